This design comes from an exercise in tuning for small area, a short achievable clock period and few clock cycles per item on the open sky130 flow, not from production work. RTL that was checked went through simulation tests only; none was proved equivalent to the original. Order is by start time. A run may have started before the one above it ended, and the first run may already hold edits. Some runs may be left out. An edit can pass the tests and still lose a function that they never use. Only the layout flow was run in run 2; the RTL was not checked for function there.

### flow/design.v
module nmx_sched_check #(
    parameter [31:0] EVMAX = 32'd4096
) (
    input  wire [159:0] dur,       
    input  wire [31:0]  chunks,
    input  wire [31:0]  images,
    input  wire [31:0]  layers,
    input  wire [15:0]  actv,
    output reg          err,
    output reg  [7:0]   code,
    output reg  [31:0]  index,
    output reg  [31:0]  value,
    output reg  [31:0]  limit
);
    localparam [7:0] E_CFG_VARIANT  = 8'h10;
    localparam [7:0] E_CFG_DURATION = 8'h11;
    localparam [7:0] E_CFG_COUNT    = 8'h12;
    localparam [7:0] E_CFG_LAYERS   = 8'h13;
    localparam [7:0] E_CFG_CAPACITY = 8'h14;
    wire [4:0]  per_chunk = 5'd1 + 5'd3 * layers[4:0];
    wire [36:0] per_image = chunks * per_chunk + 37'd1;
    wire [68:0] total     = images * per_image;
    wire [31:0] total_sat = (|total[68:32]) ? 32'hFFFF_FFFF : total[31:0];
    integer l, s;
    reg found;
    always @* begin
        err   = 1'b0;
        code  = 8'h00;
        index = 32'd0;
        value = 32'd0;
        limit = 32'd0;
        found = 1'b0;
        if ($signed(layers) < 1 || $signed(layers) > 8) begin
            found = 1'b1;
            code  = E_CFG_LAYERS;
            index = 32'd0;
            value = layers;
            limit = 32'd8;
        end
        if (!found) begin
            for (l = 0; l < 8; l = l + 1) begin
                if (!found && l < layers && actv[2*l+1]) begin
                    found = 1'b1;
                    code  = E_CFG_VARIANT;
                    index = l;
                    value = {30'd0, actv[2*l +: 2]};
                    limit = 32'd1;
                end
            end
        end
        if (!found) begin
            for (s = 0; s < 5; s = s + 1) begin
                if (!found && dur[32*s+31]) begin
                    found = 1'b1;
                    code  = E_CFG_DURATION;
                    index = s;
                    value = dur[32*s +: 32];
                    limit = 32'h7FFF_FFFF;
                end
            end
        end
        if (!found && $signed(chunks) <= 0) begin
            found = 1'b1;
            code  = E_CFG_COUNT;
            index = 32'd0;
            value = chunks;
            limit = 32'h7FFF_FFFF;
        end
        if (!found && $signed(images) <= 0) begin
            found = 1'b1;
            code  = E_CFG_COUNT;
            index = 32'd1;
            value = images;
            limit = 32'h7FFF_FFFF;
        end
        if (!found && total > {37'd0, EVMAX}) begin
            found = 1'b1;
            code  = E_CFG_CAPACITY;
            index = 32'd0;
            value = total_sat;
            limit = EVMAX;
        end
        err = found;
    end
endmodule
module nmx_sched (
    input  wire         clk,
    input  wire         rst,          
    input  wire         cfg_valid,
    output wire         cfg_ready,
    input  wire [159:0] dur,          
    input  wire [31:0]  chunks,
    input  wire [31:0]  images,
    input  wire [31:0]  layers,
    input  wire [15:0]  actv,
    output wire         ev_valid,
    input  wire         ev_ready,
    output wire [2:0]   ev_stage,
    output wire [3:0]   ev_layer,
    output wire [31:0]  ev_image,
    output wire [31:0]  ev_chunk,
    output wire [63:0]  ev_start,
    output wire [63:0]  ev_end,
    output wire         done,
    output wire         err,
    output wire [7:0]   err_code,
    output wire [31:0]  err_index,
    output wire [31:0]  err_value,
    output wire [31:0]  err_limit,
    output wire [31:0]  evcount
);
    localparam [31:0] EVMAX = 32'd4096;
    localparam [1:0] S_IDLE  = 2'd0;
    localparam [1:0] S_CHECK = 2'd1;
    localparam [1:0] S_EMIT  = 2'd2;
    localparam [1:0] S_DONE  = 2'd3;
    reg [1:0]   state;
    reg [159:0] dur_r;
    reg [31:0]  chunks_r;
    reg [31:0]  images_r;
    reg [31:0]  layers_r;
    reg [15:0]  actv_r;
    reg [63:0]  free_t [0:4];
    reg [63:0]  accept_t;      
    reg [63:0]  ready_t;       
    reg [2:0]   stage;         
    reg [3:0]   layer;
    reg [31:0]  img;
    reg [31:0]  chk;
    reg [31:0]  n;
    reg         err_r;
    reg [7:0]   code_r;
    reg [31:0]  index_r;
    reg [31:0]  value_r;
    reg [31:0]  limit_r;
    wire        c_err;
    wire [7:0]  c_code;
    wire [31:0] c_index, c_value, c_limit;
    nmx_sched_check #(.EVMAX(EVMAX)) u_check (
        .dur(dur_r), .chunks(chunks_r), .images(images_r), .layers(layers_r), .actv(actv_r),
        .err(c_err), .code(c_code), .index(c_index), .value(c_value), .limit(c_limit)
    );
    wire [63:0] src   = (stage == 3'd0) ? accept_t : ready_t;
    wire [63:0] fr    = free_t[stage];
    wire [63:0] st    = (fr > src) ? fr : src;
    wire [63:0] en    = st + {32'd0, dur_r[32*stage +: 32]};
    wire last_layer = ({28'd0, layer} == layers_r - 32'd1);
    wire last_chunk = (chk == chunks_r - 32'd1);
    wire last_image = (img == images_r - 32'd1);
    assign cfg_ready = (state == S_IDLE);
    assign ev_valid  = (state == S_EMIT);
    assign ev_stage  = stage;
    assign ev_layer  = (stage == 3'd0 || stage == 3'd4) ? 4'hF : layer;
    assign ev_image  = img;
    assign ev_chunk  = (stage == 3'd4) ? 32'hFFFF_FFFF : chk;
    assign ev_start  = st;
    assign ev_end    = en;
    assign done      = (state == S_DONE);
    assign err       = err_r;
    assign err_code  = code_r;
    assign err_index = index_r;
    assign err_value = value_r;
    assign err_limit = limit_r;
    assign evcount   = n;
    integer k;
    always @(posedge clk) begin
        if (rst) begin
            state <= S_IDLE;
        end else begin
            case (state)
                S_IDLE: begin
                    if (cfg_valid) begin
                        dur_r    <= dur;
                        chunks_r <= chunks;
                        images_r <= images;
                        layers_r <= layers;
                        actv_r   <= actv;
                        state    <= S_CHECK;
                    end
                end
                S_CHECK: begin
                    err_r   <= c_err;
                    code_r  <= c_code;
                    index_r <= c_index;
                    value_r <= c_value;
                    limit_r <= c_limit;
                    for (k = 0; k < 5; k = k + 1)
                        free_t[k] <= 64'd0;
                    accept_t <= 64'd0;
                    ready_t  <= 64'd0;
                    stage    <= 3'd0;
                    layer    <= 4'd0;
                    img      <= 32'd0;
                    chk      <= 32'd0;
                    n        <= 32'd0;
                    state    <= c_err ? S_DONE : S_EMIT;
                end
                S_EMIT: begin
                    if (ev_ready) begin
                        free_t[stage] <= en;
                        n <= n + 32'd1;
                        case (stage)
                            3'd0: begin
                                ready_t <= en;
                                stage   <= 3'd1;
                            end
                            3'd1: begin
                                if (layer == 4'd0)
                                    accept_t <= st;
                                ready_t <= en;
                                stage   <= 3'd2;
                            end
                            3'd2: begin
                                ready_t <= en;
                                stage   <= 3'd3;
                            end
                            3'd3: begin
                                ready_t <= en;
                                if (!last_layer) begin
                                    layer <= layer + 4'd1;
                                    stage <= 3'd1;
                                end else begin
                                    layer <= 4'd0;
                                    if (!last_chunk) begin
                                        chk   <= chk + 32'd1;
                                        stage <= 3'd0;
                                    end else begin
                                        stage <= 3'd4;
                                    end
                                end
                            end
                            default: begin
                                chk <= 32'd0;
                                if (!last_image) begin
                                    img   <= img + 32'd1;
                                    stage <= 3'd0;
                                end else begin
                                    state <= S_DONE;
                                end
                            end
                        endcase
                    end
                end
                S_DONE: begin
                    state <= S_IDLE;
                end
                default: state <= S_IDLE;
            endcase
        end
    end
endmodule
### flow/constraint.sdc
create_clock -name core_clock -period 16.0 [get_ports {clk}]
set_input_delay 3.2000 -clock core_clock [delete_from_list [all_inputs] [get_ports {clk}]]
set_output_delay 3.2000 -clock core_clock [all_outputs]
set_load 0.01 [all_outputs]
### flow/run.sh
#!/bin/bash
# synth_recipe.tcl (not shown) runs the flow's synth.tcl, then flattens the netlist and writes it again
# the make line also repeats each setting of config.mk as NAME=value (left out here)
make -C /OpenROAD-flow-scripts/flow DESIGN_CONFIG=/design/flow/config.mk WORK_HOME=/design/flow/orfs CLKGATE_MAP_FILE= SYNTH_SCRIPT=/design/flow/synth_recipe.tcl finish
### flow/config.mk
export PLATFORM = sky130hd
export DESIGN_NAME = nmx_sched
export DESIGN_NICKNAME = nmx_sched
export VERILOG_FILES = /design/flow/design.v
export SDC_FILE = /design/flow/constraint.sdc
export NUM_CORES = 4
export LEC_CHECK = 0
export CAP_MARGIN = 20
export CORE_MARGIN = 2
export CORE_UTILIZATION = 40
export PLACE_DENSITY = 0.6
export SLEW_MARGIN = 20
==> out/qor.yml, run 1 <==
final_layout:
  areaGrowthSynthToFinish_pct: 14.3
  drive_gt1_share_pct: 8.10
  seqCellArea_mm2: 0.0319
  mostFrequentLayoutCells: "inv_1, fa_1, edfxtp_1"
  multi_input_comb_area_mm2: 0.0581
  layout_commonest_cell: "inv_1"
  fillCellCount: 22263
  fin_nets: 11500
  instances_no_fill: 12940
  stdcell_area_mm2: 0.111
yosys:
  syn_area_mm2: 0.0969
  netlist_instances: 9262
  async_flop_share_pct: 0
  synthDistinctLibCells: 93
  post_synth.cell_area_avg_um2: 10.5
  synth-seq-cells: 1064
  ys_warn_count: 2
  yosysSeqAreaShare_pct: 32.9
  synth_edf_count: 1059
  ys.flop_type: "edfxtp_1"
setup_path:
  critPathLaunch: "layers_r[1]"
  crit_required_ns: 16.48
  crit_path_frequent_cell: "fa_1"
  cp.arrival_ns: 15.91
  critPathLaunchType: "flip-flop"
  rr_endpoint: "value_r[22]"
  crit_fanout: 24
  cp_slowest_stage_delay_ns: 0.58
  reg2regPathDepth: 58
  r2r_slack_ns: 0.58
  endpoint: "value_r[22]"
  r2r_start: "layers_r[1]"
  slowest_stage: "fa_1"
  cp-end-kind: "flip-flop"
  criticalPathCategory: "reg2reg"
cts:
  clkTransAtPathRegs_ns: 0.07
  cts_num_sinks: 1064
  cts_buffers: 113
  postCtsHoldBufs: 0
  cts_tree: "built"
  cts.htree.levels: 3
  clockBufferDepth: 3
  insertion_delay_ns: 0.85
  ctsRootBufferMaster: "clkbuf_16"
sta:
  finalMaxSlewViolations: 0
  finalCritPeriodShare_pct: 96.4
  period_needed_ns: 15.42
  worst_slew_pin_slew_ns: 1.20
  finalHoldViolCount: 0
  setup_tns_ns: 0
  fmax_mhz: 64.8
  max-slew-margin-rel_pct: 18.9
  hold_slack_ns: 0.607
  fin_skew_ns: 0.138
  finalSetupViolCount: 0
hold_path:
  hp-class: "reg2reg"
die:
  die_w_um: 496
  io_pins: 615
  dieArea_mm2: 0.246
  std_cell_rows: 180
  die_y_um: 496
  core_area_mm2: 0.241
  start_util_pct: 40.3
placed_design:
  post_dp_cell_area_mm2: 0.107
  dp_cells: 12712
  gp_congestion: 0.931
  post-dp-hpwl_mm: 250
  portBuffers: 580
routing:
  drt_first_pass_iters: 6
  wl_mm: 330
  drtIter0Drc: 7026
  via_per_inst: 5.53
  wl_per_cell_um: 25.5
  drc: 0
  ant_nets: 0
  vias: 71607
grt:
  grt_pass1_vias: 74018
  grt_use_total_pct: 26.9
  overflow: 0
  antenna_found_initial: 36
  grt_pass1_wl_mm: 492
  grt_max_degree: 171
run_status:
  status: "no timing/DRC/antenna violations"
run:
  cap_viol_max_count: 0
-- cells in the mapped netlist, types with 10 or more instances --
cell type,instances,area (µm²)
inv_1,1380,5180
fa_1,1138,22800
edfxtp_1,1059,31800
nand2_1,919,3450
nor2_1,819,3070
and2_1,717,4490
clkbuf_1,471,1770
ha_1,437,5470
a21oi_1,249,1250
o21ai_0,168,841
mux4_2,159,3580
xor2_1,157,1380
xnor2_1,147,1290
mux2i_1,131,1310
nor3_1,108,541
nand3_1,106,531
a211oi_1,83,623
nand4_1,77,482
a21o_1,69,518
buf_4,64,480
nand2b_1,61,382
nor2b_1,60,375
or2_2,58,363
mux2_2,57,642
nor4_1,38,238
and3_1,37,231
or3_1,37,231
a22o_1,36,315
o21a_1,35,263
a221oi_1,33,289
o22ai_1,32,200
o211ai_1,26,195
buf_2,23,115
o21bai_1,23,173
buf_1,19,71.3
and4_1,18,158
or4_1,18,135
a31oi_1,16,100
o31ai_1,15,113
nor3b_1,10,75.1
-- registers in the layout (all words and copies together), names as in the netlist, 32 cells and up, named ones only --
signal,cells
images_r,32
value_r,32
layers_r,32
chk,32
chunks_r,32
free_t,512
ready_t,64
accept_t,64
dur_r,160
n,32
img,32
-- layer usage --
metal  share of wire (%)  track usage [%]  routed length, µm
met5               0.046                0                153
met4                 3.2             7.92              10400
met3                 8.8             5.03              29100
met2                  46             42.8             152000
met1                  42             37.5             138000
-- worst max-delay path, delay by kind of cell (launching register included) --
| kind | cells | cell delay [ns] |
|---|---|---|
| buffers and inverters | 13 | 1.63 |
| flip-flops | 1 | 0.44 |
| XOR/XNOR | 2 | 0.31 |
| adder cells (fa/ha/maj) | 14 | 6.62 |
| AO/OA/AOI/OAI | 17 | 3.70 |
| AND/OR/NAND/NOR | 12 | 2.43 |
-- kinds of logic after synthesis --
family,after synthesis,synth area share [%]
other cells,1,0.00387
mux,347,5.71
flops,1064,32.9
compound gates,893,6.01
fa+ha+maj,1576,29.2
buf+inv,1960,7.88
xor+xnor,306,2.79
simple gates,3115,15.5
-- timing repair --
action	CTS	global route
pin swaps	0	4
endpoints found under the setup margin	36	37
resized for setup	4	30
setup buffers	0	5
-- per-stage QoR --
step | worst slack [ns] | util (%)
after floorplan | 1.21 | -
after global placement | -0.330 | 44.4
after detailed placement | -0.289 | 44.4
after CTS | 0.0462 | 45.9
after global routing | -0.0364 | 46.0
final | 0.575 | 46.0
-- how the worst min path moves through the flow --
stage,slack [ns],from,depth (start not counted),end
after CTS,0.60,state[1],2,state[1]
final,0.61,state[1],2,state[1]
after global placement,0.59,state[1],2,state[1]
after floorplan,0.52,state[1],2,state[1]
after global routing,0.62,state[1],2,state[1]
after detailed placement,0.59,state[1],2,state[1]
-- final cells by class --
class / count / share of cell area (%)
Multi-Input combinational cell: 6271 / 52.4
Sequential cell: 1064 / 28.8
Timing Repair Buffer: 818 / 7.08
Inverter: 1381 / 4.68
Tap cell: 3185 / 3.60
Clock buffer: 134 / 2.62
Clock inverter: 77 / 0.817
Antenna cell: 10 / 0.0226
Testbench counts, summed over its fixed seeds: cycles 15,983, events 15,023.
Power of run 1 is not shown: default switching activity piles up to over one toggle a cycle in this logic, so the estimate is an artifact.
==> run 2, diff against run 1 <==
==> flow/design.v (replaced) <==
module nmx_sched_check (
    input  wire        lay_hi0,    
    input  wire [3:0]  lay_lo,     
    input  wire [7:0]  av_odd,     
    input  wire [4:0]  dneg,       
    input  wire        ch_bad,     
    input  wire        im_bad,     
    output reg         err,
    output reg  [2:0]  code,
    output reg  [2:0]  index,
    output wire [4:0]  vsel        
);
    wire lay_bad = ~lay_hi0 | (lay_lo == 4'd0) | (lay_lo > 4'd8);
    reg [7:0] below;               
    integer l, s;
    always @* begin
        for (l = 0; l < 8; l = l + 1)
            below[l] = (l < lay_lo);
    end
    wire [7:0] vbad = av_odd & below;
    always @* begin
        err   = 1'b1;
        code  = 3'd0;
        index = 3'd0;
        if (lay_bad) begin
            code = 3'd3;
        end else if (|vbad) begin
            code = 3'd0;
            for (l = 7; l >= 0; l = l - 1)
                if (vbad[l]) index = l;
        end else if (|dneg) begin
            code = 3'd1;
            for (s = 4; s >= 0; s = s - 1)
                if (dneg[s]) index = s;
        end else if (ch_bad) begin
            code = 3'd2;
        end else if (im_bad) begin
            code  = 3'd2;
            index = 3'd1;
        end else begin
            err = 1'b0;
        end
    end
    assign vsel = {code == 3'd2 &  index[0],
                   code == 3'd2 & ~index[0],
                   code == 3'd1,
                   code == 3'd0,
                   code == 3'd3};
endmodule
module nmx_sched (
    input  wire         clk,
    input  wire         rst,          
    input  wire         cfg_valid,
    output wire         cfg_ready,
    input  wire [159:0] dur,          
    input  wire [31:0]  chunks,
    input  wire [31:0]  images,
    input  wire [31:0]  layers,
    input  wire [15:0]  actv,
    output wire         ev_valid,
    input  wire         ev_ready,
    output wire [2:0]   ev_stage,
    output wire [3:0]   ev_layer,
    output wire [31:0]  ev_image,
    output wire [31:0]  ev_chunk,
    output wire [63:0]  ev_start,
    output wire [63:0]  ev_end,
    output wire         done,
    output wire         err,
    output wire [7:0]   err_code,
    output wire [31:0]  err_index,
    output wire [31:0]  err_value,
    output wire [31:0]  err_limit,
    output wire [31:0]  evcount
);
    localparam TW = 43;
    reg         q_lay_hi0;
    reg  [3:0]  q_lay_lo;
    reg  [7:0]  q_av_odd;
    reg  [4:0]  q_dneg;
    reg         q_ch_bad, q_im_bad;
    wire        f_err;
    wire [2:0]  f_code, f_index;
    wire [4:0]  vsel;
    nmx_sched_check u_check (
        .lay_hi0(q_lay_hi0), .lay_lo(q_lay_lo), .av_odd(q_av_odd), .dneg(q_dneg),
        .ch_bad(q_ch_bad), .im_bad(q_im_bad),
        .err(f_err), .code(f_code), .index(f_index), .vsel(vsel)
    );
    reg [31:0] fval;
    integer i;
    always @* begin
        fval = ({32{vsel[0]}} & layers) | ({32{vsel[3]}} & chunks) | ({32{vsel[4]}} & images);
        for (i = 0; i < 5; i = i + 1)
            if (vsel[2] && f_index == i) fval = fval | dur[32*i +: 32];
        if (vsel[1]) fval = fval | {30'd0, 1'b1, actv[{f_index, 1'b0}]};
    end
    localparam [2:0] E_IDLE = 3'd0, E_INIT = 3'd1, E_P1 = 3'd2, E_MOVE = 3'd3,
                     E_P2 = 3'd4, E_CHK = 3'd5, E_RDY = 3'd6, E_HOLD = 3'd7;
    reg  [2:0]  eng;
    reg  [32:0] r1, r2;
    reg  [31:0] mq;
    reg         ok_r;                 
    wire [4:0]  pc_q  = {q_lay_lo, 1'b0} + {1'b0, q_lay_lo} + 5'd1;
    wire [32:0] esum  = {1'b0, r1[31:0]} + {1'b0, r2[31:0]};
    wire [32:0] r1_add = {r1[32] | r2[32] | esum[32], esum[31:0]};
    wire [32:0] r2_dbl = {r2[32] | r2[31], r2[30:0], 1'b0};
    wire        mq_end = ~|mq[31:1];
    wire        n_small = ~r1[32] & ~|r1[31:13] & ~(r1[12] & |r1[11:0]);
    reg          slot_free;           
    reg          run_pend;            
    reg  [30:0]  d0_r, d1_r, d2_r, d3_r, d4_r;
    reg  [9:0]   ch_r, im_r;
    reg  [3:0]   ly_r;
    reg          ev_v;
    reg  [2:0]   stg;
    reg  [2:0]   lay;
    reg  [9:0]   chk, img;
    reg          last_l, last_c, last_i;
    reg  [TW-1:0] ost, oen;
    reg  [TW-1:0] fr1, fr2, fr3, fr4, acc;
    reg  [4:0]   fv;                  
    reg          done_r, err_r;
    reg  [2:0]   ecode, eidx;
    reg  [12:0]  evcnt;
    wire out_idle = ~ev_v & ~run_pend;
    wire rdy      = (eng == E_RDY) & (ok_r ? slot_free : out_idle);
    wire accept   = cfg_valid & rdy;
    wire take     = ev_v & ev_ready;
    wire is_last  = (stg == 3'd4) & last_i;
    wire start    = run_pend & ~ev_v;
    reg [2:0] nst;
    always @* begin
        case (stg)
            3'd0: nst = 3'd1;
            3'd1: nst = 3'd2;
            3'd2: nst = 3'd3;
            3'd3: nst = !last_l ? 3'd1 : (!last_c ? 3'd0 : 3'd4);
            default: nst = 3'd0;
        endcase
        if (start) nst = 3'd0;
    end
    wire [4:0] sel  = {nst == 3'd4, nst == 3'd3, nst == 3'd2, nst == 3'd1, nst == 3'd0};
    wire [4:0] asel = sel & fv & {5{~start}};
    wire [TW-1:0] a = ({TW{asel[0]}} & acc) | ({TW{asel[1]}} & fr1) | ({TW{asel[2]}} & fr2) |
                      ({TW{asel[3]}} & fr3) | ({TW{asel[4]}} & fr4);
    wire [TW-1:0] b = oen & {TW{~sel[0]}};
    wire [30:0] dd = ({31{sel[0]}} & d0_r) | ({31{sel[1]}} & d1_r) | ({31{sel[2]}} & d2_r) |
                     ({31{sel[3]}} & d3_r) | ({31{sel[4]}} & d4_r);
    wire          a_ge = (a >= b);
    wire [TW-1:0] ea = a + {12'd0, dd};
    wire [TW-1:0] eb = b + {12'd0, dd};
    wire [TW-1:0] nst_t = a_ge ? a : b;
    wire [TW-1:0] nen_t = a_ge ? ea : eb;
    wire [2:0] lay_n = lay + 3'd1;
    wire [9:0] chk_n = chk + 10'd1;
    wire [9:0] img_n = img + 10'd1;
    always @(posedge clk) begin
        q_lay_hi0 <= ~|layers[31:4];
        q_lay_lo  <= layers[3:0];
        q_av_odd  <= {actv[15], actv[13], actv[11], actv[9], actv[7], actv[5], actv[3], actv[1]};
        q_dneg    <= {dur[159], dur[127], dur[95], dur[63], dur[31]};
        q_ch_bad  <= chunks[31] | ~|chunks;
        q_im_bad  <= images[31] | ~|images;
        if (slot_free) begin
            d0_r <= dur[30:0];
            d1_r <= dur[62:32];
            d2_r <= dur[94:64];
            d3_r <= dur[126:96];
            d4_r <= dur[158:128];
            ch_r <= chunks[9:0];
            im_r <= images[9:0];
            ly_r <= layers[3:0];
        end
        case (eng)
            E_INIT: begin
                if (f_err) begin
                    r1 <= {1'b0, fval};
                end else begin
                    r1 <= 33'd1;
                    r2 <= {1'b0, chunks};
                    mq <= {27'd0, pc_q};
                end
            end
            E_P1, E_P2: begin
                if (mq[0]) r1 <= r1_add;
                r2 <= r2_dbl;
                mq <= mq >> 1;
            end
            E_MOVE: begin
                r2 <= r1;
                r1 <= 33'd0;
                mq <= images;
            end
            E_CHK: ok_r <= ~f_err & n_small;
            default: ;
        endcase
        if (rst) begin
            eng       <= E_IDLE;
            slot_free <= 1'b1;
            run_pend  <= 1'b0;
            ev_v      <= 1'b0;
            done_r    <= 1'b0;
        end else begin
            done_r <= 1'b0;
            case (eng)
                E_IDLE:  if (cfg_valid) eng <= E_INIT;
                E_INIT:  eng <= f_err ? E_CHK : E_P1;
                E_P1:    if (mq_end) eng <= E_MOVE;
                E_MOVE:  eng <= E_P2;
                E_P2:    if (mq_end) eng <= E_CHK;
                E_CHK:   eng <= E_RDY;
                E_RDY:   if (accept) eng <= E_HOLD;
                default: if (start || !run_pend) eng <= cfg_valid ? E_INIT : E_IDLE;
            endcase
            if (accept) begin
                ecode <= f_err ? f_code : 3'd4;
                eidx  <= f_err ? f_index : 3'd0;
                if (ok_r) begin
                    run_pend  <= 1'b1;
                    slot_free <= 1'b0;
                end else begin
                    done_r <= 1'b1;
                    err_r  <= 1'b1;
                end
            end
            if (start) begin
                run_pend <= 1'b0;
                ev_v     <= 1'b1;
                stg      <= 3'd0;
                lay      <= 3'd0;
                chk      <= 10'd0;
                img      <= 10'd0;
                last_l   <= (ly_r == 4'd1);
                last_c   <= (ch_r == 10'd1);
                last_i   <= (im_r == 10'd1);
                fv       <= 5'd0;
                ost      <= nst_t;
                oen      <= nen_t;
                evcnt    <= r1[12:0];
            end
            if (take) begin
                if (is_last) begin
                    ev_v   <= 1'b0;
                    done_r <= 1'b1;
                    err_r  <= 1'b0;
                end else begin
                    ost <= nst_t;
                    oen <= nen_t;
                    case (stg)
                        3'd1: begin fr1 <= oen; fv[1] <= 1'b1; end
                        3'd2: begin fr2 <= oen; fv[2] <= 1'b1; end
                        3'd3: begin fr3 <= oen; fv[3] <= 1'b1; end
                        3'd4: begin fr4 <= oen; fv[4] <= 1'b1; end
                        default: ;
                    endcase
                    if (stg == 3'd1 && lay == 3'd0) begin
                        acc   <= ost;
                        fv[0] <= 1'b1;
                    end
                    stg <= nst;
                    case (stg)
                        3'd3: begin
                            if (!last_l) begin
                                lay    <= lay_n;
                                last_l <= ({1'b0, lay_n} == ly_r - 4'd1);
                            end else begin
                                lay    <= 3'd0;
                                last_l <= (ly_r == 4'd1);
                                if (!last_c) begin
                                    chk    <= chk_n;
                                    last_c <= (chk_n == ch_r - 10'd1);
                                end
                            end
                            if (last_l && last_c && last_i)
                                slot_free <= 1'b1;    
                        end
                        3'd4: begin
                            chk    <= 10'd0;
                            last_c <= (ch_r == 10'd1);
                            img    <= img_n;
                            last_i <= (img_n == im_r - 10'd1);
                        end
                        default: ;
                    endcase
                end
            end
        end
    end
    assign cfg_ready = rdy;
    assign ev_valid  = ev_v;
    assign ev_stage  = stg;
    wire   s04       = (stg == 3'd0) | (stg == 3'd4);
    assign ev_layer  = {s04, lay | {3{s04}}};
    assign ev_image  = {22'd0, img};
    assign ev_chunk  = {{22{stg[2]}}, chk | {10{stg[2]}}};
    assign ev_start  = {{(64-TW){1'b0}}, ost};
    assign ev_end    = {{(64-TW){1'b0}}, oen};
    assign done      = done_r;
    assign err       = err_r;
    assign err_code  = {5'b00010, ecode};
    assign err_index = {29'd0, eidx};
    assign err_value = r1[31:0] | {32{r1[32]}};
    assign err_limit = (ecode == 3'd3) ? 32'd8 :
                       (ecode == 3'd0) ? 32'd1 :
                       (ecode == 3'd4) ? 32'd4096 : 32'h7FFF_FFFF;
    assign evcount   = {19'd0, evcnt};
endmodule
==> out/qor.yml, run 2 <==
grt:
  grt_use_total_pct: 27.3  # +0.41 points
  antenna_found_initial: 29  # -19%
  overflow: 0  # unchanged
  grt_max_degree: 85  # -50%
  grt_pass1_vias: 25477  # -66%
  grt_util_met1_pct: 35.7  # -1.9 points
  busiest_layer: "met2"
  grt_use_met2_pct: 42.9  # +0.090 points
  use_met3_pct: 6.86  # +1.8 points
  grt_pass1_wl_mm: 179  # -64%
yosys:
  synth_top_area_cell: "edfxtp_1"
  synth_compound_area_share_pct: 14.7  # +8.7 points
  synth_edf_count: 633  # -40%
  synth.most_common_cell: "edfxtp_1"
  post_synth.cell_area_avg_um2: 11.3  # +7.8%
  ys.flop_type: "edfxtp_1"
  synth-simple-area-share_pct: 14.1  # -1.4 points
  yosys.area_share.adder_pct: 4.63  # -25 points
  async_flop_share_pct: 0  # unchanged
  synth-xor-area-share_pct: 2.92  # +0.13 points
  synth_mux_area_share_pct: 1.70  # -4.0 points
  syn_area_mm2: 0.0351  # -64%
  ys_warn_count: 2  # unchanged
  synthDistinctLibCells: 99  # +6.5%
  yosysSeqAreaShare_pct: 55.7  # +23 points
  synth_area_leaders: "edfxtp_1, ha_1, nand2_1"
  synth_comb_area_leader: "compound AO/OA/AOI/OAI gates"
  synth_top_cell_area_share_pct: 54.2  # +21 points
  synth-seq-cells: 660  # -38%
  netlist_instances: 3110  # -66%
  synthTopCellsByCount: "edfxtp_1, nand2_1, nor2_1"
routing:
  wl_per_cell_um: 26.7  # +4.9%
  via_per_inst: 5.76  # +4.0%
  vias: 27412  # -62%
  drt_first_pass_iters: 7  # +1
  drc: 0  # unchanged
  ant_nets: 0  # unchanged
  drtIter0Drc: 3198  # -54%
  wl_mm: 127  # -61%
sta:
  worst_slew_pin_slew_ns: 1.15  # -0.0511 ns
  finalHoldViolCount: 0  # unchanged
  fin_skew_ns: 0.0347  # -0.103 ns
  finalCritPeriodShare_pct: 50.7  # -46 points
  fmax_mhz: 123  # +90%
  fin_ws_ns: 7.90  # +7.32 ns
  period_needed_ns: 8.10  # -7.32 ns
  rsz0062_at_grt: "false"
  finalMaxSlewViolations: 0  # unchanged
  max-slew-margin-rel_pct: 23.0  # +4.1 points
  finalSetupViolCount: 0  # unchanged
  setup_tns_ns: 0  # unchanged
setup_path:
  crit_required_ns: 16.38  # -0.10 ns
  cp.arrival_ns: 8.48  # -7.43 ns
  r2r_slack_ns: 7.90  # +7.32 ns
  critPathLaunchType: "flip-flop"
  cp-end-kind: "flip-flop"
  crit_fanout: 54  # +130%
  criticalPathCategory: "reg2reg"
final_layout:
  areaGrowthSynthToFinish_pct: 22.6
  layout_commonest_cell: "edfxtp_1"
  drive_gt1_share_pct: 8.41  # +0.31 points
  fin_nets: 3935  # -66%
  instances_no_fill: 4761  # -63%
  mostFrequentLayoutCells: "edfxtp_1, clkdlybuf4s50_1, nand2_1"
cts:
  insertion_delay_ns: 0.64  # -0.21 ns
  cts_buffers: 76  # -33%
  cts.htree.levels: 3  # unchanged
  cts_num_sinks: 660  # -38%
  ctsRootBufferMaster: "clkbuf_16"
  postCtsHoldBufs: 0  # unchanged
  post_cts_resized: 0  # -4
  cts_tree: "built"
  clockBufferDepth: 3  # unchanged
  cts_setup_buffers: 0  # unchanged
  clkTransAtPathRegs_ns: 0.06  # about the same
placed_design:
  post-dp-hpwl_mm: 93.2  # -63%
  portBuffers: 496  # -14%
  gp_congestion: 0.978  # +5.1%
  dp_cells: 4608  # -64%
  place_ws_ns: 7.89  # +8.18 ns
die:
  io_pins: 615  # unchanged
  die_y_um: 300  # -40%
  core_area_mm2: 0.0869  # -64%
  dieArea_mm2: 0.0901  # -63%
  std_cell_rows: 108  # -40%
  start_util_pct: 40.4  # +0.12 points
  die_w_um: 300  # -40%
run_status:
  status: "no timing/DRC/antenna violations"
run:
  cap_viol_max_count: 0  # unchanged
hold_path:
  hp-class: "reg2reg"
run 2: cell count changes after synthesis, moves of 426 or more:
cell / previous run / this run
nand2_1: 919 / 409
fa_1: 1138 / 3
inv_1: 1380 / 55
edfxtp_1: 1059 / 633
and2_1: 717 / 14
nor2_1: 819 / 217
run 2: layer usage:
metal  part of all wire, %  routed length [µm]  up-vias
li1                      -                   -    12362
met1                    39               50100    13296
met2                    46               58100     1469
met3                    10               12800      263
met4                   4.8                6120       22
met5                  0.12                 148        -
run 2: worst max-delay path: stages, from the launching register on:
cell	delay [ns]
dfxtp_1	0.44
nor2b_2	0.58
buf_4	0.37
nor4b_4	0.07
buf_4	0.33
a222oi_1	0.71
nand3_1	0.21
ha_1	0.25
a21oi_1	0.17
o21ai_0	0.21
a22oi_1	0.21
nand3_1	0.16
nor3_4	0.22
buf_4	0.46
nor2_1	0.10
a21oi_1	0.32
ha_1	0.29
a21o_1	0.17
a21o_1	0.20
a211oi_1	0.42
nor3_1	0.18
nor2_1	0.19
o2111ai_1	0.18
a41oi_1	0.79
nor2b_1	0.13
xnor2_1	0.16
mux2_2	0.28
run 2: worst paths after layout:
| kind | startpoint | endpoint | cells after the start |
|---|---|---|---|
| max | run_pend | oen[33] | 26 |
| min | ost[9] | acc[9] | 0 |
| max reg2reg | run_pend | oen[33] | 26 |
| min reg2reg | ost[9] | acc[9] | 0 |
run 2: cell families (layout without fill, tap and decap cells):
family	Yosys count	in the layout
and+or+nand+nor	1037	1037
AOI/OAI and AO/OA	732	732
DFF	660	660
buffers and inverters	381	746
adders and majority gates	128	128
xor gates and xnor gates	117	117
muxes	53	53
other	2	133
run 2: area by class of cell:
| type | count | area [µm²] |
|---|---|---|
| Multi-Input combinational cell | 2185 | 14000 |
| Inverter | 59 | 225 |
| Clock buffer | 93 | 2070 |
| Antenna cell | 15 | 37.5 |
| Clock inverter | 45 | 360 |
| Sequential cell | 660 | 19600 |
| Tap cell | 1155 | 1450 |
| Timing Repair Buffer | 549 | 5360 |
| Fill cell | 7727 | 43900 |
run 2: stage by stage:
stage	hold slack (ns)	utilization, %	area [µm²]
after floorplan	0.488	-	35500
after global placement	0.467	46.7	40500
after detailed placement	0.473	46.7	40500
after CTS	0.479	49.5	43000
after global routing	0.493	49.5	43000
final	0.469	49.5	43000
Power of run 2 is not shown: the default activity estimate is doubtful for this run.
==> run 3, diff against run 2 <==
==> flow/design.v (replaced) <==
module nmx_sched_check (
    input  wire        lay_hi0,    
    input  wire [3:0]  lay_lo,     
    input  wire [7:0]  av_odd,     
    input  wire [4:0]  dneg,       
    input  wire        ch_bad,     
    input  wire        im_bad,     
    output reg         err,
    output reg  [2:0]  code,
    output reg  [2:0]  index,
    output wire [4:0]  vsel        
);
    wire lay_bad = ~lay_hi0 | (lay_lo == 4'd0) | (lay_lo > 4'd8);
    reg [7:0] below;               
    integer l, s;
    always @* begin
        for (l = 0; l < 8; l = l + 1)
            below[l] = (l < lay_lo);
    end
    wire [7:0] vbad = av_odd & below;
    always @* begin
        err   = 1'b1;
        code  = 3'd0;
        index = 3'd0;
        if (lay_bad) begin
            code = 3'd3;
        end else if (|vbad) begin
            code = 3'd0;
            for (l = 7; l >= 0; l = l - 1)
                if (vbad[l]) index = l;
        end else if (|dneg) begin
            code = 3'd1;
            for (s = 4; s >= 0; s = s - 1)
                if (dneg[s]) index = s;
        end else if (ch_bad) begin
            code = 3'd2;
        end else if (im_bad) begin
            code  = 3'd2;
            index = 3'd1;
        end else begin
            err = 1'b0;
        end
    end
    assign vsel = {code == 3'd2 &  index[0],
                   code == 3'd2 & ~index[0],
                   code == 3'd1,
                   code == 3'd0,
                   code == 3'd3};
endmodule
module nmx_sched (
    input  wire         clk,
    input  wire         rst,          
    input  wire         cfg_valid,
    output wire         cfg_ready,
    input  wire [159:0] dur,          
    input  wire [31:0]  chunks,
    input  wire [31:0]  images,
    input  wire [31:0]  layers,
    input  wire [15:0]  actv,
    output wire         ev_valid,
    input  wire         ev_ready,
    output wire [2:0]   ev_stage,
    output wire [3:0]   ev_layer,
    output wire [31:0]  ev_image,
    output wire [31:0]  ev_chunk,
    output wire [63:0]  ev_start,
    output wire [63:0]  ev_end,
    output wire         done,
    output wire         err,
    output wire [7:0]   err_code,
    output wire [31:0]  err_index,
    output wire [31:0]  err_value,
    output wire [31:0]  err_limit,
    output wire [31:0]  evcount
);
    localparam TW = 43;
    reg         q_lay_hi0;
    reg  [3:0]  q_lay_lo;
    reg  [7:0]  q_av_odd;
    reg  [4:0]  q_dneg;
    reg         q_ch_bad, q_im_bad;
    wire        f_err;
    wire [2:0]  f_code, f_index;
    wire [4:0]  vsel;
    integer i;
    nmx_sched_check u_check (
        .lay_hi0(q_lay_hi0), .lay_lo(q_lay_lo), .av_odd(q_av_odd), .dneg(q_dneg),
        .ch_bad(q_ch_bad), .im_bad(q_im_bad),
        .err(f_err), .code(f_code), .index(f_index), .vsel(vsel)
    );
    localparam [2:0] E_IDLE = 3'd0, E_INIT = 3'd1, E_P1 = 3'd2, E_MOVE = 3'd3,
                     E_P2 = 3'd4, E_CHK = 3'd5, E_RDY = 3'd6, E_HOLD = 3'd7;
    reg  [2:0]  eng;
    reg  [32:0] r1, r2;
    reg  [4:0]  ek;                   
    reg         ebit;                 
    reg         ok_r;                 
    reg  [4:0]  q_pc;                 
    reg  [2:0]  q_pcmsb;
    reg  [4:0]  q_immsb;              
    reg         c_err;
    reg  [2:0]  c_code, c_index;
    reg  [4:0]  c_vsel;
    wire        p1    = (eng == E_P1);
    wire        abit  = p1 ? q_pc[ek[2:0]] : ebit;
    wire        cin   = p1 & (ek == 5'd0);
    wire [33:0] esum  = {1'b0, r1[31:0], 1'b0} + {2'b0, r2[31:0] & {32{abit}}} + {33'd0, cin};
    wire        e_ovf = r1[32] | r1[31] | (abit & r2[32]) | esum[33] | esum[32];
    wire [32:0] r1_nx = {e_ovf, esum[31:0] | {32{e_ovf}}};
    wire [4:0]  ek_m1 = ek - 5'd1;
    wire        n_small = ~r1[32] & ~|r1[31:13] & ~(r1[12] & |r1[11:0]);
    reg  [4:0]  immsb;
    always @* begin
        immsb = 5'd0;
        for (i = 0; i < 32; i = i + 1)
            if (images[i]) immsb = i;
    end
    wire [4:0] pc_in = {layers[3:0], 1'b0} + {1'b0, layers[3:0]} + 5'd1;
    wire [2:0] pcmsb_in = pc_in[4] ? 3'd4 : pc_in[3] ? 3'd3 : 3'd2;
    reg [31:0] fval;
    always @* begin
        fval = ({32{c_vsel[0]}} & layers) | ({32{c_vsel[3]}} & chunks) | ({32{c_vsel[4]}} & images);
        for (i = 0; i < 5; i = i + 1)
            if (c_vsel[2] && c_index == i) fval = fval | dur[32*i +: 32];
        if (c_vsel[1]) fval = fval | {30'd0, 1'b1, actv[{c_index, 1'b0}]};
    end
    reg          slot_free;           
    reg          run_pend;            
    reg  [30:0]  d0_r, d1_r, d2_r, d3_r, d4_r;
    reg  [9:0]   ch_r, im_r;
    reg  [3:0]   ly_r;
    reg          ev_v;
    reg  [2:0]   stg;
    reg  [3:0]   lo;                  
    reg  [9:0]   chk;                 
    reg          is4;
    reg  [9:0]   img;
    reg          last_l, last_c, last_i;
    reg  [TW-1:0] ost, oen;
    reg  [TW-1:0] fr1, fr2, fr3, fr4, acc;
    reg  [4:0]   fv;                  
    reg  [4:0]   asel;                
    reg  [4:0]   dsel;                
    reg          bsel;                
    reg          done_r, err_r;
    reg  [2:0]   ecode, eidx;
    reg          lim_dc, lim0, lim3, lim12;    
    reg  [12:0]  evcnt;
    reg          rdy_r;
    wire out_idle = ~ev_v & ~run_pend;
    wire accept   = cfg_valid & rdy_r;
    reg          p_step;              
    reg  [4:0]   p_wr;                
    wire take     = ev_v & ev_ready;
    wire is_last  = is4 & last_i;
    wire step     = ev_ready & p_step;
    wire start    = run_pend & ~ev_v;
    wire load     = step | start;
    wire [TW-1:0] a = ({TW{asel[0]}} & acc) | ({TW{asel[1]}} & fr1) | ({TW{asel[2]}} & fr2) |
                      ({TW{asel[3]}} & fr3) | ({TW{asel[4]}} & fr4);
    wire [30:0] dd = ({31{dsel[0]}} & d0_r) | ({31{dsel[1]}} & d1_r) | ({31{dsel[2]}} & d2_r) |
                     ({31{dsel[3]}} & d3_r) | ({31{dsel[4]}} & d4_r);
    wire          use_a = ~bsel | (a >= oen);
    wire [TW-1:0] ea = a + {12'd0, dd};
    wire [TW-1:0] eb = oen + {12'd0, dd};
    wire [TW-1:0] nst_t = ({TW{use_a}} & a)  | ({TW{~use_a}} & oen);
    wire [TW-1:0] nen_t = ({TW{use_a}} & ea) | ({TW{~use_a}} & eb);
    reg [2:0] ns;
    always @* begin
        case (stg)
            3'd0: ns = 3'd1;
            3'd1: ns = 3'd2;
            3'd2: ns = 3'd3;
            3'd3: ns = !last_l ? 3'd1 : (!last_c ? 3'd0 : 3'd4);
            default: ns = 3'd0;
        endcase
        if (start) ns = 3'd0;
    end
    wire [2:0] lay   = lo[2:0] & {3{~lo[3]}};
    wire [2:0] lay_n = lay + 3'd1;
    wire [9:0] chk_n = chk + 10'd1;
    wire [9:0] img_n = img + 10'd1;
    reg  [3:0] lo_n;
    reg  [9:0] ck_n;
    reg  [9:0] im_n2;
    reg        ll_n, lc_n, li_n;
    always @* begin
        lo_n  = lo;
        ck_n  = chk;
        im_n2 = img;
        ll_n  = last_l;
        lc_n  = last_c;
        li_n  = last_i;
        if (start) begin
            lo_n  = 4'hF;
            ck_n  = 10'd0;
            im_n2 = 10'd0;
            ll_n  = (ly_r == 4'd1);
            lc_n  = (ch_r == 10'd1);
            li_n  = (im_r == 10'd1);
        end else begin
            case (stg)
                3'd0: lo_n = 4'd0;
                3'd3: begin
                    if (!last_l) begin
                        lo_n = {1'b0, lay_n};
                        ll_n = ({1'b0, lay_n} == ly_r - 4'd1);
                    end else begin
                        lo_n = 4'hF;
                        ll_n = (ly_r == 4'd1);
                        if (!last_c) begin
                            ck_n = chk_n;
                            lc_n = (chk_n == ch_r - 10'd1);
                        end else begin
                            ck_n = 10'h3FF;
                        end
                    end
                end
                3'd4: begin
                    ck_n  = 10'd0;
                    lc_n  = (ch_r == 10'd1);
                    im_n2 = img_n;
                    li_n  = (img_n == im_r - 10'd1);
                end
                default: ;
            endcase
        end
    end
    reg [2:0] ns2;
    always @* begin
        case (ns)
            3'd0: ns2 = 3'd1;
            3'd1: ns2 = 3'd2;
            3'd2: ns2 = 3'd3;
            3'd3: ns2 = !ll_n ? 3'd1 : (!lc_n ? 3'd0 : 3'd4);
            default: ns2 = 3'd0;
        endcase
    end
    wire [4:0] wr_n = start ? 5'd0 :
                      {stg == 3'd4, stg == 3'd3, stg == 3'd2, stg == 3'd1,
                       stg == 3'd1 && lay == 3'd0};
    wire [4:0] fv_n   = start ? 5'd0 : (fv | wr_n);
    wire [4:0] oh2    = {ns2 == 3'd4, ns2 == 3'd3, ns2 == 3'd2, ns2 == 3'd1, ns2 == 3'd0};
    wire       last_n = (ns == 3'd4) & li_n;
    reg  [2:0] eng_n;
    reg        slot_n, pend_n, evv_n;
    always @* begin
        eng_n = eng;
        case (eng)
            E_IDLE:  if (cfg_valid) eng_n = E_INIT;
            E_INIT:  eng_n = E_P1;
            E_P1:    if (ek == 5'd0) eng_n = E_MOVE;
            E_MOVE:  eng_n = E_P2;
            E_P2:    if (ek == 5'd0) eng_n = E_CHK;
            E_CHK:   eng_n = E_RDY;
            E_RDY:   if (accept) eng_n = E_HOLD;
            default: if (start || !run_pend) eng_n = cfg_valid ? E_INIT : E_IDLE;
        endcase
        slot_n = slot_free;
        pend_n = run_pend;
        evv_n  = ev_v;
        if (accept && ok_r) begin
            slot_n = 1'b0;
            pend_n = 1'b1;
        end
        if (start) begin
            pend_n = 1'b0;
            evv_n  = 1'b1;
        end
        if (take && is_last) evv_n = 1'b0;
        if (step && last_n) slot_n = 1'b1;    
    end
    wire [2:0] stg_x  = load ? ns : stg;
    wire [3:0] lo_x   = load ? lo_n : lo;
    wire       last_x = load ? ((ns == 3'd4) & li_n) : is_last;
    wire       pstep_n = ~rst & evv_n & ~last_x;
    wire [4:0] pwr_n  = {5{pstep_n}} & {stg_x == 3'd4, stg_x == 3'd3, stg_x == 3'd2, stg_x == 3'd1,
                                        (stg_x == 3'd1) & (lo_x[2:0] == 3'd0)};
    wire ok_n  = (eng == E_CHK) ? (~c_err & n_small) : ok_r;
    wire rdy_n = (eng_n == E_RDY) & (ok_n ? slot_n : (~evv_n & ~pend_n));
    always @(posedge clk) begin
        q_lay_hi0 <= ~|layers[31:4];
        q_lay_lo  <= layers[3:0];
        q_av_odd  <= {actv[15], actv[13], actv[11], actv[9], actv[7], actv[5], actv[3], actv[1]};
        q_dneg    <= {dur[159], dur[127], dur[95], dur[63], dur[31]};
        q_ch_bad  <= chunks[31] | ~|chunks;
        q_im_bad  <= images[31] | ~|images;
        if (slot_free) begin
            d0_r <= dur[30:0];
            d1_r <= dur[62:32];
            d2_r <= dur[94:64];
            d3_r <= dur[126:96];
            d4_r <= dur[158:128];
            ch_r <= chunks[9:0];
            im_r <= images[9:0];
            ly_r <= layers[3:0];
        end
        q_pc    <= pc_in;
        q_pcmsb <= pcmsb_in;
        q_immsb <= immsb;
        c_err   <= f_err;
        c_code  <= f_code;
        c_index <= f_index;
        c_vsel  <= vsel;
        case (eng)
            E_INIT: begin
                r1 <= 33'd0;
                r2 <= {1'b0, chunks};
                ek <= {2'd0, q_pcmsb};
            end
            E_P1, E_P2: begin
                r1   <= r1_nx;
                ek   <= ek_m1;
                ebit <= images[ek_m1];
            end
            E_MOVE: begin
                r2   <= r1;
                r1   <= 33'd0;
                ek   <= q_immsb;
                ebit <= images[q_immsb];
            end
            E_CHK: if (c_err) r1 <= {1'b0, fval};
            default: ;
        endcase
        ok_r <= ok_n;
        if (accept) begin
            ecode   <= c_err ? c_code : 3'd4;
            eidx    <= c_err ? c_index : 3'd0;
            lim0    <= c_err & (c_code != 3'd3);
            lim3    <= c_err & (c_code != 3'd0);
            lim12   <= ~c_err | (c_code == 3'd1) | (c_code == 3'd2);
            lim_dc  <= c_err & ((c_code == 3'd1) | (c_code == 3'd2));
        end
        if (load) begin
            ost    <= nst_t;
            oen    <= nen_t;
            stg    <= ns;
            is4    <= (ns == 3'd4);
            lo     <= lo_n;
            chk    <= ck_n;
            img    <= im_n2;
            last_l <= ll_n;
            last_c <= lc_n;
            last_i <= li_n;
            fv     <= fv_n;
            asel   <= last_n ? 5'd0 : (oh2 & fv_n);
            dsel   <= last_n ? 5'd1 : oh2;
            bsel   <= ~last_n & (ns2 != 3'd0);
        end
        if (start) evcnt <= r1[12:0];
        if (ev_ready & p_wr[1]) fr1 <= oen;
        if (ev_ready & p_wr[2]) fr2 <= oen;
        if (ev_ready & p_wr[3]) fr3 <= oen;
        if (ev_ready & p_wr[4]) fr4 <= oen;
        if (ev_ready & p_wr[0]) acc <= ost;
        p_step <= pstep_n;
        p_wr   <= pwr_n;
        if (rst) begin
            eng       <= E_IDLE;
            slot_free <= 1'b1;
            run_pend  <= 1'b0;
            ev_v      <= 1'b0;
            done_r    <= 1'b0;
            rdy_r     <= 1'b0;
            asel      <= 5'd0;
            dsel      <= 5'd1;
            bsel      <= 1'b0;
        end else begin
            eng       <= eng_n;
            slot_free <= slot_n;
            run_pend  <= pend_n;
            ev_v      <= evv_n;
            rdy_r     <= rdy_n;
            done_r    <= (accept & ~ok_r) | (take & is_last);
            if (accept & ~ok_r) err_r <= 1'b1;
            if (take & is_last) err_r <= 1'b0;
        end
    end
    assign cfg_ready = rdy_r;
    assign ev_valid  = ev_v;
    assign ev_stage  = stg;
    assign ev_layer  = lo;
    assign ev_image  = {22'd0, img};
    assign ev_chunk  = {{22{is4}}, chk};
    assign ev_start  = {{(64-TW){1'b0}}, ost};
    assign ev_end    = {{(64-TW){1'b0}}, oen};
    assign done      = done_r;
    assign err       = err_r;
    assign err_code  = {5'b00010, ecode};
    assign err_index = {29'd0, eidx};
    assign err_value = r1[31:0];
    assign err_limit = {1'b0, {18{lim_dc}}, lim12, {8{lim_dc}}, lim3, {2{lim_dc}}, lim0};
    assign evcount   = {19'd0, evcnt};
endmodule
==> flow/flow/run.sh (new file) <==
#!/bin/bash
# The standard layout (standard.sh: ORFS synthesis to finish), with
# two changes to how it is made: timing repair aims for 11.5 ns of setup
# slack against the unchanged 16 ns clock, and the port buffers are buf_2
# cells. make's full output goes to flow_make.log in this folder.
set -uo pipefail
bash standard.sh SETUP_SLACK_MARGIN=11.5 "BUFFER_PORTS_ARGS=-buffer_cell sky130_fd_sc_hd__buf_2" finish > flow_make.log 2>&1
status=$?
tail -5 flow_make.log
exit $status
==> flow/standard.sh (new file) <==
#!/bin/bash
# synth_recipe.tcl (not shown) runs the flow's synth.tcl, then flattens the netlist and writes it again
# the make line also repeats each setting of config.mk as NAME=value (left out here)
make -C /OpenROAD-flow-scripts/flow DESIGN_CONFIG=/design/flow/config.mk WORK_HOME=/design/flow/orfs CLKGATE_MAP_FILE= SYNTH_SCRIPT=/design/flow/synth_recipe.tcl "${@:-finish}"
removed: flow/run.sh
==> out/qor.yml, run 3 <==
placed_design:
  portBuffers: 496  # unchanged
  gp_congestion: 0.952  # -2.6%
  post-dp-hpwl_mm: 92.3  # -0.99%
routing:
  wl_met3_mm: 11.6  # -9.6%
  drtIter0Drc: 3322  # +3.9%
  ant_nets: 0  # unchanged
  wl_mm: 132  # +3.6%
  wl_met2_mm: 61.5  # +5.8%
  drt_first_pass_iters: 8  # +1
  via_per_inst: 5.81  # +0.87%
  drc: 0  # unchanged
  wl_per_cell_um: 26.6  # -0.37%
  maxUsedRoutingLayer: "met5"
  vias: 28754  # +4.9%
  wirelength_met1_mm: 52.5  # +4.8%
grt:
  grt_pass1_vias: 27546  # +8.1%
  overflow: 0  # unchanged
  grt_use_total_pct: 27.4  # +0.033 points
  grt_pass1_wl_mm: 187  # +4.5%
  antenna_found_initial: 29  # unchanged
  grt_max_degree: 96  # +13%
yosys:
  netlist_instances: 3165  # +1.8%
  yosysSeqAreaShare_pct: 54.6  # -1.1 points
  synth.most_common_cell: "edfxtp_1"
  synthDistinctLibCells: 78  # -21%
  post_synth.cell_area_avg_um2: 11.4  # +1.1%
  synth_edf_count: 606  # -4.3%
  synth_top_area_cell: "edfxtp_1"
  syn_area_mm2: 0.0361  # +2.9%
  ys_warn_count: 2  # unchanged
  synthTopCellsByCount: "edfxtp_1, nand2_1, buf_4"
  async_flop_share_pct: 0  # unchanged
  synth-seq-cells: 682  # +3.3%
  synth_top_cell_area_share_pct: 50.4  # -3.8 points
  synth_area_leaders: "edfxtp_1, ha_1, buf_4"
  ys.flop_type: "edfxtp_1"
setup_path:
  crit_required_ns: 12.80  # -3.58 ns
  cp.arrival_ns: 1.44  # -7.04 ns
  slowest_stage: "edfxtp_1"
  critPathLaunchType: "flip-flop"
  r2r_slack_ns: 11.54  # +3.64 ns
  cp_slowest_stage_delay_ns: 0.46  # -0.33 ns
  criticalPathCategory: "reg2out"
  cp-end-kind: "output port"
  crit_fanout: 14  # -74%
  crit_chain: "buf_6 -> buf_2"
cts:
  cts_num_sinks: 682  # +3.3%
  cts_tree: "built"
  insertion_delay_ns: 0.65  # about the same
  clkTransAtPathRegs_ns: 0.06  # about the same
  postCtsHoldBufs: 0  # unchanged
  clockBufferDepth: 3  # unchanged
  cts_buffers: 80  # +5.3%
  cts.htree.levels: 3  # unchanged
  ctsRootBufferMaster: "clkbuf_16"
hold_path:
  hp-class: "reg2reg"
sta:
  rsz0062_at_grt: "true"
  finalMaxSlewViolations: 0  # unchanged
  finalSetupViolCount: 0  # unchanged
  hold_slack_ns: 0.451  # -0.0181 ns
  fmax_mhz: 216  # +75%
  fin_skew_ns: 0.0477  # +0.0130 ns
  finalHoldViolCount: 0  # unchanged
  period_needed_ns: 4.64  # -3.47 ns
  setup_tns_ns: 0  # unchanged
  max-slew-margin-rel_pct: 24.4  # +1.4 points
  worst_slew_pin_slew_ns: 1.13  # -0.0237 ns
  finalCritPeriodShare_pct: 29.0  # -22 points
final_layout:
  areaGrowthSynthToFinish_pct: 19.6
  mostFrequentLayoutCells: "edfxtp_1, buf_2, nand2_1"
  utilization_pct: 48.1  # -1.4 points
  drive_gt1_share_pct: 24.4  # +16 points
  fin_nets: 4131  # +5.0%
  fillCellCount: 8244  # +6.7%
  layout_commonest_cell: "edfxtp_1"
die:
  core_area_mm2: 0.0897  # +3.3%
  io_pins: 615  # unchanged
  dieArea_mm2: 0.0927  # +2.8%
  die_y_um: 304  # +1.4%
  std_cell_rows: 110  # +1.9%
  die_w_um: 304  # +1.4%
  start_util_pct: 40.2  # -0.16 points
run_status:
  status: "no timing/DRC/antenna violations"
run:
  cap_viol_max_count: 0  # unchanged
==> run 3: cell types whose count changed in the layout (fill, tap and decap cells not counted), sizes merged, moves of 49 or more <==
cell,change
buf,+611
clkdlybuf4s50,-496
nand2,-100
nor2,-71
nand3,-59
inv,+58
a22o,-52
dfxtp,+49
==> run 3: metal layers <==
| metal | track usage (%) | up-vias |
|---|---|---|
| li1 | - | 12853 |
| met5 | 0 | - |
| met4 | 11.5 | 18 |
| met1 | 35.9 | 14076 |
| met2 | 44.5 | 1497 |
| met3 | 5.07 | 310 |
==> run 3: logic make-up (layout without fill, tap and decap cells) <==
logic type | Yosys count | count (layout) | synth area share, %
buffers and inverters | 452 | 926 | 6.84
other | 2 | 135 | 0.0208
AO/OA/AOI/OAI | 779 | 781 | 15.1
adder cells (fa/ha/maj) | 161 | 161 | 5.66
XOR/XNOR | 166 | 166 | 4.03
AND/OR/NAND/NOR | 858 | 859 | 11.5
multiplexers | 65 | 65 | 2.31
flip-flops | 682 | 682 | 54.6
==> run 3: layout make-up <==
cell class | count | area [µm²] | share of cell area, %
Sequential cell | 682 | 19700 | 45.7
Multi-Input combinational cell | 2150 | 14700 | 34.1
Timing Repair Buffer | 664 | 4070 | 9.44
Clock buffer | 107 | 2240 | 5.19
Tap cell | 1176 | 1470 | 3.41
Inverter | 116 | 440 | 1.02
Clock inverter | 39 | 414 | 0.959
Antenna cell | 17 | 42.5 | 0.0986
==> run 3: final timing paths <==
check | start | endpoint | depth (start not counted)
setup / recovery | lim_dc | err_limit[28] | 2
setup reg to reg | ek[0] | r1[23] | 18
hold reg to reg | ost[38] | acc[38] | 0
hold / removal | ost[38] | acc[38] | 0
==> run 3: critical path: cells and delay by family (launching register included) <==
| kind | cells | cell delay (ns) |
|---|---|---|
| buffers and inverters | 2 | 0.33 |
| flip-flops | 1 | 0.46 |
==> run 3: what timing repair did <==
item,CTS,global route
pin swaps,6,32
gates cloned,4,1
endpoints found under the setup margin,302,258
gates resized for setup,82,60
setup buffers,101,25
hold endpoints to repair,0,0
==> run 3: through the flow <==
step	instance area (µm²)	instances	setup slack (ns)
2_1_floorplan	36600	3281	11.38
3_3_place_gp	38800	4657	10.59
3_5_place_dp	38800	4657	10.55
4_1_cts	42700	4908	11.36
5_1_grt	43100	4941	11.31
6_report	43200	4951	11.36
Testbench counts for the RTL of run 3, summed over its fixed seeds: cycles 15,466, events 15,023.
Power of run 3 is not shown: the default activity estimate is doubtful for this run.
==> run 4, diff against run 3 <==
--- a/flow/design.v
+++ b/flow/design.v
@@ -38,7 +38,8 @@
             code  = 3'd2;
             index = 3'd1;
         end else begin
-            err = 1'b0;
+            err  = 1'b0;
+            code = 3'd4;               
         end
     end
     assign vsel = {code == 3'd2 &  index[0],
@@ -88,19 +89,19 @@
         .ch_bad(q_ch_bad), .im_bad(q_im_bad),
         .err(f_err), .code(f_code), .index(f_index), .vsel(vsel)
     );
-    localparam [2:0] E_IDLE = 3'd0, E_INIT = 3'd1, E_P1 = 3'd2, E_MOVE = 3'd3,
-                     E_P2 = 3'd4, E_CHK = 3'd5, E_RDY = 3'd6, E_HOLD = 3'd7;
+    localparam [2:0] E_IDLE = 3'd0, E_P1 = 3'd2, E_P2 = 3'd4, E_CHK = 3'd5,
+                     E_RDY = 3'd6, E_HOLD = 3'd7;
     reg  [2:0]  eng;
     reg  [32:0] r1, r2;
     reg  [4:0]  ek;                   
     reg         ebit;                 
     reg         ok_r;                 
     reg  [4:0]  q_pc;                 
-    reg  [2:0]  q_pcmsb;
     reg  [4:0]  q_immsb;              
     reg         c_err;
     reg  [2:0]  c_code, c_index;
     reg  [4:0]  c_vsel;
+    reg         c_lim0, c_lim3, c_lim12, c_limdc;    
     wire        p1    = (eng == E_P1);
     wire        abit  = p1 ? q_pc[ek[2:0]] : ebit;
     wire        cin   = p1 & (ek == 5'd0);
@@ -116,7 +117,7 @@
             if (images[i]) immsb = i;
     end
     wire [4:0] pc_in = {layers[3:0], 1'b0} + {1'b0, layers[3:0]} + 5'd1;
-    wire [2:0] pcmsb_in = pc_in[4] ? 3'd4 : pc_in[3] ? 3'd3 : 3'd2;
+    wire [2:0] pcmsb_in = pc_in[4] ? 3'd4 : pc_in[3] ? 3'd3 : pc_in[2] ? 3'd2 : pc_in[1] ? 3'd1 : 3'd0;
     reg [31:0] fval;
     always @* begin
         fval = ({32{c_vsel[0]}} & layers) | ({32{c_vsel[3]}} & chunks) | ({32{c_vsel[4]}} & images);
@@ -143,8 +144,6 @@
     reg  [4:0]   dsel;                
     reg          bsel;                
     reg          done_r, err_r;
-    reg  [2:0]   ecode, eidx;
-    reg          lim_dc, lim0, lim3, lim12;    
     reg  [12:0]  evcnt;
     reg          rdy_r;
     wire out_idle = ~ev_v & ~run_pend;
@@ -242,20 +241,20 @@
     wire [4:0] fv_n   = start ? 5'd0 : (fv | wr_n);
     wire [4:0] oh2    = {ns2 == 3'd4, ns2 == 3'd3, ns2 == 3'd2, ns2 == 3'd1, ns2 == 3'd0};
     wire       last_n = (ns == 3'd4) & li_n;
+    wire e_init = cfg_valid & ((eng == E_IDLE) | ((eng == E_HOLD) & (start | ~run_pend)));
     reg  [2:0] eng_n;
     reg        slot_n, pend_n, evv_n;
     always @* begin
         eng_n = eng;
         case (eng)
-            E_IDLE:  if (cfg_valid) eng_n = E_INIT;
-            E_INIT:  eng_n = E_P1;
-            E_P1:    if (ek == 5'd0) eng_n = E_MOVE;
-            E_MOVE:  eng_n = E_P2;
+            E_P1:    if (ek == 5'd0) eng_n = E_P2;
             E_P2:    if (ek == 5'd0) eng_n = E_CHK;
             E_CHK:   eng_n = E_RDY;
             E_RDY:   if (accept) eng_n = E_HOLD;
-            default: if (start || !run_pend) eng_n = cfg_valid ? E_INIT : E_IDLE;
+            E_HOLD:  if (start || !run_pend) eng_n = E_IDLE;
+            default: ;
         endcase
+        if (e_init) eng_n = E_P1;
         slot_n = slot_free;
         pend_n = run_pend;
         evv_n  = ev_v;
@@ -296,41 +295,41 @@
             ly_r <= layers[3:0];
         end
         q_pc    <= pc_in;
-        q_pcmsb <= pcmsb_in;
         q_immsb <= immsb;
         c_err   <= f_err;
         c_code  <= f_code;
         c_index <= f_index;
         c_vsel  <= vsel;
+        c_lim0  <= f_err & (f_code != 3'd3);
+        c_lim3  <= f_err & (f_code != 3'd0);
+        c_lim12 <= ~f_err | (f_code == 3'd1) | (f_code == 3'd2);
+        c_limdc <= f_err & ((f_code == 3'd1) | (f_code == 3'd2));
         case (eng)
-            E_INIT: begin
-                r1 <= 33'd0;
-                r2 <= {1'b0, chunks};
-                ek <= {2'd0, q_pcmsb};
+            E_P1: begin
+                if (ek == 5'd0) begin
+                    r2   <= r1_nx;
+                    r1   <= 33'd0;
+                    ek   <= q_immsb;
+                    ebit <= images[q_immsb];
+                end else begin
+                    r1 <= r1_nx;
+                    ek <= ek_m1;
+                end
             end
-            E_P1, E_P2: begin
+            E_P2: begin
                 r1   <= r1_nx;
                 ek   <= ek_m1;
                 ebit <= images[ek_m1];
             end
-            E_MOVE: begin
-                r2   <= r1;
-                r1   <= 33'd0;
-                ek   <= q_immsb;
-                ebit <= images[q_immsb];
-            end
             E_CHK: if (c_err) r1 <= {1'b0, fval};
             default: ;
         endcase
-        ok_r <= ok_n;
-        if (accept) begin
-            ecode   <= c_err ? c_code : 3'd4;
-            eidx    <= c_err ? c_index : 3'd0;
-            lim0    <= c_err & (c_code != 3'd3);
-            lim3    <= c_err & (c_code != 3'd0);
-            lim12   <= ~c_err | (c_code == 3'd1) | (c_code == 3'd2);
-            lim_dc  <= c_err & ((c_code == 3'd1) | (c_code == 3'd2));
+        if (e_init) begin
+            r1 <= 33'd0;
+            r2 <= {1'b0, chunks};
+            ek <= {2'd0, pcmsb_in};
         end
+        ok_r <= ok_n;
         if (load) begin
             ost    <= nst_t;
             oen    <= nen_t;
@@ -386,9 +385,9 @@
     assign ev_end    = {{(64-TW){1'b0}}, oen};
     assign done      = done_r;
     assign err       = err_r;
-    assign err_code  = {5'b00010, ecode};
-    assign err_index = {29'd0, eidx};
+    assign err_code  = {5'b00010, c_code};
+    assign err_index = {29'd0, c_index};
     assign err_value = r1[31:0];
-    assign err_limit = {1'b0, {18{lim_dc}}, lim12, {8{lim_dc}}, lim3, {2{lim_dc}}, lim0};
+    assign err_limit = {1'b0, {18{c_limdc}}, c_lim12, {8{c_limdc}}, c_lim3, {2{c_limdc}}, c_lim0};
     assign evcount   = {19'd0, evcnt};
 endmodule
==> out/qor.yml, run 4 <==
setup_path:
  crit_buf_inv: 2  # unchanged
  crit_chain: "clkbuf_16 -> buf_2"
  critPathLaunchType: "flip-flop"
  criticalPathCategory: "reg2out"
  cp.arrival_ns: 1.37  # -0.07 ns
  slowest_stage: "dfxtp_4"
  cp_slowest_stage_delay_ns: 0.43  # -0.03 ns
  crit_fanout: 7  # -7
  crit_required_ns: 12.80  # about the same
  cp-end-kind: "output port"
  crit_family: "flip-flops"
routing:
  drtIter0Drc: 3345  # +0.69%
  vias: 28754  # unchanged
  via_per_inst: 5.80  # -0.14%
  wl_mm: 131  # -0.77%
  drc: 0  # unchanged
  drt_first_pass_iters: 8  # unchanged
  wl_per_cell_um: 26.4  # -0.91%
  ant_nets: 0  # unchanged
die:
  start_util_pct: 40.5  # +0.23 points
  dieArea_mm2: 0.0919  # -0.79%
  die_w_um: 303  # -0.40%
  io_pins: 615  # unchanged
  die_y_um: 303  # -0.40%
  core_area_mm2: 0.0885  # -1.4%
  std_cell_rows: 109  # -0.91%
sta:
  rsz0062_at_grt: "true"
  fin_skew_ns: 0.0264  # -0.0213 ns
  finalCritPeriodShare_pct: 28.6  # -0.41 points
  period_needed_ns: 4.57  # -0.0655 ns
  fmax_mhz: 219  # +1.4%
  finalMaxSlewViolations: 0  # unchanged
  setup_tns_ns: 0  # unchanged
  finalHoldViolCount: 0  # unchanged
  worst_slew_pin_slew_ns: 1.14  # +0.00643 ns
  finalSetupViolCount: 0  # unchanged
  max-slew-margin-rel_pct: 24.2  # -0.25 points
grt:
  grt_pass1_vias: 27249  # -1.1%
  antenna_found_initial: 28  # -3.4%
  grt_pass1_wl_mm: 185  # -1.1%
  grt_use_total_pct: 27.6  # +0.26 points
  overflow: 0  # unchanged
  grt_max_degree: 76  # -21%
cts:
  cts_num_sinks: 674  # -1.2%
  insertion_delay_ns: 0.64  # about the same
  ctsRootBufferMaster: "clkbuf_16"
  cts_tree: "built"
  cts.htree.levels: 3  # unchanged
  postCtsHoldBufs: 0  # unchanged
  cts_buffers: 76  # -5.0%
  clkTransAtPathRegs_ns: 0.06  # about the same
  clockBufferDepth: 3  # unchanged
yosys:
  yosysSeqAreaShare_pct: 53.3  # -1.3 points
  synth.most_common_cell: "edfxtp_1"
  synth-seq-cells: 674  # -1.2%
  synthDistinctLibCells: 86  # +10%
  synth_top_area_cell: "edfxtp_1"
  syn_area_mm2: 0.0358  # -0.80%
  ys.flop_type: "edfxtp_1"
  post_synth.cell_area_avg_um2: 11.1  # -2.5%
  synth_area_leaders: "edfxtp_1, dfxtp_1, ha_1"
  ys_warn_count: 2  # unchanged
  synthTopCellsByCount: "edfxtp_1, nand2_1, nor2_1"
  synth_edf_count: 560  # -7.6%
  synth_top_cell_area_share_pct: 47.0  # -3.4 points
  netlist_instances: 3221  # +1.8%
  async_flop_share_pct: 0  # unchanged
final_layout:
  areaGrowthSynthToFinish_pct: 19.8
  mostFrequentLayoutCells: "edfxtp_1, buf_2, nand2_1"
  drive_gt1_share_pct: 23.6  # -0.79 points
  stdcell_area_mm2: 0.0429  # -0.62%
  fillCellCount: 8059  # -2.2%
  layout_commonest_cell: "edfxtp_1"
  utilization_pct: 48.5  # +0.36 points
  fin_nets: 4148  # +0.41%
  instances_no_fill: 4958  # +0.14%
placed_design:
  gp_congestion: 0.992  # +4.2%
  portBuffers: 496  # unchanged
  dp_cells: 4710  # +1.1%
  post-dp-hpwl_mm: 93.2  # +0.97%
  post_dp_cell_area_mm2: 0.0386  # -0.63%
run:
  cap_viol_max_count: 0  # unchanged
run_status:
  status: "no timing/DRC/antenna violations"
hold_path:
  hp-class: "reg2reg"
[run 4: path summary, 6_finish.rpt]
check / startpoint / to / slack, ns / cells after the start
setup / recovery: c_limdc / err_limit[28] / 11.43 / 2
hold / removal: ost[29] / acc[29] / 0.45 / 0
setup reg to reg: asel[1] / oen[35] / 11.64 / 15
hold reg to reg: ost[29] / acc[29] / 0.45 / 0
[run 4: cell type report]
cell class | instances | area [µm²] | share of cell area, %
antenna | 15 | 37.5 | 0.0875
clock buffer | 87 | 1990 | 4.65
sequential | 674 | 19200 | 44.7
tap | 1165 | 1460 | 3.40
multi-input combinational | 2209 | 15000 | 34.9
clock inverter | 53 | 669 | 1.56
timing repair buffer | 637 | 4150 | 9.68
inverter | 118 | 447 | 1.04
[run 4: worst register-to-register path: cells and delay by family, from the launching register on]
family / cells / cell delay [ns]
AOI/OAI and AO/OA: 8 / 1.84
adders and majority gates: 1 / 0.34
buffers and inverters: 3 / 0.78
DFF: 1 / 0.32
and+or+nand+nor: 3 / 0.83
[run 4: layer usage]
metal	global-route usage, %	up-vias	routed length, µm
li1	-	13079	-
met1	36.0	13892	51300
met2	44.1	1488	60500
met3	5.38	279	12400
met4	13.7	16	6670
met5	0	-	115
[run 4: kinds of logic (layout without fill, tap and decap cells)]
kind of cell / Yosys count / after routing / synth area share (%)
DFF: 674 / 674 / 53.3
xor gates and xnor gates: 158 / 158 / 3.92
muxes: 37 / 37 / 1.45
and+or+nand+nor: 857 / 857 / 11.5
AOI/OAI and AO/OA: 883 / 883 / 17.3
adders and majority gates: 156 / 156 / 5.54
other: 2 / 133 / 0.0210
buffers and inverters: 454 / 895 / 6.95
[run 4: repair_timing]
item,CTS,global route
setup buffers,70,15
pin swaps,10,21
cloned,7,1
gates resized for setup,114,56
endpoints found under the setup margin,331,268
[run 4: through the flow]
step                setup slack (ns)  hold WS (ns)
floorplan                      10.17         0.471
detailed placement             10.37         0.431
global route                   11.39         0.456
CTS                            11.37         0.448
finish                         11.43         0.448
global placement               10.43         0.429
Testbench counts for the RTL of run 4, summed over its fixed seeds: cycles 15,431, events 15,023.
Power of run 4 is not shown: the default activity estimate is doubtful for this run.
==> run 5, diff against run 4 <==
--- a/flow/design.v
+++ b/flow/design.v
@@ -103,19 +103,22 @@
     reg  [4:0]  c_vsel;
     reg         c_lim0, c_lim3, c_lim12, c_limdc;    
     wire        p1    = (eng == E_P1);
-    wire        abit  = p1 ? q_pc[ek[2:0]] : ebit;
+    wire        abit  = ebit;
     wire        cin   = p1 & (ek == 5'd0);
     wire [33:0] esum  = {1'b0, r1[31:0], 1'b0} + {2'b0, r2[31:0] & {32{abit}}} + {33'd0, cin};
     wire        e_ovf = r1[32] | r1[31] | (abit & r2[32]) | esum[33] | esum[32];
     wire [32:0] r1_nx = {e_ovf, esum[31:0] | {32{e_ovf}}};
     wire [4:0]  ek_m1 = ek - 5'd1;
     wire        n_small = ~r1[32] & ~|r1[31:13] & ~(r1[12] & |r1[11:0]);
-    reg  [4:0]  immsb;
+    reg  [7:0]  q_nz;
+    reg  [2:0]  nib;
     always @* begin
-        immsb = 5'd0;
-        for (i = 0; i < 32; i = i + 1)
-            if (images[i]) immsb = i;
+        nib = 3'd0;
+        for (i = 0; i < 8; i = i + 1)
+            if (q_nz[i]) nib = i;
     end
+    wire [3:0] nibv = images[{nib, 2'b00} +: 4];
+    wire [4:0] immsb = {nib, nibv[3] ? 2'd3 : nibv[2] ? 2'd2 : nibv[1] ? 2'd1 : 2'd0};
     wire [4:0] pc_in = {layers[3:0], 1'b0} + {1'b0, layers[3:0]} + 5'd1;
     wire [2:0] pcmsb_in = pc_in[4] ? 3'd4 : pc_in[3] ? 3'd3 : pc_in[2] ? 3'd2 : pc_in[1] ? 3'd1 : 3'd0;
     reg [31:0] fval;
@@ -269,12 +272,9 @@
         if (take && is_last) evv_n = 1'b0;
         if (step && last_n) slot_n = 1'b1;    
     end
-    wire [2:0] stg_x  = load ? ns : stg;
-    wire [3:0] lo_x   = load ? lo_n : lo;
-    wire       last_x = load ? ((ns == 3'd4) & li_n) : is_last;
-    wire       pstep_n = ~rst & evv_n & ~last_x;
-    wire [4:0] pwr_n  = {5{pstep_n}} & {stg_x == 3'd4, stg_x == 3'd3, stg_x == 3'd2, stg_x == 3'd1,
-                                        (stg_x == 3'd1) & (lo_x[2:0] == 3'd0)};
+    wire       pstep_l = ~((ns == 3'd4) & li_n);
+    wire [4:0] pwr_l   = {5{pstep_l}} & {ns == 3'd4, ns == 3'd3, ns == 3'd2, ns == 3'd1,
+                                         (ns == 3'd1) & (lo_n[2:0] == 3'd0)};
     wire ok_n  = (eng == E_CHK) ? (~c_err & n_small) : ok_r;
     wire rdy_n = (eng_n == E_RDY) & (ok_n ? slot_n : (~evv_n & ~pend_n));
     always @(posedge clk) begin
@@ -296,6 +296,8 @@
         end
         q_pc    <= pc_in;
         q_immsb <= immsb;
+        for (i = 0; i < 8; i = i + 1)
+            q_nz[i] <= |images[4*i +: 4];
         c_err   <= f_err;
         c_code  <= f_code;
         c_index <= f_index;
@@ -312,8 +314,9 @@
                     ek   <= q_immsb;
                     ebit <= images[q_immsb];
                 end else begin
-                    r1 <= r1_nx;
-                    ek <= ek_m1;
+                    r1   <= r1_nx;
+                    ek   <= ek_m1;
+                    ebit <= q_pc[ek_m1[2:0]];
                 end
             end
             E_P2: begin
@@ -325,9 +328,10 @@
             default: ;
         endcase
         if (e_init) begin
-            r1 <= 33'd0;
-            r2 <= {1'b0, chunks};
-            ek <= {2'd0, pcmsb_in};
+            r1   <= 33'd0;
+            r2   <= {1'b0, chunks};
+            ek   <= {2'd0, pcmsb_in};
+            ebit <= 1'b1;                 
         end
         ok_r <= ok_n;
         if (load) begin
@@ -352,8 +356,13 @@
         if (ev_ready & p_wr[3]) fr3 <= oen;
         if (ev_ready & p_wr[4]) fr4 <= oen;
         if (ev_ready & p_wr[0]) acc <= ost;
-        p_step <= pstep_n;
-        p_wr   <= pwr_n;
+        if (rst) begin
+            p_step <= 1'b0;
+            p_wr   <= 5'd0;
+        end else if (load) begin
+            p_step <= pstep_l;
+            p_wr   <= pwr_l;
+        end
         if (rst) begin
             eng       <= E_IDLE;
             slot_free <= 1'b1;
==> flow/flow/run.sh (replaced) <==
#!/bin/bash
set -uo pipefail
bash standard.sh SETUP_SLACK_MARGIN=11.5 "BUFFER_PORTS_ARGS=-buffer_cell sky130_fd_sc_hd__buf_1" finish > flow_make.log 2>&1
status=$?
tail -5 flow_make.log
exit $status
--- a/flow/config.mk
+++ b/flow/config.mk
@@ -7,6 +7,6 @@
 export LEC_CHECK = 0
 export CAP_MARGIN = 20
 export CORE_MARGIN = 2
-export CORE_UTILIZATION = 40
-export PLACE_DENSITY = 0.6
+export CORE_UTILIZATION = 60
+export PLACE_DENSITY = 0.75
 export SLEW_MARGIN = 20
==> out/qor.yml, run 5 <==
sta:
  fmax_mhz: 220  # +0.75%
  rsz0062_at_grt: "true"
  period_needed_ns: 4.54  # -0.0339 ns
  setup_tns_ns: 0  # unchanged
  worst_slew_pin_slew_ns: 1.14  # +0.00238 ns
  fin_ws_ns: 11.46  # +0.0339 ns
  finalHoldViolCount: 0  # unchanged
  fin_skew_ns: 0.0238  # -0.00264 ns
  max-slew-margin-rel_pct: 24.2  # about the same
  finalMaxSlewViolations: 0  # unchanged
  finalSetupViolCount: 0  # unchanged
  finalCritPeriodShare_pct: 28.4  # -0.21 points
grt:
  antenna_found_initial: 20  # -29%
  overflow: 0  # unchanged
  grt_use_total_pct: 38.3  # +11 points
  grt_max_degree: 95  # +25%
  use_met3_pct: 7.21  # +1.8 points
  grt_pass1_wl_mm: 179  # -3.4%
  busiest_layer: "met2"
  grt_pass1_vias: 28554  # +4.8%
  grt_use_met2_pct: 60.0  # +16 points
  grt_util_met1_pct: 50.7  # +15 points
yosys:
  yosysSeqAreaShare_pct: 53.3  # -0.072 points
  netlist_instances: 3254  # +1.0%
  post_synth.cell_area_avg_um2: 11.1  # +0.11%
  synth.most_common_cell: "edfxtp_1"
  synth_top_cell_area_share_pct: 46.9  # -0.11 points
  synth_area_leaders: "edfxtp_1, dfxtp_1, ha_1"
  synth_top_area_cell: "edfxtp_1"
  ys.flop_type: "edfxtp_1"
  async_flop_share_pct: 0  # unchanged
  synthDistinctLibCells: 85  # -1.2%
  synthTopCellsByCount: "edfxtp_1, nand2_1, nor2_1"
  ys_warn_count: 2  # unchanged
  synth_edf_count: 565  # +0.89%
  syn_area_mm2: 0.0362  # +1.1%
  synth-seq-cells: 681  # +1.0%
cts:
  clkTransAtPathRegs_ns: 0.06  # about the same
  cts_tree: "built"
  insertion_delay_ns: 0.62  # -0.02 ns
  cts_buffers: 72  # -5.3%
  ctsRootBufferMaster: "clkbuf_16"
  clockBufferDepth: 3  # unchanged
  cts.htree.levels: 3  # unchanged
  cts_num_sinks: 681  # +1.0%
setup_path:
  critPathLaunchType: "flip-flop"
  crit_required_ns: 12.80  # about the same
  crit_fanout: 12  # +5
  cp-end-kind: "output port"
  criticalPathCategory: "reg2out"
  cp.arrival_ns: 1.34  # -0.03 ns
die:
  die_w_um: 250  # -18%
  std_cell_rows: 90  # -17%
  core_area_mm2: 0.0600  # -32%
  die_y_um: 250  # -18%
  io_pins: 615  # unchanged
  dieArea_mm2: 0.0623  # -32%
  start_util_pct: 60.3  # +20 points
final_layout:
  fin_nets: 4136  # -0.29%
  utilization_pct: 68.5  # +20 points
  mostFrequentLayoutCells: "edfxtp_1, buf_1, nand2_1"
  fillCellCount: 4528  # -44%
  drive_gt1_share_pct: 9.97  # -14 points
  areaGrowthSynthToFinish_pct: 13.5
  layout_commonest_cell: "edfxtp_1"
  instances_no_fill: 4557  # -8.1%
routing:
  vias: 29885  # +3.9%
  via_per_inst: 6.56  # +13%
  drtIter0Drc: 4370  # +31%
  wl_per_cell_um: 27.0  # +2.1%
  wl_mm: 123  # -6.2%
  ant_nets: 0  # unchanged
  drc: 0  # unchanged
  drt_first_pass_iters: 11  # +3
placed_design:
  post-dp-hpwl_mm: 86.5  # -7.2%
  dp_cells: 4339  # -7.9%
  gp_congestion: 1.02  # +2.5%
  place_ws_ns: 9.98  # -0.392 ns
  portBuffers: 496  # unchanged
hold_path:
  hp-class: "reg2reg"
run:
  cap_viol_max_count: 0  # unchanged
run_status:
  status: "no timing/DRC/antenna violations"
## run 5: changes by cell type in the layout (fill, tap and decap cells not counted), moves of 19 or more
cell	delta
buf_1	+461
buf_2	-448
o21ai_0	+43
a22oi_1	-42
buf_6	-41
a31oi_1	-35
and2_1	+31
nor2b_1	-31
clkbuf_2	+27
a221oi_1	+25
a22o_1	+23
a41oi_1	-22
nand2_1	+22
a21o_1	+19
## run 5: cell type report
type / count / area (µm²) / share of cell area, %
inverters: 107 / 405 / 0.986
diodes: 13 / 32.5 / 0.0792
clock buffers: 95 / 1980 / 4.82
repair buffers: 604 / 2780 / 6.76
flip-flops and latches: 681 / 19300 / 47.0
repair inverters: 2 / 15.0 / 0.0365
multi-input cells: 2235 / 15100 / 36.7
clock inverters: 38 / 482 / 1.17
well taps: 782 / 978 / 2.38
## run 5: kinds of logic (layout without fill, tap and decap cells)
logic type,count (synthesis),count (layout),share of synthesized area [%]
AOI/OAI and AO/OA,879,880,16.7
xor gates and xnor gates,158,158,3.82
adders and majority gates,157,157,5.51
buffers and inverters,455,846,6.85
DFF,681,681,53.3
muxes,47,47,2.33
other,2,131,0.0207
and+or+nand+nor,875,875,11.5
## run 5: stage by stage
stage / cell area (µm²) / hold slack, ns
final: 41100 / 0.419
after global routing: 41100 / 0.423
after CTS: 40800 / 0.420
after detailed placement: 37800 / 0.409
after global placement: 37800 / 0.409
after floorplan: 36700 / 0.368
## run 5: worst paths after layout
path	startpoint	end	slack, ns	depth (start not counted)
setup / recovery	is4	ev_chunk[16]	11.46	2
hold / removal	q_lay_hi0	c_code[1]	0.42	1
setup reg to reg	asel[0]	oen[27]	11.60	13
hold reg to reg	q_lay_hi0	c_code[1]	0.42	1
## run 5: worst max-delay path, cell delays in order, from the launching register on
cell and delay (ns):
edfxtp_1 0.43, buf_6 0.17, buf_1 0.13
## run 5: metal layers
metal / share of wire, % / up-vias
met2: 46 / 2089
met5: 0.033 / -
li1: - / 13047
met4: 5.5 / 8
met1: 37 / 14405
met3: 11 / 336
## run 5: repair_timing
item / CTS / global route
setup buffers: 61 / 8
setup endpoints to repair: 346 / 121
hold endpoints to repair: 0 / 0
hold buffers: 0 / 0
resized for setup: 42 / 58
cloned: 2 / 1
pin swaps: 1 / 7
Testbench counts for the RTL of run 5, summed over its fixed seeds: cycles 15,431, events 15,023.
Power of run 5 is not shown: the default activity estimate is doubtful for this run.
==> run 6, diff against run 5 <==
--- a/flow/config.mk
+++ b/flow/config.mk
@@ -8,5 +8,7 @@
 export CAP_MARGIN = 20
 export CORE_MARGIN = 2
 export CORE_UTILIZATION = 60
+export CTS_CLUSTER_DIAMETER = 60
+export CTS_CLUSTER_SIZE = 25
 export PLACE_DENSITY = 0.75
 export SLEW_MARGIN = 20
==> out/qor.yml, run 6 <==
sta:
  worst_slew_pin_slew_ns: 1.12  # -0.0132 ns
  finalCritPeriodShare_pct: 28.3  # -0.11 points
  period_needed_ns: 4.52  # -0.0172 ns
  finalSetupViolCount: 0  # unchanged
  setup_tns_ns: 0  # unchanged
  fmax_mhz: 221  # +0.38%
  finalHoldViolCount: 0  # unchanged
  finalMaxSlewViolations: 0  # unchanged
  max-slew-margin-rel_pct: 25.0  # +0.88 points
  fin_skew_ns: 0.0320  # +0.00825 ns
  rsz0062_at_grt: "true"
cts:
  cts_num_sinks: 681  # unchanged
  cts_tree: "built"
  cts.htree.levels: 2  # -1
  ctsRootBufferMaster: "clkbuf_16"
  insertion_delay_ns: 0.63  # about the same
  postCtsHoldBufs: 0  # unchanged
  clockBufferDepth: 3  # unchanged
  clkTransAtPathRegs_ns: 0.09  # +0.03 ns
  cts_buffers: 47  # -35%
setup_path:
  critPathLaunchType: "flip-flop"
  cp.arrival_ns: 1.32  # -0.02 ns
  criticalPathCategory: "reg2out"
  crit_required_ns: 12.80  # about the same
  cp-end-kind: "output port"
  crit_fanout: 12  # unchanged
yosys:
  synth-seq-cells: 681  # unchanged
  synth_edf_count: 565  # unchanged
  synth_area_leaders: "edfxtp_1, dfxtp_1, ha_1"
  async_flop_share_pct: 0  # unchanged
  ys.flop_type: "edfxtp_1"
  netlist_instances: 3254  # unchanged
  syn_area_mm2: 0.0362  # unchanged
  yosysSeqAreaShare_pct: 53.3  # unchanged
  synth.most_common_cell: "edfxtp_1"
  synth_top_area_cell: "edfxtp_1"
  synth_top_cell_area_share_pct: 46.9  # unchanged
  synthDistinctLibCells: 85  # unchanged
  ys_warn_count: 2  # unchanged
  post_synth.cell_area_avg_um2: 11.1  # unchanged
  synthTopCellsByCount: "edfxtp_1, nand2_1, nor2_1"
run:
  cap_viol_max_count: 0  # unchanged
die:
  start_util_pct: 60.3  # unchanged
  die_w_um: 250  # unchanged
  core_area_mm2: 0.0600  # unchanged
  dieArea_mm2: 0.0623  # unchanged
  std_cell_rows: 90  # unchanged
  die_y_um: 250  # unchanged
  io_pins: 615  # unchanged
final_layout:
  drive_gt1_share_pct: 9.55  # -0.41 points
  mostFrequentLayoutCells: "edfxtp_1, buf_1, nand2_1"
  layout_commonest_cell: "edfxtp_1"
  fillCellCount: 4620  # +2.0%
  stdcell_area_mm2: 0.0405  # -1.5%
  fin_nets: 4113  # -0.56%
  multi_input_comb_area_mm2: 0.0151  # -0.18%
  seqCellArea_mm2: 0.0193  # about the same
  utilization_pct: 67.4  # -1.1 points
  areaGrowthSynthToFinish_pct: 11.8
grt:
  grt_use_total_pct: 38.1  # -0.11 points
  overflow: 0  # unchanged
  antenna_found_initial: 21  # +5.0%
  grt_pass1_vias: 28294  # -0.91%
  grt_max_degree: 95  # unchanged
  grt_pass1_wl_mm: 178  # -0.28%
routing:
  drt_first_pass_iters: 8  # -3
  drtIter0Drc: 4333  # -0.85%
  wl_per_cell_um: 27.1  # +0.42%
  vias: 29604  # -0.94%
  via_per_inst: 6.56  # about the same
  drc: 0  # unchanged
  ant_nets: 0  # unchanged
  wl_mm: 122  # -0.55%
hold_path:
  hp-class: "reg2reg"
placed_design:
  gp_congestion: 1.02  # unchanged
  post_dp_cell_area_mm2: 0.0378  # unchanged
  post-dp-hpwl_mm: 86.5  # unchanged
  portBuffers: 496  # unchanged
run_status:
  status: "no timing/DRC/antenna violations"
## run 6: changes by cell type in the layout (fill, tap and decap cells not counted), sizes merged
cell,previous run,this run
clkinvlp,11,5
inv,112,120
diode,13,15
clkbuf,122,79
clkinv,16,15
bufinv,8,2
buf,577,579
## run 6: critical path: stages, from the launching register on
cell      delay [ns]
edfxtp_1        0.42
buf_6           0.16
buf_1           0.13
## run 6: final timing paths
kind	start	end	slack [ns]	cells after the start
worst min register to register	q_lay_hi0	c_code[1]	0.44	1
worst min-delay path	q_lay_hi0	c_code[1]	0.44	1
worst max-delay path	is4	ev_chunk[16]	11.48	2
worst max register to register	ek[0]	r2[22]	11.51	17
## run 6: per-stage QoR
stage | setup slack [ns] | std cells | hold slack [ns]
floorplan | 10.51 | 3370 | 0.368
global placement | 10.07 | 4339 | 0.409
detailed placement | 9.98 | 4339 | 0.409
CTS | 11.36 | 4485 | 0.437
global route | 11.30 | 4510 | 0.441
finish | 11.48 | 4513 | 0.438
## run 6: cell type report
class | instances | area share [%]
sequential | 681 | 47.8
multi-input combinational | 2235 | 37.2
timing repair buffer | 606 | 7.20
clock buffer | 52 | 3.06
tap | 782 | 2.42
clock inverter | 33 | 1.17
inverter | 107 | 1.00
antenna | 15 | 0.0928
timing repair inverter | 2 | 0.0371
## run 6: cell families after synthesis
| kind of cell | after synthesis | share of synthesized area [%] |
|---|---|---|
| and+or+nand+nor | 875 | 11.5 |
| AOI/OAI and AO/OA | 879 | 16.7 |
| DFF | 681 | 53.3 |
| adders and majority gates | 157 | 5.51 |
| buffers and inverters | 455 | 6.85 |
| muxes | 47 | 2.33 |
| other | 2 | 0.0207 |
| xor gates and xnor gates | 158 | 3.82 |
## run 6: what timing repair did
action	4_1_cts	5_1_grt
cloned	3	1
setup buffers	58	12
gates resized for setup	65	65
endpoints found under the setup margin	355	153
pin swaps	2	6
## run 6: per-layer routing
layer / track usage, % / wire length (µm) / vias up
li1: - / - / 12990
met1: 50.0 / 45000 / 14284
met2: 60.2 / 56500 / 1985
met3: 7.75 / 14000 / 333
met4: 20.0 / 6660 / 12
met5: 0 / 61 / -
Power of run 6 is not shown: the default activity estimate is doubtful for this run.
==> run 7, diff against run 6 <==
--- a/flow/design.v
+++ b/flow/design.v
@@ -101,7 +101,8 @@
     reg         c_err;
     reg  [2:0]  c_code, c_index;
     reg  [4:0]  c_vsel;
-    reg         c_lim0, c_lim3, c_lim12, c_limdc;    
+    reg         c_lim0, c_lim3, c_lim12;    
+    reg         c_limdc, c_limdc2;          
     wire        p1    = (eng == E_P1);
     wire        abit  = ebit;
     wire        cin   = p1 & (ek == 5'd0);
@@ -306,6 +307,7 @@
         c_lim3  <= f_err & (f_code != 3'd0);
         c_lim12 <= ~f_err | (f_code == 3'd1) | (f_code == 3'd2);
         c_limdc <= f_err & ((f_code == 3'd1) | (f_code == 3'd2));
+        c_limdc2 <= |vsel[4:2] & f_err;
         case (eng)
             E_P1: begin
                 if (ek == 5'd0) begin
@@ -389,7 +391,7 @@
     assign ev_stage  = stg;
     assign ev_layer  = lo;
     assign ev_image  = {22'd0, img};
-    assign ev_chunk  = {{22{is4}}, chk};
+    assign ev_chunk  = {{11{stg[2]}}, {11{is4}}, chk};    
     assign ev_start  = {{(64-TW){1'b0}}, ost};
     assign ev_end    = {{(64-TW){1'b0}}, oen};
     assign done      = done_r;
@@ -397,6 +399,6 @@
     assign err_code  = {5'b00010, c_code};
     assign err_index = {29'd0, c_index};
     assign err_value = r1[31:0];
-    assign err_limit = {1'b0, {18{c_limdc}}, c_lim12, {8{c_limdc}}, c_lim3, {2{c_limdc}}, c_lim0};
+    assign err_limit = {1'b0, {18{c_limdc2}}, c_lim12, {8{c_limdc}}, c_lim3, {2{c_limdc}}, c_lim0};
     assign evcount   = {19'd0, evcnt};
 endmodule
==> out/qor.yml, run 7 <==
sta:
  fmax_mhz: 219  # -0.75%
  finalSetupViolCount: 0  # unchanged
  finalCritPeriodShare_pct: 28.5  # +0.21 points
  finalMaxSlewViolations: 0  # unchanged
  max-slew-margin-rel_pct: 23.0  # -2.0 points
  period_needed_ns: 4.56  # +0.0341 ns
  rsz0062_at_grt: "true"
  finalHoldViolCount: 0  # unchanged
  setup_tns_ns: 0  # unchanged
  fin_ws_ns: 11.44  # -0.0341 ns
  worst_slew_pin_slew_ns: 1.15  # +0.0299 ns
  fin_skew_ns: 0.0373  # +0.00533 ns
hold_path:
  hold_end: "acc[37]"
  hp-class: "reg2reg"
  hp-start: "ost[37]"
  hold_depth: 0  # -1
die:
  start_util_pct: 60.5  # +0.17 points
  die_w_um: 250  # +0.23%
  std_cell_rows: 90  # unchanged
  io_pins: 615  # unchanged
  core_area_mm2: 0.0601  # +0.19%
  dieArea_mm2: 0.0626  # +0.47%
  die_y_um: 250  # +0.23%
cts:
  cts_buffers: 46  # -2.1%
  cts_tree: "built"
  cts.htree.levels: 2  # unchanged
  insertion_delay_ns: 0.64  # about the same
  clkTransAtPathRegs_ns: 0.09  # about the same
  ctsRootBufferMaster: "clkbuf_16"
  clockBufferDepth: 3  # unchanged
  cts_num_sinks: 681  # unchanged
  postCtsHoldBufs: 0  # unchanged
yosys:
  syn_area_mm2: 0.0364  # +0.47%
  netlist_instances: 3237  # -0.52%
  synth_edf_count: 565  # unchanged
  synth.most_common_cell: "edfxtp_1"
  async_flop_share_pct: 0  # unchanged
  yosysSeqAreaShare_pct: 53.0  # -0.25 points
  synth_top_cell_area_share_pct: 46.6  # -0.22 points
  ys_warn_count: 2  # unchanged
  synth_area_leaders: "edfxtp_1, dfxtp_1, ha_1"
  synth-seq-cells: 681  # unchanged
  ys.flop_type: "edfxtp_1"
  synth_top_area_cell: "edfxtp_1"
  synthTopCellsByCount: "edfxtp_1, nor2_1, a21oi_1"
  synthDistinctLibCells: 96  # +13%
  post_synth.cell_area_avg_um2: 11.2  # +1.0%
grt:
  antenna_found_initial: 13  # -38%
  grt_pass1_wl_mm: 178  # -0.33%
  grt_use_total_pct: 37.6  # -0.50 points
  grt_max_degree: 86  # -9.5%
  grt_util_met1_pct: 47.9  # -2.1 points
  busiest_layer: "met2"
  grt_pass1_vias: 28440  # +0.52%
  use_met3_pct: 7.48  # -0.27 points
  grt_use_met2_pct: 61.9  # +1.7 points
  overflow: 0  # unchanged
routing:
  vias: 29565  # -0.13%
  drt_first_pass_iters: 10  # +2
  via_per_inst: 6.54  # -0.24%
  drc: 0  # unchanged
  drtIter0Drc: 4174  # -3.7%
  ant_nets: 0  # unchanged
  wl_mm: 122  # +0.14%
  wl_per_cell_um: 27.1  # about the same
setup_path:
  r2r_slack_ns: 11.57  # +0.06 ns
  cp-end-kind: "output port"
  reg2regPathDepth: 14  # -3
  cp.arrival_ns: 1.36  # +0.04 ns
  critPathLaunchType: "flip-flop"
  r2r_start: "dsel[1]"
  criticalPathCategory: "reg2out"
  crit_fanout: 10  # -2
  rr_endpoint: "oen[42]"
  crit_required_ns: 12.80  # about the same
final_layout:
  fin_nets: 4119  # +0.15%
  stdcell_area_mm2: 0.0409  # +1.0%
  multi_input_comb_area_mm2: 0.0153  # +1.3%
  layout_commonest_cell: "edfxtp_1"
  instances_no_fill: 4518  # +0.11%
  seqCellArea_mm2: 0.0193  # unchanged
  areaGrowthSynthToFinish_pct: 12.4
  drive_gt1_share_pct: 10.6  # +1.1 points
  mostFrequentLayoutCells: "edfxtp_1, buf_1, nor2_1"
  fillCellCount: 4605  # -0.32%
placed_design:
  post-dp-hpwl_mm: 86.8  # +0.36%
  place_ws_ns: 9.90  # -0.0802 ns
  post_dp_cell_area_mm2: 0.0380  # +0.54%
  gp_congestion: 0.997  # -1.9%
  portBuffers: 496  # unchanged
  dp_cells: 4327  # -0.28%
run:
  cap_viol_max_count: 0  # unchanged
run_status:
  status: "no timing/DRC/antenna violations"
## run 7: cell count changes after synthesis, moves of 11 or more
cell      previous run  this run
a211oi_1            29        13
a21oi_1            203       239
clkbuf_1           138       118
nand2_1            278       236
nand3_1             65        54
nor2_1             217       253
nor3_1              73        51
o21a_1              14        25
o21ai_0            159       101
o22ai_1             12        23
## run 7: logic make-up after synthesis
group / count (synthesis) / synth area share [%]
and+or+nand+nor: 855 / 11.3
AOI/OAI and AO/OA: 875 / 16.9
other: 2 / 0.0206
muxes: 52 / 2.45
adders and majority gates: 157 / 5.48
xor gates and xnor gates: 158 / 3.92
DFF: 681 / 53.0
buffers and inverters: 457 / 6.88
## run 7: worst max-delay path by stage
stage / from / endpoint / slack, ns / cells after the start
global route: stg[2] / ev_chunk[31] / 11.40 / 2
global placement: ev_ready / bsel / 10.03 / 6
detailed placement: ev_ready / bsel / 9.90 / 6
finish: stg[2] / ev_chunk[31] / 11.44 / 2
floorplan: ev_ready / slot_free / 10.36 / 6
CTS: ev_ready / bsel / 11.42 / 6
## run 7: metrics by stage
step                hold slack, ns  utilization (%)
finish                       0.453             68.0
global route                 0.459             68.0
CTS                          0.454             67.2
detailed placement           0.434             63.2
global placement             0.436             63.2
floorplan                    0.427                -
## run 7: cell type report
type / instances / area share [%]
well taps: 782 / 2.39
inverters: 109 / 1.01
repair buffers: 626 / 7.75
clock inverters: 36 / 1.16
multi-input cells: 2219 / 37.3
repair inverters: 3 / 0.0551
flip-flops and latches: 681 / 47.3
clock buffers: 49 / 2.95
diodes: 13 / 0.0796
## run 7: worst max-delay path, cell delays in order (launching register included)
cell and delay [ns]:
edfxtp_1 0.43, buf_6 0.16, buf_2 0.14
## run 7: per-layer routing
metal | vias to the layer above | wire length [µm] | part of all wire, %
met4 | 6 | 6490 | 5.3
met3 | 366 | 13400 | 11
li1 | 13002 | - | -
met1 | 14312 | 44000 | 36
met2 | 1879 | 58500 | 48
met5 | - | 41 | 0.034
## run 7: what timing repair did
action,in CTS,in global routing
gates cloned,5,4
gates resized for setup,74,77
setup endpoints to repair,349,244
setup buffers,67,17
pin swaps,5,6
hold endpoints to repair,0,0
Testbench counts for the RTL of run 7, summed over its fixed seeds: cycles 15,431, events 15,023.
Power of run 7 is not shown: the default activity estimate is doubtful for this run.
==> run 8, diff against run 7 <==
--- a/flow/design.v
+++ b/flow/design.v
@@ -108,7 +108,10 @@
     wire        cin   = p1 & (ek == 5'd0);
     wire [33:0] esum  = {1'b0, r1[31:0], 1'b0} + {2'b0, r2[31:0] & {32{abit}}} + {33'd0, cin};
     wire        e_ovf = r1[32] | r1[31] | (abit & r2[32]) | esum[33] | esum[32];
-    wire [32:0] r1_nx = {e_ovf, esum[31:0] | {32{e_ovf}}};
+    wire [32:0] r1_nx = {e_ovf, esum[31:0]};    
+    wire        p1_last = p1 & (ek == 5'd0);
+    wire [4:0]  e_idx = p1_last ? q_immsb : ek_m1;
+    wire        e_imb = images[e_idx];
     wire [4:0]  ek_m1 = ek - 5'd1;
     wire        n_small = ~r1[32] & ~|r1[31:13] & ~(r1[12] & |r1[11:0]);
     reg  [7:0]  q_nz;
@@ -314,7 +317,7 @@
                     r2   <= r1_nx;
                     r1   <= 33'd0;
                     ek   <= q_immsb;
-                    ebit <= images[q_immsb];
+                    ebit <= e_imb;
                 end else begin
                     r1   <= r1_nx;
                     ek   <= ek_m1;
@@ -324,9 +327,9 @@
             E_P2: begin
                 r1   <= r1_nx;
                 ek   <= ek_m1;
-                ebit <= images[ek_m1];
+                ebit <= e_imb;
             end
-            E_CHK: if (c_err) r1 <= {1'b0, fval};
+            E_CHK: r1 <= c_err ? {1'b0, fval} : {r1[32], r1[31:0] | {32{r1[32]}}};
             default: ;
         endcase
         if (e_init) begin
==> out/qor.yml, run 8 <==
die:
  die_y_um: 249  # -0.62%
  std_cell_rows: 89  # -1.1%
  io_pins: 615  # unchanged
  core_area_mm2: 0.0591  # -1.7%
  start_util_pct: 60.8  # +0.25 points
  die_w_um: 249  # -0.62%
  dieArea_mm2: 0.0618  # -1.2%
cts:
  cts_num_sinks: 681  # unchanged
  cts_tree: "built"
  postCtsHoldBufs: 0  # unchanged
  cts_buffers: 47  # +2.2%
  clockBufferDepth: 3  # unchanged
  cts.htree.levels: 2  # unchanged
  insertion_delay_ns: 0.64  # about the same
  ctsRootBufferMaster: "clkbuf_16"
  clkTransAtPathRegs_ns: 0.09  # about the same
sta:
  max-slew-margin-rel_pct: 24.6  # +1.6 points
  finalHoldViolCount: 0  # unchanged
  fin_skew_ns: 0.0375  # +0.000194 ns
  finalSetupViolCount: 0  # unchanged
  setup_tns_ns: 0  # unchanged
  rsz0062_at_grt: "true"
  finalMaxSlewViolations: 0  # unchanged
  worst_slew_pin_slew_ns: 1.13  # -0.0240 ns
  finalCritPeriodShare_pct: 28.4  # -0.067 points
  period_needed_ns: 4.55  # -0.0108 ns
  fmax_mhz: 220  # +0.24%
setup_path:
  crit_fanout: 11  # +1
  crit_required_ns: 12.80  # about the same
  reg2regPathDepth: 15  # +1
  cp.arrival_ns: 1.35  # about the same
  cp_slowest_stage_delay_ns: 0.44  # about the same
  slowest_stage: "edfxtp_1"
  crit_chain: "buf_12 -> buf_1"
  r2r_start: "dsel[0]"
  crit_buf_inv: 2  # unchanged
  rr_endpoint: "oen[41]"
  critPathLaunchType: "flip-flop"
  r2r_slack_ns: 11.64  # +0.07 ns
  cp-end-kind: "output port"
  crit_family: "flip-flops"
  criticalPathCategory: "reg2out"
final_layout:
  drive_gt1_share_pct: 9.44  # -1.2 points
  layout_commonest_cell: "edfxtp_1"
  mostFrequentLayoutCells: "edfxtp_1, buf_1, nand2_1"
  utilization_pct: 68.2  # +0.19 points
  areaGrowthSynthToFinish_pct: 12.2
  fin_nets: 4133  # +0.34%
hold_path:
  hold_end: "c_code[1]"
  hp-start: "q_lay_hi0"
  hp-class: "reg2reg"
  hold_depth: 1  # +1
routing:
  wl_per_cell_um: 26.8  # -0.97%
  drc: 0  # unchanged
  via_per_inst: 6.50  # -0.67%
  vias: 29438  # -0.43%
  wl_mm: 121  # -0.73%
  drtIter0Drc: 3860  # -7.5%
  ant_nets: 0  # unchanged
  drt_first_pass_iters: 25  # +15
grt:
  grt_util_met1_pct: 48.4  # +0.51 points
  overflow: 0  # unchanged
  grt_max_degree: 87  # +1.2%
  grt_use_total_pct: 38.0  # +0.41 points
  grt_pass1_wl_mm: 177  # -0.50%
  grt_use_met2_pct: 63.1  # +1.2 points
  antenna_found_initial: 24  # +11
  grt_pass1_vias: 28014  # -1.5%
  busiest_layer: "met2"
  use_met3_pct: 6.96  # -0.52 points
placed_design:
  portBuffers: 496  # unchanged
  gp_congestion: 1.05  # +5.0%
  post-dp-hpwl_mm: 85.8  # -1.1%
yosys:
  synth-seq-cells: 681  # unchanged
  netlist_instances: 3252  # +0.46%
  synthTopCellsByCount: "edfxtp_1, nand2_1, a21oi_1"
  ys.flop_type: "edfxtp_1"
  async_flop_share_pct: 0  # unchanged
  synthDistinctLibCells: 77  # -20%
  synth_edf_count: 565  # unchanged
  syn_area_mm2: 0.0359  # -1.3%
  synth_area_leaders: "edfxtp_1, dfxtp_1, ha_1"
  synth.most_common_cell: "edfxtp_1"
  yosysSeqAreaShare_pct: 53.7  # +0.67 points
  ys_warn_count: 2  # unchanged
  post_synth.cell_area_avg_um2: 11.0  # -1.7%
  synth_top_area_cell: "edfxtp_1"
  synth_top_cell_area_share_pct: 47.2  # +0.59 points
run_status:
  status: "no timing/DRC/antenna violations"
run:
  cap_viol_max_count: 0  # unchanged
run 8: changes by cell type in the layout (fill, tap and decap cells not counted), moves of 34 or more:
cell	previous run	this run
nor2_1	251	211
nand3_1	54	108
o21ai_0	99	56
o21ai_1	13	47
a22oi_1	87	172
nand2_1	232	301
run 8: cell type report:
cell class                      instances  area, µm²
Antenna cell                           18       45.0
Clock inverter                         33        398
Inverter                              106        402
Tap cell                              773        967
Timing Repair Buffer                  615       2930
Sequential cell                       681      19300
Timing Repair inverter                  3       22.5
Fill cell                            4516      18800
Clock buffer                           54       1290
Multi-Input combinational cell       2246      14900
run 8: routing by layer:
layer  routed length [µm]  up-vias
met5                   50        -
met4                 6420        8
met3                13800      338
met2                58100     2054
met1                43100    14140
li1                     -    12898
run 8: worst max-delay path by stage:
stage / start / endpoint / depth (start not counted)
2_1_floorplan: ev_ready / fv[0] / 2
3_3_place_gp: ev_ready / bsel / 5
3_5_place_dp: ev_ready / bsel / 5
4_1_cts: ev_ready / bsel / 5
5_1_grt: is4 / ev_chunk[18] / 2
6_report: is4 / ev_chunk[18] / 2
run 8: stage by stage:
step                      std cells  hold WS, ns  setup WS [ns]  area (µm²)
after floorplan                3368        0.368          10.67       36400
after global placement         4346        0.420          10.06       37600
after detailed placement       4346        0.423           9.91       37600
after CTS                      4497        0.442          11.43       39900
after global routing           4526        0.438          11.42       40300
final                          4529        0.441          11.45       40300
run 8: repair_timing:
action                     in CTS  in global routing
pin swaps                       5                 12
setup buffers                  59                 14
setup endpoints to repair     285                192
gates cloned                    5                  0
resized for setup              79                 51
run 8: kinds of logic (layout without fill, tap and decap cells):
group / Yosys count / in the layout / share of synthesized area, %
and+or+nand+nor: 913 / 913 / 12.0
adders and majority gates: 157 / 157 / 5.55
AOI/OAI and AO/OA: 837 / 839 / 15.8
buffers and inverters: 443 / 811 / 6.75
DFF: 681 / 681 / 53.7
other: 2 / 136 / 0.0209
xor gates and xnor gates: 167 / 167 / 4.07
muxes: 52 / 52 / 2.10
Testbench counts for the RTL of run 8, summed over its fixed seeds: cycles 15,431, events 15,023.
Power of run 8 is not shown: the default activity estimate is doubtful for this run.
==> run 9, diff against run 8 <==
--- a/flow/design.v
+++ b/flow/design.v
@@ -141,7 +141,7 @@
     reg  [2:0]   stg;
     reg  [3:0]   lo;                  
     reg  [9:0]   chk;                 
-    reg          is4;
+    reg          is4, is4b;           
     reg  [9:0]   img;
     reg          last_l, last_c, last_i;
     reg  [TW-1:0] ost, oen;
@@ -344,6 +344,7 @@
             oen    <= nen_t;
             stg    <= ns;
             is4    <= (ns == 3'd4);
+            is4b   <= ns[2] & ~ns[1];
             lo     <= lo_n;
             chk    <= ck_n;
             img    <= im_n2;
@@ -394,7 +395,7 @@
     assign ev_stage  = stg;
     assign ev_layer  = lo;
     assign ev_image  = {22'd0, img};
-    assign ev_chunk  = {{11{stg[2]}}, {11{is4}}, chk};    
+    assign ev_chunk  = {{8{stg[2]}}, {7{is4}}, {7{is4b}}, chk};
     assign ev_start  = {{(64-TW){1'b0}}, ost};
     assign ev_end    = {{(64-TW){1'b0}}, oen};
     assign done      = done_r;
==> out/qor.yml, run 9 <==
run_status:
  status: "no timing/DRC/antenna violations"
yosys:
  syn_area_mm2: 0.0360  # +0.19%
  synth-seq-cells: 682  # +0.15%
  ys.flop_type: "edfxtp_1"
  netlist_instances: 3260  # +0.25%
  synth_top_area_cell: "edfxtp_1"
  post_synth.cell_area_avg_um2: 11.0  # about the same
  synth.most_common_cell: "edfxtp_1"
  synthDistinctLibCells: 87  # +13%
  yosysSeqAreaShare_pct: 53.7  # about the same
  synth_area_leaders: "edfxtp_1, dfxtp_1, ha_1"
  synthTopCellsByCount: "edfxtp_1, nand2_1, a21oi_1"
  ys_warn_count: 2  # unchanged
  synth_top_cell_area_share_pct: 47.2  # about the same
  synth_edf_count: 566  # +0.18%
  async_flop_share_pct: 0  # unchanged
cts:
  postCtsHoldBufs: 0  # unchanged
  clkTransAtPathRegs_ns: 0.09  # about the same
  insertion_delay_ns: 0.64  # about the same
  ctsRootBufferMaster: "clkbuf_16"
  cts_num_sinks: 682  # +0.15%
  cts_buffers: 46  # -2.1%
  cts.htree.levels: 2  # unchanged
  cts_tree: "built"
  clockBufferDepth: 3  # unchanged
die:
  dieArea_mm2: 0.0620  # +0.19%
  die_y_um: 249  # about the same
  io_pins: 615  # unchanged
  core_area_mm2: 0.0591  # unchanged
  std_cell_rows: 89  # unchanged
  die_w_um: 249  # about the same
  start_util_pct: 60.9  # +0.11 points
sta:
  setup_tns_ns: 0  # unchanged
  fmax_mhz: 220  # -0.13%
  period_needed_ns: 4.55  # +0.00600 ns
  finalSetupViolCount: 0  # unchanged
  finalMaxSlewViolations: 0  # unchanged
  fin_skew_ns: 0.0363  # -0.00126 ns
  worst_slew_pin_slew_ns: 1.12  # -0.0111 ns
  finalHoldViolCount: 0  # unchanged
  rsz0062_at_grt: "true"
  finalCritPeriodShare_pct: 28.4  # +0.038 points
  max-slew-margin-rel_pct: 23.4  # -1.2 points
final_layout:
  instances_no_fill: 4547  # +0.40%
  mostFrequentLayoutCells: "edfxtp_1, buf_1, nand2_1"
  layout_commonest_cell: "edfxtp_1"
  areaGrowthSynthToFinish_pct: 12.5
  fin_nets: 4155  # +0.53%
  drive_gt1_share_pct: 9.98  # +0.54 points
grt:
  grt_pass1_wl_mm: 176  # -0.76%
  grt_util_met1_pct: 50.2  # +1.8 points
  grt_max_degree: 84  # -3.4%
  grt_use_met2_pct: 59.9  # -3.2 points
  antenna_found_initial: 21  # -13%
  use_met3_pct: 7.61  # +0.65 points
  grt_use_total_pct: 37.6  # -0.45 points
  overflow: 0  # unchanged
  grt_pass1_vias: 27898  # -0.41%
  busiest_layer: "met2"
setup_path:
  criticalPathCategory: "reg2out"
  critPathLaunchType: "flip-flop"
  cp-end-kind: "output port"
  crit_fanout: 5  # -6
  cp.arrival_ns: 1.35  # about the same
  crit_required_ns: 12.80  # about the same
  r2r_start: "dsel[1]"
  critPathLaunch: "stg[2]"
routing:
  wl_mm: 120  # -1.0%
  drc: 0  # unchanged
  vias: 29363  # -0.25%
  ant_nets: 0  # unchanged
  drt_first_pass_iters: 8  # -68%
  wl_per_cell_um: 26.4  # -1.4%
  via_per_inst: 6.46  # -0.65%
  drtIter0Drc: 4177  # +8.2%
placed_design:
  gp_congestion: 1.04  # -0.75%
  portBuffers: 496  # unchanged
  dp_cells: 4358  # +0.28%
  post-dp-hpwl_mm: 86.6  # +0.86%
hold_path:
  hp-start: "q_lay_hi0"
  hp-class: "reg2reg"
run:
  cap_viol_max_count: 0  # unchanged
[run 9: cells by family (layout without fill, tap and decap cells)]
kind of cell	count (synthesis)	after routing	share of synthesized area (%)
AO/OA/AOI/OAI	848	849	16.1
flip-flops	682	682	53.7
buffers and inverters	434	814	6.68
other	2	135	0.0209
multiplexers	41	41	1.76
AND/OR/NAND/NOR	933	933	12.3
XOR/XNOR	163	163	3.97
adder cells (fa/ha/maj)	157	157	5.54
[run 9: through the flow]
step                      setup WS, ns  hold slack, ns  instance area, µm²  util, %
after floorplan                  10.67           0.368               36500        -
after global placement           10.06           0.430               37700     63.7
after detailed placement          9.95           0.419               37700     63.7
after CTS                        11.44           0.441               40200     67.9
after global routing             11.42           0.457               40500     68.5
final                            11.45           0.445               40500     68.5
[run 9: final cells by class]
class	instances	area (µm²)
Antenna cell	17	42.5
Clock buffer	50	1190
Clock inverter	33	423
Fill cell	4396	18600
Inverter	105	410
Multi-Input combinational cell	2261	15000
Sequential cell	682	19400
Tap cell	773	967
Timing Repair Buffer	624	3130
Timing Repair inverter	2	12.5
[run 9: timing repair]
item | 4_1_cts | 5_1_grt
gates resized for setup | 103 | 66
pin swaps | 8 | 10
cloned | 3 | 0
setup endpoints to repair | 285 | 98
setup buffers | 72 | 14
[run 9: metal layers]
metal / share of wire (%) / routed length (µm)
met3: 12 / 14100
met5: 0.042 / 50
met4: 4.6 / 5550
met2: 46 / 55800
met1: 37 / 44700
[run 9: worst paths after layout]
check | slack, ns | depth (start not counted) | to
worst max register to register | 11.48 | 14 | oen[41]
worst min-delay path | 0.45 | 1 | c_code[1]
worst min register to register | 0.45 | 1 | c_code[1]
worst max-delay path | 11.45 | 2 | ev_chunk[30]
[run 9: critical path, stage by stage, from the launching register on]
cell,delay (ns)
edfxtp_1,0.43
buf_6,0.17
buf_6,0.12
Testbench counts for the RTL of run 9, summed over its fixed seeds: cycles 15,431, events 15,023.
Power of run 9 is not shown: the default activity estimate is doubtful for this run.

## port drivers added, routing unchanged
The results above use ideal ports. As a check the final layouts listed here were re-extracted and re-timed, cells and wires unchanged. Step 1 assumes that a clkbuf_16 drives the clock port and a buf_2 every other input. Step 2 also shifts input and output timing later by t, the mid clock arrival at the registers, as if the neighbouring blocks saw the same clock. Three values: ideal ports, drivers, drivers and shift; two values: the first two.
run | t (ns) | setup WS [ns] | worst setup path at the end
run 1 | 0.867 | 0.575 / 0.575 / 0.575 | register to register
run 2 | 0.690 | 7.895 / 7.895 / 7.895 | register to register
run 3 | 0.690 | 11.361 / 11.296 / 10.868 | input to register
run 4 | 0.700 | 11.426 / 11.359 / 10.856 | input to register
run 5 | 0.679 | 11.460 / 11.393 / 10.903 | input to register
run 6 | 0.682 | 11.478 / 11.409 / 10.876 | input to register
run 7 | 0.690 | 11.444 / 11.376 / 10.893 | input to register
run 8 | 0.681 | 11.454 / 11.391 / 10.966 | input to register
run 9 | 0.691 | 11.448 / 11.382 / 10.907 | input to register
After both steps every run listed still meets setup and hold. The setup slack of run 6, which loses most, moves by -0.069 ns with the drivers and by -0.602 ns with both steps.
